Source: an optimization exercise on an open RTL-to-GDS flow (aim: small area, a short achievable clock period and few clock cycles). Production flows keep margins and buffers that such runs may drop. In this exercise RTL edits were held to simulation tests only and were not proved equivalent to the original. The runs stand in the order in which they began. Some may have run side by side, so a run need not build on the results above it, and the first need not be the original design. Some runs may be left out. An edit can pass the tests and still lose a function that they never use. Power and IR drop assume default switching activity.

### design/flow/design.v
module etlv (
    input             clk,
    input             rst,
    input             reg_wr,
    input      [5:0]  reg_addr,
    input      [31:0] reg_wdata,
    output reg [31:0] reg_rdata,
    output reg        mem_req,
    output reg        mem_we,
    output reg [31:0] mem_addr,
    output reg [7:0]  mem_wdata,
    input             mem_ready,
    input      [7:0]  mem_rdata,
    input             mem_err
);
    localparam [2:0] OP_DECODE_TAG = 3'd1, OP_ENCODE_TAG = 3'd2,
                     OP_DECODE_LEN = 3'd3, OP_ENCODE_LEN = 3'd4,
                     OP_PARSE      = 3'd5, OP_SERIALIZE  = 3'd6,
                     OP_FIND       = 3'd7;
    localparam [3:0] E_OK = 4'd0, E_BADARG = 4'd1, E_NODATA = 4'd2,
                     E_NOMEM = 4'd3, E_INVALID = 4'd4, E_OVERFLOW = 4'd5,
                     E_MSGSIZE = 4'd6, E_NOTFOUND = 4'd7, E_BUS = 4'd8;
    localparam [3:0] S_IDLE      = 4'h0, S_DISPATCH  = 4'h1, S_TOK_START = 4'h2,
                     S_TAG_FIRST = 4'h3, S_TAG_CONT  = 4'h4, S_LEN_FIRST = 4'h5,
                     S_LEN_BYTES = 4'h6, S_TOK_END   = 4'h7, S_REC_WRITE = 4'h8,
                     S_REC_READ  = 4'h9, S_ENC_TAG   = 4'hA, S_ENC_LEN   = 4'hB,
                     S_EMIT      = 4'hC, S_VAL_COPY  = 4'hD;
    reg [2:0]  cmd;
    reg        done;
    reg [3:0]  err;
    reg [31:0] src_addr, src_len, dst_addr, dst_cap, tok_addr, tok_n, arg;
    reg [31:0] res0, res1, res2, res3;
    reg [3:0]  st;
    reg [31:0] off, acc, tstart, vstart, ctag, clen, cnt, wcnt, j, vaddr;
    reg        first;
    reg [2:0]  nrem;
    reg [3:0]  k;
    reg [95:0] rec;
    reg [39:0] ebuf;
    reg [2:0]  en, ei;
    reg        fld;
    reg        vph;      
    reg [7:0]  vbyte;
    wire busy = (st != S_IDLE);
    always @* begin
        reg_rdata = 32'h0;
        if (reg_addr[1:0] == 2'b00) begin
            case (reg_addr[5:2])
                4'h0: reg_rdata = {29'h0, cmd};
                4'h1: reg_rdata = {20'h0, err, 6'h0, done, busy};
                4'h2: reg_rdata = src_addr;
                4'h3: reg_rdata = src_len;
                4'h4: reg_rdata = dst_addr;
                4'h5: reg_rdata = dst_cap;
                4'h6: reg_rdata = tok_addr;
                4'h7: reg_rdata = tok_n;
                4'h8: reg_rdata = arg;
                4'h9: reg_rdata = res0;
                4'hA: reg_rdata = res1;
                4'hB: reg_rdata = res2;
                4'hC: reg_rdata = res3;
                default: reg_rdata = 32'h0;
            endcase
        end
    end
    function [2:0] sigbytes;
        input [31:0] v;
        begin
            if (v[31:24] != 8'h0)      sigbytes = 3'd4;
            else if (v[23:16] != 8'h0) sigbytes = 3'd3;
            else if (v[15:8] != 8'h0)  sigbytes = 3'd2;
            else                       sigbytes = 3'd1;
        end
    endfunction
    wire [7:0]  b       = mem_rdata;
    wire        acc_ok  = mem_req && mem_ready;    
    wire        src_end = (off >= src_len);
    wire        dst_full = (wcnt >= dst_cap);
    wire [31:0] off_inc = off + 32'd1;
    wire [31:0] acc_sh  = {acc[23:0], b};
    wire [31:0] rec_ptr = tok_addr + 32'd12 * cnt + {28'h0, k};
    wire [32:0] vend    = {1'b0, vstart} + {1'b0, clen};
    always @* begin
        mem_req   = 1'b0;
        mem_we    = 1'b0;
        mem_addr  = 32'h0;
        mem_wdata = 8'h0;
        case (st)
            S_TAG_FIRST, S_TAG_CONT, S_LEN_FIRST, S_LEN_BYTES: begin
                if (!src_end) begin
                    mem_req  = 1'b1;
                    mem_addr = src_addr + off;
                end
            end
            S_REC_WRITE: begin
                mem_req   = 1'b1;
                mem_we    = 1'b1;
                mem_addr  = rec_ptr;
                mem_wdata = rec[8*k +: 8];
            end
            S_REC_READ: begin
                mem_req  = 1'b1;
                mem_addr = rec_ptr;
            end
            S_EMIT: begin
                if (!dst_full) begin
                    mem_req   = 1'b1;
                    mem_we    = 1'b1;
                    mem_addr  = dst_addr + wcnt;
                    mem_wdata = ebuf[8*ei +: 8];
                end
            end
            S_VAL_COPY: begin
                if (!dst_full) begin
                    mem_req = 1'b1;
                    if (!vph) begin
                        mem_addr = vaddr + j;
                    end else begin
                        mem_we    = 1'b1;
                        mem_addr  = dst_addr + wcnt;
                        mem_wdata = vbyte;
                    end
                end
            end
            default: ;
        endcase
    end
    task finish;
        begin
            done <= 1'b1;
            err  <= E_OK;
            st   <= S_IDLE;
        end
    endtask
    task raise;
        input [3:0] code;
        begin
            done <= 1'b1;
            err  <= code;
            st   <= S_IDLE;
        end
    endtask
    task tag_complete;
        input [31:0] v;
        input [31:0] noff;
        begin
            ctag <= v;
            if (cmd == OP_DECODE_TAG) begin
                res0 <= v;
                res1 <= noff - arg;
                finish;
            end else begin
                st <= S_LEN_FIRST;
            end
        end
    endtask
    task len_complete;
        input [31:0] v;
        input [31:0] noff;
        begin
            clen <= v;
            if (cmd == OP_DECODE_LEN) begin
                res0 <= v;
                res1 <= noff - arg;
                finish;
            end else begin
                vstart <= noff;
                st     <= S_TOK_END;
            end
        end
    endtask
    integer i;
    wire [2:0] tag_n = sigbytes(ctag);    
    wire [2:0] len_n = sigbytes(clen);    
    always @(posedge clk) begin
        if (rst) begin
            cmd <= 3'd0; done <= 1'b0; err <= 4'd0;
            src_addr <= 32'h0; src_len <= 32'h0; dst_addr <= 32'h0; dst_cap <= 32'h0;
            tok_addr <= 32'h0; tok_n <= 32'h0; arg <= 32'h0;
            res0 <= 32'h0; res1 <= 32'h0; res2 <= 32'h0; res3 <= 32'h0;
            st <= S_IDLE;
            off <= 32'h0; acc <= 32'h0; tstart <= 32'h0; vstart <= 32'h0;
            ctag <= 32'h0; clen <= 32'h0; cnt <= 32'h0; wcnt <= 32'h0;
            j <= 32'h0; vaddr <= 32'h0; first <= 1'b0; nrem <= 3'd0; k <= 4'd0;
            rec <= 96'h0; ebuf <= 40'h0; en <= 3'd0; ei <= 3'd0; fld <= 1'b0;
            vph <= 1'b0; vbyte <= 8'h0;
        end else if (!busy) begin
            if (reg_wr && reg_addr[1:0] == 2'b00) begin
                case (reg_addr[5:2])
                    4'h0: begin
                        cmd  <= reg_wdata[2:0];
                        done <= 1'b0;
                        err  <= 4'd0;
                        res0 <= 32'h0; res1 <= 32'h0; res2 <= 32'h0; res3 <= 32'h0;
                        off <= 32'h0; acc <= 32'h0; tstart <= 32'h0; vstart <= 32'h0;
                        ctag <= 32'h0; clen <= 32'h0; cnt <= 32'h0; wcnt <= 32'h0;
                        j <= 32'h0; vaddr <= 32'h0; first <= 1'b0; nrem <= 3'd0;
                        k <= 4'd0; rec <= 96'h0; ebuf <= 40'h0; en <= 3'd0;
                        ei <= 3'd0; fld <= 1'b0; vph <= 1'b0; vbyte <= 8'h0;
                        st <= S_DISPATCH;
                    end
                    4'h2: src_addr <= reg_wdata;
                    4'h3: src_len  <= reg_wdata;
                    4'h4: dst_addr <= reg_wdata;
                    4'h5: dst_cap  <= reg_wdata;
                    4'h6: tok_addr <= reg_wdata;
                    4'h7: tok_n    <= reg_wdata;
                    4'h8: arg      <= reg_wdata;
                    default: ;
                endcase
            end
        end else begin
            case (st)
                S_DISPATCH: begin
                    case (cmd)
                        OP_DECODE_TAG: begin off  <= arg; st <= S_TAG_FIRST; end
                        OP_ENCODE_TAG: begin ctag <= arg; st <= S_ENC_TAG;   end
                        OP_DECODE_LEN: begin off  <= arg; st <= S_LEN_FIRST; end
                        OP_ENCODE_LEN: begin clen <= arg; st <= S_ENC_LEN;   end
                        OP_PARSE, OP_SERIALIZE, OP_FIND: st <= S_TOK_START;
                        default: raise(E_BADARG);
                    endcase
                end
                S_TOK_START: begin
                    case (cmd)
                        OP_PARSE: begin
                            if (src_end)              finish;
                            else if (cnt >= tok_n)    raise(E_NOMEM);
                            else begin tstart <= off; st <= S_TAG_FIRST; end
                        end
                        OP_SERIALIZE: begin
                            if (cnt >= tok_n) finish;
                            else begin k <= 4'd0; st <= S_REC_READ; end
                        end
                        default: begin  
                            if (src_end) raise(E_NOTFOUND);
                            else begin tstart <= off; st <= S_TAG_FIRST; end
                        end
                    endcase
                end
                S_TAG_FIRST: begin
                    if (src_end) raise(E_NODATA);
                    else if (acc_ok) begin
                        if (mem_err) raise(E_BUS);
                        else begin
                            off <= off_inc;
                            acc <= {24'h0, b};
                            if (b[4:0] != 5'd31) tag_complete({24'h0, b}, off_inc);
                            else begin first <= 1'b1; st <= S_TAG_CONT; end
                        end
                    end
                end
                S_TAG_CONT: begin
                    if (src_end) raise(E_MSGSIZE);
                    else if (acc_ok) begin
                        if (mem_err)                      raise(E_BUS);
                        else if (first && b == 8'h00)     raise(E_INVALID);
                        else if (acc[31:24] != 8'h00)     raise(E_OVERFLOW);
                        else begin
                            acc   <= acc_sh;
                            off   <= off_inc;
                            first <= 1'b0;
                            if (!b[7]) tag_complete(acc_sh, off_inc);
                        end
                    end
                end
                S_LEN_FIRST: begin
                    if (src_end) raise(E_NODATA);
                    else if (acc_ok) begin
                        if (mem_err) raise(E_BUS);
                        else if (!b[7]) begin
                            acc <= {24'h0, b};
                            off <= off_inc;
                            len_complete({24'h0, b}, off_inc);
                        end
                        else if (b == 8'hFF)         raise(E_INVALID);
                        else if (b[6:0] > 7'd4)      raise(E_OVERFLOW);
                        else if (b[6:0] == 7'd0)     raise(E_INVALID);
                        else begin
                            nrem  <= b[2:0];
                            acc   <= 32'h0;
                            first <= 1'b1;
                            off   <= off_inc;
                            st    <= S_LEN_BYTES;
                        end
                    end
                end
                S_LEN_BYTES: begin
                    if (src_end) raise(E_MSGSIZE);
                    else if (acc_ok) begin
                        if (mem_err) raise(E_BUS);
                        else if (first && nrem == 3'd4 && b[7]) raise(E_OVERFLOW);
                        else begin
                            acc   <= acc_sh;
                            off   <= off_inc;
                            first <= 1'b0;
                            nrem  <= nrem - 3'd1;
                            if (nrem == 3'd1) len_complete(acc_sh, off_inc);
                        end
                    end
                end
                S_TOK_END: begin
                    if (vend > {1'b0, src_len}) raise(E_MSGSIZE);
                    else if (cmd == OP_PARSE) begin
                        rec <= {src_addr + vstart, clen, ctag};
                        k   <= 4'd0;
                        st  <= S_REC_WRITE;
                    end else begin  
                        if (ctag == arg) begin
                            res0 <= tstart;
                            res1 <= ctag;
                            res2 <= clen;
                            res3 <= src_addr + vstart;
                            finish;
                        end else begin
                            off <= vend[31:0];
                            st  <= S_TOK_START;
                        end
                    end
                end
                S_REC_WRITE: begin
                    if (acc_ok) begin
                        if (mem_err) raise(E_BUS);
                        else begin
                            k <= k + 4'd1;
                            if (k == 4'd11) begin
                                cnt  <= cnt + 32'd1;
                                off  <= vend[31:0];
                                res0 <= cnt + 32'd1;
                                res1 <= vend[31:0];
                                st   <= S_TOK_START;
                            end
                        end
                    end
                end
                S_REC_READ: begin
                    if (acc_ok) begin
                        if (mem_err) raise(E_BUS);
                        else begin
                            rec[8*k +: 8] <= b;
                            k <= k + 4'd1;
                            if (k == 4'd11) begin
                                ctag  <= rec[31:0];
                                clen  <= rec[63:32];
                                vaddr <= {b, rec[87:64]};
                                st    <= S_ENC_TAG;
                            end
                        end
                    end
                end
                S_ENC_TAG: begin
                    if (ctag <= 32'hFF && ctag[4:0] <= 5'd30) begin
                        ebuf[7:0] <= ctag[7:0];
                        en  <= 3'd1;
                        ei  <= 3'd0;
                        fld <= 1'b0;
                        st  <= S_EMIT;
                    end else begin
                        if (ctag[8*(tag_n-1) +: 5] != 5'd31) raise(E_INVALID);
                        else begin
                            for (i = 0; i < 4; i = i + 1)
                                if (i < tag_n) ebuf[8*i +: 8] <= ctag[8*(tag_n-1-i) +: 8];
                            en  <= tag_n;
                            ei  <= 3'd0;
                            fld <= 1'b0;
                            st  <= S_EMIT;
                        end
                    end
                end
                S_ENC_LEN: begin
                    if (clen == 32'h0) raise(E_BADARG);
                    else if (clen <= 32'd127) begin
                        ebuf[7:0] <= clen[7:0];
                        en  <= 3'd1;
                        ei  <= 3'd0;
                        fld <= 1'b1;
                        st  <= S_EMIT;
                    end else begin
                        ebuf[7:0] <= {5'b10000, len_n};
                        for (i = 0; i < 4; i = i + 1)
                            if (i < len_n) ebuf[8*(i+1) +: 8] <= clen[8*(len_n-1-i) +: 8];
                        en  <= len_n + 3'd1;
                        ei  <= 3'd0;
                        fld <= 1'b1;
                        st  <= S_EMIT;
                    end
                end
                S_EMIT: begin
                    if (dst_full) raise(E_NOMEM);
                    else if (acc_ok) begin
                        if (mem_err) raise(E_BUS);
                        else begin
                            wcnt <= wcnt + 32'd1;
                            ei   <= ei + 3'd1;
                            res0 <= wcnt + 32'd1;
                            if (ei + 3'd1 == en) begin
                                if (cmd == OP_SERIALIZE) begin
                                    if (!fld) st <= S_ENC_LEN;
                                    else begin j <= 32'h0; st <= S_VAL_COPY; end
                                end else begin
                                    finish;
                                end
                            end
                        end
                    end
                end
                S_VAL_COPY: begin
                    if (dst_full) raise(E_NOMEM);
                    else if (acc_ok) begin
                        if (mem_err) raise(E_BUS);
                        else if (!vph) begin
                            vbyte <= b;
                            vph   <= 1'b1;
                        end else begin
                            vph  <= 1'b0;
                            wcnt <= wcnt + 32'd1;
                            j    <= j + 32'd1;
                            res0 <= wcnt + 32'd1;
                            if (j + 32'd1 == clen) begin
                                cnt  <= cnt + 32'd1;
                                res1 <= cnt + 32'd1;
                                st   <= S_TOK_START;
                            end
                        end
                    end
                end
                default: st <= S_IDLE;
            endcase
        end
    end
endmodule
### design/flow/run.sh
#!/bin/bash
# synth_recipe.tcl (not shown) runs the flow's synth.tcl, then flattens the netlist and writes it again
# the make line also repeats each setting of config.mk as NAME=value (left out here)
make -C /OpenROAD-flow-scripts/flow DESIGN_CONFIG=/design/flow/config.mk WORK_HOME=/design/flow/orfs CLKGATE_MAP_FILE= SYNTH_SCRIPT=/design/flow/synth_recipe.tcl finish
### design/flow/config.mk
export PLATFORM = sky130hd
export DESIGN_NAME = etlv
export DESIGN_NICKNAME = etlv
export VERILOG_FILES = /design/flow/design.v
export SDC_FILE = /design/flow/constraint.sdc
export NUM_CORES = 4
export LEC_CHECK = 0
export CAP_MARGIN = 20
export CORE_MARGIN = 2
export CORE_UTILIZATION = 40
export SLEW_MARGIN = 20
### design/flow/constraint.sdc
create_clock -name core_clock -period 12.0 [get_ports {clk}]
set_input_delay 2.4000 -clock core_clock [delete_from_list [all_inputs] [get_ports {clk}]]
set_output_delay 2.4000 -clock core_clock [all_outputs]
set_load 0.01 [all_outputs]
==> results of run 1 <==
[report_power, final]
group	leakage [nW]	switching, mW	internal (mW)
sequential	6.81	0.171	2.90
clock	1.85	1.46	2.05
combinational	16.8	2.41	0.665
[cells by family after synthesis]
logic type               count (synthesis)  share of synthesized area (%)
AND/OR/NAND/NOR                       2714                          20.27
AO/OA/AOI/OAI                         2622                          27.85
buffers and inverters                  877                          5.501
flip-flops                             844                          27.72
adder cells (fa/ha/maj)                429                          8.929
XOR/XNOR                               393                          5.659
multiplexers                           207                          4.072
[layer usage]
metal	vias to the layer above	GRT usage [%]	part of all wire, %
li1	29120	-	-
met1	32240	52.13	39
met2	4507	58.94	41
met3	1156	11.11	11
met4	28	33.35	9.8
met5	-	0	0.070
[synthesized netlist by cell type, types with 28 or more instances]
library cell  count  share of area [%]
nand2_1        1247                7.7
a21oi_1        1037                8.5
dfxtp_1         844                 28
clkbuf_1        579                3.6
nor2_1          559                3.4
ha_1            419                8.6
o21ai_0         349                2.9
inv_1           247                1.5
nand3_1         211                1.7
xnor2_1         207                3.0
xor2_1          185                2.7
a22oi_1         181                2.2
mux2i_1         167                2.7
a21o_1          152                1.9
nor3_1          117               0.96
o2111ai_1        97                1.4
a221oi_1         89                1.3
a222oi_1         87                1.4
a22o_1           78                1.1
and3_1           76               0.78
nand4_1          75               0.77
or3_1            70               0.72
nand2b_1         69               0.71
a211oi_1         67               0.83
a31oi_1          65               0.67
o22ai_1          59               0.61
and2_1           51               0.52
nor4_1           44               0.45
o211ai_1         44               0.54
nor2b_1          41               0.42
o21bai_1         41               0.50
and4_1           35               0.50
o21a_1           35               0.43
mux4_2           32                1.2
nand3b_1         29               0.36
o31ai_1          28               0.34
or4_1            28               0.34
[cell usage in the layout, fill, tap and decap left out, types with 28 or more instances in the layout]
master	n
a22oi_1	181
nand2b_1	67
clkbuf_16	105
a21o_1	151
a22o_1	78
ha_1	419
mux2i_1	167
xor2_1	185
nand3b_1	29
and3_1	76
dfxtp_1	843
nand3_1	211
nand4_1	75
o2111ai_1	97
inv_1	247
nor3_1	109
or4_1	28
a222oi_1	87
a221oi_1	89
a31oi_1	65
xnor2_1	205
o211ai_1	44
a21oi_1	1034
a211oi_1	66
nand2_1	1244
o21a_1	35
clkdlybuf4s50_1	122
or3_1	69
o22ai_1	59
and4_1	35
o21bai_1	41
nor4_1	42
nor2b_1	41
o21ai_0	348
and2_1	48
nor2_1	534
mux4_2	32
buf_4	190
[worst min-delay path by stage]
| stage | startpoint | endpoint | cells past startpoint |
|---|---|---|---|
| finish | acc[26] | acc[26] | 2 |
| global route | ebuf[32] | ebuf[32] | 2 |
| floorplan | rec[92] | rec[92] | 2 |
| global placement | acc[26] | acc[26] | 2 |
| detailed placement | ebuf[32] | ebuf[32] | 2 |
| CTS | ebuf[32] | ebuf[32] | 2 |
[tightest hold or removal path, cell delays in order, from the launching register on]
cell and delay [ns]:
dfxtp_1 0.30, nand2_1 0.05, a21oi_1 0.05
[metrics by stage]
stage               cells  area (um2)  hold WS [ns]  worst slack, ns
floorplan            8086       60960        0.4277            5.037
global placement     9807       64130        0.4390            3.006
detailed placement   9808       64140        0.4464            3.026
CTS                  9998       67880        0.4538            2.299
global route        10000       67960        0.4669            2.009
finish              10010       67990        0.4500            2.378
[cell type report]
| class | count | area, um2 | area share, % |
|---|---|---|---|
| inverters | 251 | 943.4 | 1.388 |
| flip-flops and latches | 844 | 16900 | 24.85 |
| repair buffers | 322 | 2801 | 4.120 |
| multi-input cells | 6365 | 41040 | 60.37 |
| clock inverters | 52 | 764.5 | 1.124 |
| well taps | 2030 | 2540 | 3.736 |
| diodes | 12 | 30.03 | 0.04417 |
| clock buffers | 138 | 2972 | 4.371 |
==> impl_metrics.ini, run 1 <==
[floorplanning]
boundaryPins = 125
row_count = 143
die_h_um = 394.4
initial_core_util_pct = 40.18
dieArea_mm2 = 0.1555
core_mm2 = 0.1517
die_w_um = 394.4

[run]
maxCapViolCount = 0

[critical_path]
r2r_slack_ns = 3.85
cp_max_fo = 11
critical_path.endpoint = mem_addr[31]
critical_path_arrival_ns = 7.22
ff2ff_path_depth = 26
path_buf_inv = 2
critPathMaxStageDelay_ns = 0.77
crit_path_start_kind = register
critical_path.top_delay_family = compound AO/OA/AOI/OAI gates
r2r_end = res3[29]
crit_chain = ha_1 -> a21o_1 -> a21oi_1 -> o21bai_1 -> a21oi_1 -> o31ai_1 -> buf_4 -> a2111oi_1 -> or2_2 -> o21bai_1 -> xor2_1 -> ha_1 -> ha_1 -> nand3_1 -> o21ai_0 -> a21oi_1 -> a211o_1 -> a31oi_1 -> xnor2_1 -> xnor2_1 -> o211ai_1 -> clkdlybuf4s50_1
critPathCaptureType = primary output
cpMaxStageDelayCell = a2111oi_1
worstSetupPathType = reg2out
required_ns = 9.60
crit_start = cnt[0]
r2r-start = clen[0]
crit_cells = 22

[clocking]
cts_buffer_depth = 3
cts_made_buffers = 104
clk_pin_slew_worst_paths_ns = 0.06
cts_hold_repair.buffers = 0
cts_setup_buffers = 0
cts_root_buf = clkbuf_16
htree_levels = 3
cts.sinks = 844
cts-resized-gates = 0
tritoncts = built
clkLatencyLatePin_ns = 0.79

[timing]
slew_headroom_pct = 13.78
max_freq_mhz = 103.9
tns_ns = 0
final.setup_skew_ns = 0.08460
rsz0062_at_grt = false
period_needed_ns = 9.622
period_share_pct = 80.18
report.final.slew_viol_count = 0
hold_viol = 0
worst_slew_pin_slew_ns = 1.284
setup_viol = 0

[route]
post_drt_wl_per_cell_um = 33.70
routed_wl_mm = 337.5
dr_total_vias = 67040
drt_iter0_drc = 10360
drt.antenna.violating_nets = 0
first_pass_iters = 12
avgViaCountPerCell = 6.695
drc = 0

[yosys]
syn-instance-count = 8086
ys_seq_area_share_pct = 27.72
synth_top_flop_cell = dfxtp_1
netlist_area_mm2 = 0.06096
synth_cell_type_count = 94
synth_edf_count = 0
yosys_warnings = 3
synth-seq-cells = 844
syn-num-nets = 8566
async_reset_ff_share_pct = 0
post_synth.cell_area_avg_um2 = 7.539

[placement]
port_buffers = 124
hpwl_mm = 250.7
gp_congestion = 1.076

[power_and_ir_drop]
p_total_mw = 9.658
p_per_area_mw_per_mm2 = 142.0
ir_drop_v = 0.0001772
p_leak_nw = 25.43

[grt]
antenna_found_initial = 27
grt_start_max_net_pins = 167
grt_pass1_wl_mm = 465.3
grt_usage_pct = 41.33
grt-ovfl-total = 0
grt_pass1_vias = 60020

[cells_and_area]
drive_gt1_share_pct = 6.673
areaGrowthSynthToFinish_pct = 11.54
largest_reg_flops = 96
fin_util_pct = 44.81
n_fill_cell = 15520
top_register = rec
reg_top3 = rec: 96 flops, ebuf: 40 flops
final_nets = 8368

[run_status]
status = complete, no violations

[hold_path]
min_path_type = reg2reg
Testbench counts, summed over its fixed seeds: cycles 128,595.
==> run 2: changes to the inputs <==
==> design/flow/design.v (replaced) <==
module etlv (
    input             clk,
    input             rst,
    input             reg_wr,
    input      [5:0]  reg_addr,
    input      [31:0] reg_wdata,
    output reg [31:0] reg_rdata,
    output reg        mem_req,
    output reg        mem_we,
    output reg [31:0] mem_addr,
    output reg [7:0]  mem_wdata,
    input             mem_ready,
    input      [7:0]  mem_rdata,
    input             mem_err
);
    localparam [2:0] OP_DECODE_TAG = 3'd1, OP_ENCODE_TAG = 3'd2,
                     OP_DECODE_LEN = 3'd3, OP_ENCODE_LEN = 3'd4,
                     OP_PARSE      = 3'd5, OP_SERIALIZE  = 3'd6,
                     OP_FIND       = 3'd7;
    localparam [3:0] E_OK = 4'd0, E_BADARG = 4'd1, E_NODATA = 4'd2,
                     E_NOMEM = 4'd3, E_INVALID = 4'd4, E_OVERFLOW = 4'd5,
                     E_MSGSIZE = 4'd6, E_NOTFOUND = 4'd7, E_BUS = 4'd8;
    localparam [3:0] S_IDLE = 4'd0, S_TAG0 = 4'd1, S_TAGC = 4'd2, S_LEN0 = 4'd3,
                     S_LENB = 4'd4, S_TEND = 4'd5, S_RECW = 4'd6, S_RECR = 4'd7,
                     S_EMIT = 4'd8, S_VRD  = 4'd9, S_VWR  = 4'd10;
    reg [2:0]  cmd;
    reg        done;
    reg [3:0]  err;
    reg [31:0] src_addr, src_len, dst_addr, dst_cap, tok_addr, tok_n, arg;
    reg        rz;       
    reg [3:0]  st;
    reg [31:0] off;      
    reg [31:0] C;        
    reg [31:0] S;        
    reg [31:0] T;        
    reg [31:0] L;        
    reg [31:0] V;        
    reg [3:0]  k;        
    reg        fresh;    
    reg        ph;       
    wire busy = (st != S_IDLE);
    wire is_dec  = (cmd == OP_DECODE_TAG) || (cmd == OP_DECODE_LEN);
    wire is_find = (cmd == OP_FIND);
    wire is_ser  = (cmd == OP_SERIALIZE);
    wire is_parse = (cmd == OP_PARSE);
    wire [31:0] res0 = rz ? 32'h0 : (is_dec ? T : C);
    wire [31:0] res1 = rz ? 32'h0 : (is_find ? T : S);
    wire [31:0] res2 = (!rz && is_find) ? L : 32'h0;
    wire [31:0] res3 = (!rz && is_find) ? V : 32'h0;
    always @* begin
        reg_rdata = 32'h0;
        if (reg_addr[1:0] == 2'b00) begin
            case (reg_addr[5:2])
                4'h0: reg_rdata = {29'h0, cmd};
                4'h1: reg_rdata = {20'h0, err, 6'h0, done, busy};
                4'h2: reg_rdata = src_addr;
                4'h3: reg_rdata = src_len;
                4'h4: reg_rdata = dst_addr;
                4'h5: reg_rdata = dst_cap;
                4'h6: reg_rdata = tok_addr;
                4'h7: reg_rdata = tok_n;
                4'h8: reg_rdata = arg;
                4'h9: reg_rdata = res0;
                4'hA: reg_rdata = res1;
                4'hB: reg_rdata = res2;
                4'hC: reg_rdata = res3;
                default: reg_rdata = 32'h0;
            endcase
        end
    end
    wire [7:0]  b        = mem_rdata;
    wire        acc_ok   = mem_ready;             
    wire        src_end  = (off >= src_len);
    wire [32:0] vend     = {1'b0, off} + {1'b0, L};
    wire        vend_gt  = (vend > {1'b0, src_len});
    wire        wfull    = (C == dst_cap);        
    wire        cnt_full = (C == tok_n);          
    wire        rec_end  = (S == tok_n);          
    wire        use_dst  = (st == S_EMIT) || (st == S_VWR);
    wire [31:0] a_base   = use_dst ? dst_addr : ((st == S_VRD) ? 32'h0 : src_addr);
    wire [31:0] a_off    = use_dst ? C : off;
    wire [31:0] asum     = a_base + a_off;
    wire [31:0] W = is_ser ? (ph ? L : T) : arg;
    wire [2:0]  wn = (W[31:24] != 8'h0) ? 3'd4 : (W[23:16] != 8'h0) ? 3'd3 :
                     (W[15:8] != 8'h0) ? 3'd2 : 3'd1;
    wire [1:0]  wtop = wn[1:0] - 2'd1;            
    wire [7:0]  wtopb = W[8*wtop +: 8];
    wire        w_long = (W[31:7] != 25'h0);      
    wire        w_zero = (W == 32'h0);
    wire        w_hdr  = fresh && ph && w_long;   
    wire [1:0]  esel   = fresh ? wtop : k[1:0];
    wire [7:0]  ebyte  = w_hdr ? {5'b10000, wn} : W[8*esel +: 8];
    wire        e_bad  = fresh && (ph ? w_zero : (wn != 3'd1 && wtopb[4:0] != 5'd31));
    wire [3:0]  e_code = ph ? E_BADARG : E_INVALID;
    wire        e_last = fresh ? (ph ? !w_long : (wn == 3'd1)) : (k[1:0] == 2'd0);
    reg [7:0] rbyte;
    always @* begin
        case (k)
            4'd0:  rbyte = T[7:0];
            4'd1:  rbyte = T[15:8];
            4'd2:  rbyte = T[23:16];
            4'd3:  rbyte = T[31:24];
            4'd4:  rbyte = L[7:0];
            4'd5:  rbyte = L[15:8];
            4'd6:  rbyte = L[23:16];
            4'd7:  rbyte = L[31:24];
            4'd8:  rbyte = asum[7:0];
            4'd9:  rbyte = asum[15:8];
            4'd10: rbyte = asum[23:16];
            default: rbyte = asum[31:24];
        endcase
    end
    always @* begin
        mem_req   = 1'b0;
        mem_we    = 1'b0;
        mem_addr  = asum;
        mem_wdata = T[7:0];
        case (st)
            S_TAG0:  mem_req = !src_end && !(is_parse && cnt_full);
            S_TAGC, S_LEN0, S_LENB: mem_req = !src_end;
            S_RECW: begin
                mem_req   = !(k == 4'd0 && vend_gt);
                mem_we    = 1'b1;
                mem_addr  = V;
                mem_wdata = rbyte;
            end
            S_RECR: begin
                mem_req  = !(k == 4'd0 && rec_end);
                mem_addr = V;
            end
            S_EMIT: begin
                mem_req   = !e_bad && !wfull;
                mem_we    = 1'b1;
                mem_wdata = ebyte;
            end
            S_VRD:  mem_req = !wfull;
            S_VWR: begin
                mem_req = !wfull;
                mem_we  = 1'b1;
            end
            default: ;
        endcase
    end
    task finish;
        begin
            done <= 1'b1;
            st   <= S_IDLE;
        end
    endtask
    task raise;
        input [3:0] code;
        begin
            done <= 1'b1;
            err  <= code;
            st   <= S_IDLE;
        end
    endtask
    wire [2:0] wop = reg_wdata[2:0];
    always @(posedge clk) begin
        if (rst) begin
            cmd <= 3'd0; done <= 1'b0; err <= 4'd0; rz <= 1'b1;
            src_addr <= 32'h0; src_len <= 32'h0; dst_addr <= 32'h0; dst_cap <= 32'h0;
            tok_addr <= 32'h0; tok_n <= 32'h0; arg <= 32'h0;
            st <= S_IDLE;
        end else if (!busy) begin
            if (reg_wr && reg_addr[1:0] == 2'b00) begin
                case (reg_addr[5:2])
                    4'h0: begin
                        cmd   <= wop;
                        done  <= 1'b0;
                        err   <= E_OK;
                        rz    <= (wop == OP_DECODE_TAG) || (wop == OP_DECODE_LEN) ||
                                 (wop == OP_FIND) || (wop == 3'd0);
                        C     <= 32'h0;
                        S     <= 32'h0;
                        off   <= (wop == OP_DECODE_TAG || wop == OP_DECODE_LEN) ? arg : 32'h0;
                        V     <= tok_addr;
                        k     <= 4'd0;
                        fresh <= 1'b1;
                        ph    <= (wop == OP_ENCODE_LEN);
                        case (wop)
                            OP_DECODE_TAG, OP_PARSE, OP_FIND: st <= S_TAG0;
                            OP_DECODE_LEN: st <= S_LEN0;
                            OP_ENCODE_TAG, OP_ENCODE_LEN: st <= S_EMIT;
                            OP_SERIALIZE: st <= S_RECR;
                            default: begin done <= 1'b1; err <= E_BADARG; end
                        endcase
                    end
                    4'h2: src_addr <= reg_wdata;
                    4'h3: src_len  <= reg_wdata;
                    4'h4: dst_addr <= reg_wdata;
                    4'h5: dst_cap  <= reg_wdata;
                    4'h6: tok_addr <= reg_wdata;
                    4'h7: tok_n    <= reg_wdata;
                    4'h8: arg      <= reg_wdata;
                    default: ;
                endcase
            end
        end else begin
            case (st)
                S_TAG0: begin
                    if (src_end) begin
                        if (is_parse)     finish;
                        else if (is_find) raise(E_NOTFOUND);
                        else              raise(E_NODATA);
                    end else if (is_parse && cnt_full) raise(E_NOMEM);
                    else if (acc_ok) begin
                        if (mem_err) raise(E_BUS);
                        else begin
                            off <= off + 32'd1;
                            if (is_dec) S <= S + 32'd1;
                            T   <= {24'h0, b};
                            if (is_find) C <= off;
                            if (b[4:0] != 5'd31) begin
                                if (is_dec) begin rz <= 1'b0; finish; end
                                else st <= S_LEN0;
                            end else st <= S_TAGC;
                        end
                    end
                end
                S_TAGC: begin
                    if (src_end) raise(E_MSGSIZE);
                    else if (acc_ok) begin
                        if (mem_err)                        raise(E_BUS);
                        else if (T[15:8] == 8'h0 && b == 8'h0) raise(E_INVALID);
                        else if (T[31:24] != 8'h0)          raise(E_OVERFLOW);
                        else begin
                            off <= off + 32'd1;
                            if (is_dec) S <= S + 32'd1;
                            T   <= {T[23:0], b};
                            if (!b[7]) begin
                                if (is_dec) begin rz <= 1'b0; finish; end
                                else st <= S_LEN0;
                            end
                        end
                    end
                end
                S_LEN0: begin
                    if (src_end) raise(E_NODATA);
                    else if (acc_ok) begin
                        if (mem_err) raise(E_BUS);
                        else if (!b[7]) begin
                            off <= off + 32'd1;
                            if (is_dec) S <= S + 32'd1;
                            if (is_dec) begin T <= {24'h0, b}; rz <= 1'b0; finish; end
                            else begin
                                L  <= {24'h0, b};
                                k  <= 4'd0;
                                st <= is_find ? S_TEND : S_RECW;
                            end
                        end
                        else if (b == 8'hFF)         raise(E_INVALID);
                        else if (b[6:0] > 7'd4)      raise(E_OVERFLOW);
                        else if (b[6:0] == 7'd0)     raise(E_INVALID);
                        else begin
                            off <= off + 32'd1;
                            if (is_dec) S <= S + 32'd1;
                            k   <= {1'b0, b[2:0]};
                            if (is_dec) T <= 32'h0; else L <= 32'h0;
                            st  <= S_LENB;
                        end
                    end
                end
                S_LENB: begin
                    if (src_end) raise(E_MSGSIZE);
                    else if (acc_ok) begin
                        if (mem_err) raise(E_BUS);
                        else if (k[2] && b[7]) raise(E_OVERFLOW);
                        else begin
                            off <= off + 32'd1;
                            if (is_dec) S <= S + 32'd1;
                            k   <= k - 4'd1;
                            if (is_dec) T <= {T[23:0], b}; else L <= {L[23:0], b};
                            if (k == 4'd1) begin
                                if (is_dec) begin rz <= 1'b0; finish; end
                                else st <= is_find ? S_TEND : S_RECW;
                            end
                        end
                    end
                end
                S_TEND: begin    
                    if (vend_gt) raise(E_MSGSIZE);
                    else if (T == arg) begin
                        V  <= asum;
                        rz <= 1'b0;
                        finish;
                    end else begin
                        off <= vend[31:0];
                        st  <= S_TAG0;
                    end
                end
                S_RECW: begin    
                    if (k == 4'd0 && vend_gt) raise(E_MSGSIZE);
                    else if (acc_ok) begin
                        if (mem_err) raise(E_BUS);
                        else begin
                            k <= k + 4'd1;
                            V <= V + 32'd1;
                            if (k == 4'd11) begin
                                C   <= C + 32'd1;
                                off <= vend[31:0];
                                S   <= vend[31:0];
                                st  <= S_TAG0;
                            end
                        end
                    end
                end
                S_RECR: begin    
                    if (k == 4'd0 && rec_end) finish;
                    else if (acc_ok) begin
                        if (mem_err) raise(E_BUS);
                        else begin
                            k   <= k + 4'd1;
                            V   <= V + 32'd1;
                            off <= {b, off[31:8]};
                            L   <= {off[7:0], L[31:8]};
                            T   <= {L[7:0], T[31:8]};
                            if (k == 4'd11) begin
                                fresh <= 1'b1;
                                ph    <= 1'b0;
                                st    <= S_EMIT;
                            end
                        end
                    end
                end
                S_EMIT: begin
                    if (e_bad) raise(e_code);
                    else if (wfull) raise(E_NOMEM);
                    else if (acc_ok) begin
                        if (mem_err) raise(E_BUS);
                        else begin
                            C     <= C + 32'd1;
                            fresh <= 1'b0;
                            k     <= {2'b0, (fresh ? (ph ? wn[1:0] - 2'd1 : wtop - 2'd1) : k[1:0] - 2'd1)};
                            if (e_last) begin
                                if (!is_ser) finish;
                                else if (!ph) begin fresh <= 1'b1; ph <= 1'b1; end
                                else st <= S_VRD;
                            end
                        end
                    end
                end
                S_VRD: begin
                    if (wfull) raise(E_NOMEM);
                    else if (acc_ok) begin
                        if (mem_err) raise(E_BUS);
                        else begin
                            T[7:0] <= b;
                            off    <= off + 32'd1;
                            st     <= S_VWR;
                        end
                    end
                end
                S_VWR: begin
                    if (wfull) raise(E_NOMEM);
                    else if (acc_ok) begin
                        if (mem_err) raise(E_BUS);
                        else begin
                            C <= C + 32'd1;
                            L <= L - 32'd1;
                            if (L == 32'd1) begin
                                S  <= S + 32'd1;
                                k  <= 4'd0;
                                st <= S_RECR;
                            end else st <= S_VRD;
                        end
                    end
                end
                default: st <= S_IDLE;
            endcase
        end
    end
endmodule
==> impl_metrics.ini, run 2 <==
[grt]
grt-ovfl-total = 0
grt_pass1_wl_mm = 293.5
grt_pass1_vias = 35760
grt_start_max_net_pins = 97
grt_usage_pct = 46.49
antenna_found_initial = 17

[cells_and_area]
final_nets = 4666
areaGrowthSynthToFinish_pct = 12.76
fin_util_pct = 45.43
layout_commonest_cell = nand2_1
drive_gt1_share_pct = 8.053
layout_common_cells = 888 x nand2_1, 541 x a21oi_1, 244 x o21ai_0, 237 x dfxtp_1, 228 x nor2_1

[critical_path]
path_buf_inv = 2
critPathMaxStageDelay_ns = 0.79
crit_chain = ha_1 -> a211oi_1 -> o211ai_1 -> a21oi_1 -> o21ai_0 -> a31oi_1 -> o31ai_1 -> o21ai_0 -> nand2b_1 -> xnor2_1 -> inv_1 -> ha_1 -> nand4_1 -> or4_1 -> o22ai_1 -> a21oi_1 -> a21oi_2 -> a21o_1 -> a2bb2oi_1 -> nand3_1 -> clkdlybuf4s50_1
required_ns = 9.60
critPathCaptureType = primary output
cp_max_fo = 11
critical_path.top_delay_family = compound AO/OA/AOI/OAI gates
critical_path_arrival_ns = 6.84
r2r_slack_ns = 4.84
worstSetupPathType = reg2out
cpMaxStageDelayCell = edfxtp_1
crit_path_start_kind = register

[yosys]
synth-seq-cells = 435
ys_top_cells_by_area = edfxtp_1 17%, dfxtp_1 14%, nand2_1 9.7%
async_reset_ff_share_pct = 0
syn-num-nets = 4748
synth_top_area_share_pct = 17.06
synth_edf_count = 198
synth_comb_area_leader = compound AO/OA/AOI/OAI gates
synth_top_flop_cell = dfxtp_1
yosys_warnings = 1
synth_mux_area_share_pct = 1.874
synth_adder_area_share_pct = 5.070
synthSimpleGateAreaFrac_pct = 21.57
synth_cell_type_count = 102
synth_top_area_cell = edfxtp_1
ys_seq_area_share_pct = 30.68
netlist_area_mm2 = 0.03485
synthTopCellsByCount = 897 x nand2_1, 542 x a21oi_1, 362 x clkbuf_1, 244 x o21ai_0, 238 x nor2_1
syn-instance-count = 4557
yosysMostFrequentCell = nand2_1
post_synth.cell_area_avg_um2 = 7.647
synth_compound_area_share_pct = 27.86
synth_xor_area_share_pct = 7.289

[timing]
rsz0062_at_grt = false
max_freq_mhz = 108.3
slew_headroom_pct = 17.18
report.final.slew_viol_count = 0
worst_slew_pin_slew_ns = 1.237
hold_viol = 0
final.setup_skew_ns = 0.06311
period_needed_ns = 9.235
period_share_pct = 76.96
setup_viol = 0
tns_ns = 0
final.setup.worst_slack_ns = 2.765

[floorplanning]
initial_core_util_pct = 40.29
die_w_um = 299.2
dieArea_mm2 = 0.08949
boundaryPins = 125
die_h_um = 299.2
row_count = 108
core_mm2 = 0.08648

[placement]
hpwl_mm = 159.2
gp_congestion = 1.093
dpl_worst_slack_ns = 3.524
port_buffers = 124

[clocking]
cts_setup_buffers = 0
clkLatencyLatePin_ns = 0.69
cts_buffer_depth = 3
cts_made_buffers = 55
htree_levels = 2
cts_root_buf = clkbuf_16
clk_pin_slew_worst_paths_ns = 0.06
tritoncts = built
cts_hold_repair.buffers = 0
cts.sinks = 435
cts-resized-gates = 0

[power_and_ir_drop]
p_per_area_mw_per_mm2 = 213.5
p_leak_nw = 13.70
ir_drop_v = 0.0001263

[run]
maxCapViolCount = 0

[route]
dr_total_vias = 40110
drt_iter0_drc = 7681
avgViaCountPerCell = 7.043
post_drt_wl_per_cell_um = 37.99
first_pass_iters = 10
drc = 0
routed_wl_mm = 216.3
drt.antenna.violating_nets = 0

[run_status]
status = complete, no violations

[hold_path]
min_path_type = reg2reg
[run 2: cell types whose count changed in the layout (fill, tap and decap cells not counted), sizes merged, moves of 93 or more]
cell | previous run | this run
o2111ai | 97 | 4
dfxtp | 844 | 237
nor2 | 559 | 238
edfxtp | 0 | 198
inv | 254 | 83
a22oi | 181 | 63
a21o | 152 | 49
mux2i | 167 | 28
ha | 419 | 138
nand2 | 1247 | 897
a21oi | 1037 | 547
o21ai | 356 | 249
[run 2: worst paths after layout]
path | startpoint | endpoint | depth (start not counted)
worst max-delay path | L[1] | mem_req | 21
worst min-delay path | arg[6] | arg[6] | 2
worst max register to register | L[1] | S[18] | 22
worst min register to register | arg[6] | arg[6] | 2
[run 2: worst register-to-register path, cell delays in order (launching register included)]
cell and delay [ns]:
edfxtp_1 0.79, ha_1 0.36, a211oi_1 0.35, o211ai_1 0.18, a21oi_1 0.26, o21ai_0 0.20, a31oi_1 0.31, o31ai_1 0.19
o21ai_0 0.20, nand2b_1 0.09, xnor2_1 0.32, inv_1 0.10, ha_1 0.31, nand4_1 0.13, or4_1 0.48, o22ai_1 0.13
a21oi_1 0.11, a21oi_2 0.53, a21oi_1 0.33, nand2_1 0.17, or3b_2 0.51, nor3_2 0.22, buf_4 0.46
[run 2: metrics by stage]
stage	hold WS [ns]	area, um2	std cells	total power, mW
global placement	0.4427	37300	5573	6.336
floorplan	0.4438	34850	4557	4.480
CTS	0.4578	39250	5675	8.139
detailed placement	0.4491	37300	5573	6.314
finish	0.4629	39290	5694	8.390
global route	0.4771	39250	5677	8.583
[run 2: per-layer routing]
layer  up-vias  routed length, um  share of wire (%)  global-route usage [%]
met5         -                 54              0.025                       0
met4         8              21350                9.9                   36.40
met3       838              30290                 14                   15.92
met2      3439              85250                 39                   64.26
met1     19250              79370                 37                   58.82
li1      16580                  -                  -                       -
[run 2: cell families (layout without fill, tap and decap cells)]
group,Yosys count,in the layout
simple gates,1671,1671
compound gates,1470,1470
buf+inv,503,466
flops,435,435
xor+xnor,290,290
fa+ha+maj,140,140
mux,48,48
other cells,0,19
[run 2: final cells by class]
class	instances	area [um2]
Clock buffer	74	1569
Sequential cell	435	10690
Fill cell	8831	47190
Tap cell	1155	1445
Antenna cell	19	47.55
Clock inverter	28	375.4
Multi-Input combinational cell	3619	22400
Inverter	80	300.3
Timing Repair Buffer	284	2469
[run 2: report_power, final]
group	switching, mW	total [mW]	internal (mW)	leakage, nW
logic	2.75	4.09	1.34	8.99
clock network	0.771	1.84	1.07	0.948
registers	0.595	2.46	1.87	3.76
total	4.11	8.39	4.27	13.7
Testbench counts for the RTL of run 2, summed over its fixed seeds: cycles 116,366.
==> run 3: changes to the inputs <==
==> design/flow/design.v (replaced) <==
module etlv (
    input             clk,
    input             rst,
    input             reg_wr,
    input      [5:0]  reg_addr,
    input      [31:0] reg_wdata,
    output reg [31:0] reg_rdata,
    output reg        mem_req,
    output reg        mem_we,
    output reg [31:0] mem_addr,
    output reg [7:0]  mem_wdata,
    input             mem_ready,
    input      [7:0]  mem_rdata,
    input             mem_err
);
    localparam [2:0] OP_DECODE_TAG = 3'd1, OP_ENCODE_TAG = 3'd2,
                     OP_DECODE_LEN = 3'd3, OP_ENCODE_LEN = 3'd4,
                     OP_PARSE      = 3'd5, OP_SERIALIZE  = 3'd6,
                     OP_FIND       = 3'd7;
    localparam [3:0] E_OK = 4'd0, E_BADARG = 4'd1, E_NODATA = 4'd2,
                     E_NOMEM = 4'd3, E_INVALID = 4'd4, E_OVERFLOW = 4'd5,
                     E_MSGSIZE = 4'd6, E_NOTFOUND = 4'd7, E_BUS = 4'd8;
    localparam [3:0] S_IDLE = 4'd0, S_TAG0 = 4'd1, S_TAGC = 4'd2, S_LEN0 = 4'd3,
                     S_LENB = 4'd4, S_TEND = 4'd5, S_RECW = 4'd6, S_RECR = 4'd7,
                     S_EMIT = 4'd8, S_VRD  = 4'd9, S_VWR  = 4'd10;
    reg [2:0]  cmd;
    reg        done;
    reg [3:0]  err;
    reg [31:0] src_addr, src_len, dst_addr, dst_cap, tok_addr, tok_n, arg;
    reg        rz;       
    reg [3:0]  st;
    reg [31:0] off;      
    reg [31:0] C;        
    reg [31:0] S;        
    reg [31:0] T;        
    reg [31:0] L;        
    reg [31:0] V;        
    reg [3:0]  k;        
    reg        fresh;    
    reg        ph;       
    reg        tk;       
    reg        mflag;    
    wire busy = (st != S_IDLE);
    wire is_dec  = (cmd == OP_DECODE_TAG) || (cmd == OP_DECODE_LEN);
    wire is_find = (cmd == OP_FIND);
    wire is_ser  = (cmd == OP_SERIALIZE);
    wire is_parse = (cmd == OP_PARSE);
    wire       ra_ok = (reg_addr[1:0] == 2'b00);
    wire [15:0] dsel = ra_ok ? (16'h1 << reg_addr[5:2]) : 16'h0;
    wire       res_ok = !rz;
    wire       sel_T = (dsel[9] && res_ok && is_dec) || (dsel[10] && res_ok && is_find);
    wire       sel_C = dsel[9] && res_ok && !is_dec;
    wire       sel_S = dsel[10] && res_ok && !is_find;
    wire       sel_L = dsel[11] && res_ok && is_find;
    wire       sel_V = dsel[12] && res_ok && is_find;
    always @* begin
        reg_rdata = ({32{dsel[0]}} & {29'h0, cmd}) |
                    ({32{dsel[1]}} & {20'h0, err, 6'h0, done, busy}) |
                    ({32{dsel[2]}} & src_addr) |
                    ({32{dsel[3]}} & src_len) |
                    ({32{dsel[4]}} & dst_addr) |
                    ({32{dsel[5]}} & dst_cap) |
                    ({32{dsel[6]}} & tok_addr) |
                    ({32{dsel[7]}} & tok_n) |
                    ({32{dsel[8]}} & arg) |
                    ({32{sel_T}} & T) |
                    ({32{sel_C}} & C) |
                    ({32{sel_S}} & S) |
                    ({32{sel_L}} & L) |
                    ({32{sel_V}} & V);
    end
    wire [7:0]  b        = mem_rdata;
    wire        acc_ok   = mem_ready;             
    wire        src_end  = (off >= src_len);
    wire        lenst    = (st == S_LEN0) || (st == S_LENB);
    wire [31:0] lv       = (st == S_LENB) ? {L[23:0], b} : {24'h0, b};
    wire [32:0] vend     = {1'b0, off} + {1'b0, lenst ? lv : L} + {32'h0, lenst};
    wire        vend_gt  = (vend > {1'b0, src_len});
    wire        wfull    = (C == dst_cap);        
    wire        cnt_full = (C == tok_n);          
    wire        rec_end  = (S == tok_n);          
    wire        tmatch   = (T == arg);
    wire        fchk     = is_find && tk;         
    wire        use_dst  = (st == S_EMIT) || (st == S_VWR);
    wire        use_src  = !use_dst && (st != S_VRD);
    wire [31:0] a_base   = ({32{use_dst}} & dst_addr) | ({32{use_src}} & src_addr);
    wire [31:0] a_off    = ({32{use_dst}} & C) | ({32{!use_dst}} & off);
    wire [31:0] asum     = a_base + a_off;
    wire [31:0] Tr = {T[7:0], T[15:8], T[23:16], T[31:24]};
    wire [31:0] Lr = {L[7:0], L[15:8], L[23:16], L[31:24]};
    wire [31:0] Lr_m1 = Lr - 32'd1;
    wire [31:0] Lr_dec = {Lr_m1[7:0], Lr_m1[15:8], Lr_m1[23:16], Lr_m1[31:24]};
    wire        w_ser = is_ser;
    wire [31:0] W = ({32{w_ser && ph}} & Lr) | ({32{w_ser && !ph}} & Tr) | ({32{!w_ser}} & arg);
    wire [2:0]  wn = (W[31:24] != 8'h0) ? 3'd4 : (W[23:16] != 8'h0) ? 3'd3 :
                     (W[15:8] != 8'h0) ? 3'd2 : 3'd1;
    wire [1:0]  wtop = wn[1:0] - 2'd1;            
    wire [3:0]  w31 = {W[28:24] == 5'd31, W[20:16] == 5'd31, W[12:8] == 5'd31, W[4:0] == 5'd31};
    wire        wtop31 = w31[wtop];
    wire        w_long = (W[31:7] != 25'h0);      
    wire        w_zero = (W == 32'h0);
    wire        w_hdr  = fresh && ph && w_long;   
    wire [1:0]  esel   = fresh ? wtop : k[1:0];
    wire [7:0]  ebyte  = w_hdr ? {5'b10000, wn} : W[8*esel +: 8];
    wire        e_bad  = fresh && (ph ? w_zero : (wn != 3'd1 && !wtop31));
    wire [3:0]  e_code = ph ? E_BADARG : E_INVALID;
    wire        e_last = fresh ? (ph ? !w_long : (wn == 3'd1)) : (k[1:0] == 2'd0);
    wire        st_recw = (st == S_RECW);
    wire        st_emit = (st == S_EMIT);
    wire [15:0] k1h = 16'h1 << k;
    wire [3:0]  e1h = 4'h1 << esel;
    wire [3:0]  selW = {4{st_emit && !w_hdr}} & e1h;
    wire [3:0]  selT = ({4{st_recw}} & k1h[3:0]) | {3'b000, (st == S_VWR)};
    wire [3:0]  selL = {4{st_recw}} & k1h[7:4];
    wire [3:0]  selA = {4{st_recw}} & k1h[11:8];
    reg  [7:0]  wdata;
    integer q;
    always @* begin
        wdata = {8{st_emit && w_hdr}} & {5'b10000, wn};
        for (q = 0; q < 4; q = q + 1)
            wdata = wdata | ({8{selW[q]}} & W[8*q +: 8]) | ({8{selT[q]}} & T[8*q +: 8]) |
                            ({8{selL[q]}} & L[8*q +: 8]) | ({8{selA[q]}} & asum[8*q +: 8]);
    end
    always @* begin
        mem_req   = 1'b0;
        mem_we    = 1'b0;
        mem_addr  = asum;
        mem_wdata = wdata;
        case (st)
            S_TAG0:  mem_req = !src_end && !(is_parse && cnt_full) && !(fchk && (mflag || tmatch));
            S_TAGC, S_LEN0, S_LENB: mem_req = !src_end;
            S_RECW: begin
                mem_req   = !(k == 4'd0 && mflag);
                mem_we    = 1'b1;
                mem_addr  = V;
            end
            S_RECR: begin
                mem_req  = !(k == 4'd0 && rec_end);
                mem_addr = V;
            end
            S_EMIT: begin
                mem_req   = !e_bad && !wfull;
                mem_we    = 1'b1;
            end
            S_VRD:  mem_req = !wfull;
            S_VWR: begin
                mem_req = !wfull;
                mem_we  = 1'b1;
            end
            default: ;
        endcase
    end
    task finish;
        begin
            done <= 1'b1;
            st   <= S_IDLE;
        end
    endtask
    task raise;
        input [3:0] code;
        begin
            done <= 1'b1;
            err  <= code;
            st   <= S_IDLE;
        end
    endtask
    wire [2:0] wop = reg_wdata[2:0];
    task len_done;
        begin
            mflag <= vend_gt;
            if (is_find) begin
                tk  <= 1'b1;
                st  <= S_TAG0;
            end else begin
                k   <= 4'd0;
                st  <= S_RECW;
            end
        end
    endtask
    wire start   = !busy && reg_wr && reg_addr[1:0] == 2'b00 && reg_addr[5:2] == 4'h0;
    wire ack     = mem_req && mem_ready;
    wire ok      = ack && !mem_err;
    wire rd_src  = (st == S_TAG0) || (st == S_TAGC) || lenst;
    wire lastlen = (st == S_LEN0 && !b[7]) || (st == S_LENB && k == 4'd1);
    wire f_last  = is_find && lastlen;
    wire rec_last = (st == S_RECW) && (k == 4'd11);
    wire wop_dec = (wop == OP_DECODE_TAG) || (wop == OP_DECODE_LEN);
    wire [7:0] b_lo = (st == S_LEN0 && b[7]) ? 8'h00 : b;    
    always @(posedge clk) begin
        if (start)
            off <= wop_dec ? arg : 32'h0;
        else if (ack && (rd_src || (st == S_RECR && k[3]) || st == S_VRD || rec_last))
            off <= (st == S_RECR) ? {b, off[31:8]} :
                   (f_last || rec_last) ? vend[31:0] : off + 32'd1;
        if (start)
            C <= 32'h0;
        else if (ok && ((st == S_TAG0 && is_find) || rec_last || st == S_EMIT || st == S_VWR))
            C <= (st == S_TAG0) ? off : C + 32'd1;
        if (start)
            S <= 32'h0;
        else if (ok && ((is_dec && rd_src) || rec_last || (st == S_VWR && Lr == 32'd1)))
            S <= rec_last ? vend[31:0] : S + 32'd1;
        if (ack && ((st == S_TAG0) || (st == S_TAGC) || (is_dec && lenst) ||
                    (st == S_RECR && k[3:2] == 2'd0) || st == S_VRD))
            T <= (st == S_TAG0 || st == S_LEN0) ? {24'h0, b_lo} : {T[23:0], b};
        if (ack && ((!is_dec && lenst) || (st == S_RECR && k[3:2] == 2'd1) || st == S_VWR))
            L <= (st == S_VWR) ? Lr_dec :
                 (st == S_LEN0) ? {24'h0, b_lo} : {L[23:0], b};
        if (start)
            V <= tok_addr;
        else if ((ack && (st == S_RECW || st == S_RECR || (f_last && rd_src))) ||
                 (st == S_TAG0 && fchk && !mflag && tmatch))
            V <= (ack && f_last) ? asum : V + 32'd1;
    end
    always @(posedge clk) begin
        if (rst) begin
            cmd <= 3'd0; done <= 1'b0; err <= 4'd0; rz <= 1'b1;
            src_addr <= 32'h0; src_len <= 32'h0; dst_addr <= 32'h0; dst_cap <= 32'h0;
            tok_addr <= 32'h0; tok_n <= 32'h0; arg <= 32'h0;
            st <= S_IDLE;
        end else if (!busy) begin
            if (reg_wr && reg_addr[1:0] == 2'b00) begin
                case (reg_addr[5:2])
                    4'h0: begin
                        cmd   <= wop;
                        done  <= 1'b0;
                        err   <= E_OK;
                        rz    <= (wop == OP_DECODE_TAG) || (wop == OP_DECODE_LEN) ||
                                 (wop == OP_FIND) || (wop == 3'd0);
                        k     <= 4'd0;
                        fresh <= 1'b1;
                        tk    <= 1'b0;
                        ph    <= (wop == OP_ENCODE_LEN);
                        case (wop)
                            OP_DECODE_TAG, OP_PARSE, OP_FIND: st <= S_TAG0;
                            OP_DECODE_LEN: st <= S_LEN0;
                            OP_ENCODE_TAG, OP_ENCODE_LEN: st <= S_EMIT;
                            OP_SERIALIZE: st <= S_RECR;
                            default: begin done <= 1'b1; err <= E_BADARG; end
                        endcase
                    end
                    4'h2: src_addr <= reg_wdata;
                    4'h3: src_len  <= reg_wdata;
                    4'h4: dst_addr <= reg_wdata;
                    4'h5: dst_cap  <= reg_wdata;
                    4'h6: tok_addr <= reg_wdata;
                    4'h7: tok_n    <= reg_wdata;
                    4'h8: arg      <= reg_wdata;
                    default: ;
                endcase
            end
        end else begin
            case (st)
                S_TAG0: begin
                    if (fchk && mflag) raise(E_MSGSIZE);
                    else if (fchk && tmatch) begin
                        rz <= 1'b0;
                        finish;
                    end else if (src_end) begin
                        if (is_parse)     finish;
                        else if (is_find) raise(E_NOTFOUND);
                        else              raise(E_NODATA);
                    end else if (is_parse && cnt_full) raise(E_NOMEM);
                    else if (acc_ok) begin
                        if (mem_err) raise(E_BUS);
                        else begin
                            if (b[4:0] != 5'd31) begin
                                if (is_dec) begin rz <= 1'b0; finish; end
                                else st <= S_LEN0;
                            end else st <= S_TAGC;
                        end
                    end
                end
                S_TAGC: begin
                    if (src_end) raise(E_MSGSIZE);
                    else if (acc_ok) begin
                        if (mem_err)                        raise(E_BUS);
                        else if (T[15:8] == 8'h0 && b == 8'h0) raise(E_INVALID);
                        else if (T[31:24] != 8'h0)          raise(E_OVERFLOW);
                        else begin
                            if (!b[7]) begin
                                if (is_dec) begin rz <= 1'b0; finish; end
                                else st <= S_LEN0;
                            end
                        end
                    end
                end
                S_LEN0: begin
                    if (src_end) raise(E_NODATA);
                    else if (acc_ok) begin
                        if (mem_err) raise(E_BUS);
                        else if (!b[7]) begin
                            if (is_dec) begin rz <= 1'b0; finish; end
                            else len_done;
                        end
                        else if (b == 8'hFF)         raise(E_INVALID);
                        else if (b[6:0] > 7'd4)      raise(E_OVERFLOW);
                        else if (b[6:0] == 7'd0)     raise(E_INVALID);
                        else begin
                            k   <= {1'b0, b[2:0]};
                            st  <= S_LENB;
                        end
                    end
                end
                S_LENB: begin
                    if (src_end) raise(E_MSGSIZE);
                    else if (acc_ok) begin
                        if (mem_err) raise(E_BUS);
                        else if (k[2] && b[7]) raise(E_OVERFLOW);
                        else begin
                            k   <= k - 4'd1;
                            if (k == 4'd1) begin
                                if (is_dec) begin rz <= 1'b0; finish; end
                                else len_done;
                            end
                        end
                    end
                end
                S_RECW: begin    
                    if (k == 4'd0 && mflag) raise(E_MSGSIZE);
                    else if (acc_ok) begin
                        if (mem_err) raise(E_BUS);
                        else begin
                            k <= k + 4'd1;
                            if (k == 4'd11) begin
                                st  <= S_TAG0;
                            end
                        end
                    end
                end
                S_RECR: begin    
                    if (k == 4'd0 && rec_end) finish;
                    else if (acc_ok) begin
                        if (mem_err) raise(E_BUS);
                        else begin
                            k   <= k + 4'd1;
                            if (k == 4'd11) begin
                                fresh <= 1'b1;
                                ph    <= 1'b0;
                                st    <= S_EMIT;
                            end
                        end
                    end
                end
                S_EMIT: begin
                    if (e_bad) raise(e_code);
                    else if (wfull) raise(E_NOMEM);
                    else if (acc_ok) begin
                        if (mem_err) raise(E_BUS);
                        else begin
                            fresh <= 1'b0;
                            k     <= {2'b0, (fresh ? (ph ? wn[1:0] - 2'd1 : wtop - 2'd1) : k[1:0] - 2'd1)};
                            if (e_last) begin
                                if (!is_ser) finish;
                                else if (!ph) begin fresh <= 1'b1; ph <= 1'b1; end
                                else st <= S_VRD;
                            end
                        end
                    end
                end
                S_VRD: begin
                    if (wfull) raise(E_NOMEM);
                    else if (acc_ok) begin
                        if (mem_err) raise(E_BUS);
                        else begin
                            st     <= S_VWR;
                        end
                    end
                end
                S_VWR: begin
                    if (wfull) raise(E_NOMEM);
                    else if (acc_ok) begin
                        if (mem_err) raise(E_BUS);
                        else begin
                            if (Lr == 32'd1) begin
                                k  <= 4'd0;
                                st <= S_RECR;
                            end else st <= S_VRD;
                        end
                    end
                end
                default: st <= S_IDLE;
            endcase
        end
    end
endmodule
--- a/design/flow/config.mk
+++ b/design/flow/config.mk
@@ -7,5 +7,6 @@
 export LEC_CHECK = 0
 export CAP_MARGIN = 20
 export CORE_MARGIN = 2
-export CORE_UTILIZATION = 40
+export CORE_UTILIZATION = 45
+export SETUP_SLACK_MARGIN = 5
 export SLEW_MARGIN = 20
==> impl_metrics.ini, run 3 <==
[critical_path]
ff2ff_path_depth = 23
crit_chain = buf_12 -> nand2b_4 -> nor2_4 -> buf_12 -> buf_4 -> buf_16 -> mux2_4 -> ha_4 -> a21o_1 -> a21oi_2 -> o211ai_1 -> buf_4 -> o211a_4 -> o21bai_4 -> a21oi_4 -> or4_4 -> nand3_4 -> buf_6 -> nand2_2 -> o211ai_1 -> buf_2
cpMaxStageDelayCell = or4_4
required_ns = 9.60
critical_path_arrival_ns = 4.66
cp_max_fo = 7
r2r_end = mflag
crit_start = st[0]
crit_path_start_kind = register
critPathCaptureType = primary output
worstSetupPathType = reg2out
critPathMaxStageDelay_ns = 0.44
r2r-start = st[2]
r2r_slack_ns = 5.38
critical_path.endpoint = mem_wdata[6]

[yosys]
syn-instance-count = 4446
netlist_area_mm2 = 0.03370
synth-seq-cells = 437
synth_top_area_cell = dfxtp_1
synth_edf_count = 136
synth_cell_type_count = 97
post_synth.cell_area_avg_um2 = 7.579
synth_top_area_share_pct = 17.88
syn-num-nets = 4640
ys_top_cells_by_area = dfxtp_1 18%, edfxtp_1 12%, nand2_1 9.7%
yosys_warnings = 1
yosysMostFrequentCell = nand2_1
synth_top_flop_cell = dfxtp_1
async_reset_ff_share_pct = 0
synthTopCellsByCount = 868 x nand2_1, 490 x a21oi_1, 311 x clkbuf_1, 301 x dfxtp_1, 242 x nor2_1
ys_seq_area_share_pct = 30.00

[timing]
setup_viol = 0
final.setup_skew_ns = 0.03805
slew_headroom_pct = 16.96
report.final.slew_viol_count = 0
period_needed_ns = 7.061
period_share_pct = 58.84
hold_viol = 0
tns_ns = 0
max_freq_mhz = 141.6
rsz0062_at_grt = true
worst_slew_pin_slew_ns = 1.246
final.setup.worst_slack_ns = 4.939

[grt]
grt-ovfl-total = 0
grt_usage_pct = 53.92
grt_start_max_net_pins = 180
antenna_found_initial = 27
grt_pass1_wl_mm = 291.1
grt_pass1_vias = 35940

[floorplanning]
core_mm2 = 0.07432
initial_core_util_pct = 45.34
die_w_um = 277.6
dieArea_mm2 = 0.07708
row_count = 100
die_h_um = 277.6
boundaryPins = 125

[clocking]
cts_buffer_depth = 3
clkLatencyLatePin_ns = 0.67
clk_pin_slew_worst_paths_ns = 0.06
htree_levels = 2
cts.sinks = 437
cts_root_buf = clkbuf_16
tritoncts = built
cts_hold_repair.buffers = 0
cts_made_buffers = 53

[cells_and_area]
stdcell_area_mm2 = 0.04107
layout_commonest_cell = nand2_1
drive_gt1_share_pct = 15.58
layout_common_cells = 853 x nand2_1, 475 x a21oi_1, 294 x dfxtp_1, 231 x buf_4, 221 x nor2_1
final-seq-area_mm2 = 0.01013
multiInputGateArea_mm2 = 0.02354
areaGrowthSynthToFinish_pct = 21.88
fin_util_pct = 55.26
final_nets = 4752
n_fill_cell = 7178

[power_and_ir_drop]
p_leak_nw = 15.18
p_sw_mw = 2.906
seqPwrFrac_pct = 27.0
swShare_pct = 42.85
p_per_area_mw_per_mm2 = 165.1
power.share.clock_pct = 27.5
p_int_mw = 3.876
ir_drop_v = 0.0001217
p_comb_share_pct = 45.6

[placement]
port_buffers = 124
placed_cell_area_mm2 = 0.03598
dpl_worst_slack_ns = 3.196
gp_congestion = 1.102
hpwl_mm = 155.0

[hold_path]
min_path_type = reg2reg

[run]
maxCapViolCount = 0

[route]
dr_total_vias = 40120
first_pass_iters = 9
avgViaCountPerCell = 7.182
drc = 0
drt.antenna.violating_nets = 0
post_drt_wl_per_cell_um = 38.80
routed_wl_mm = 216.8
drt_iter0_drc = 6887

[run_status]
status = complete, no violations
-- run 3: cell types whose count changed after synthesis, sizes merged, moves of 27 or more --
cell	previous run	this run
nor2b	23	50
mux2i	28	67
a222oi	84	32
nand2b	55	22
dfxtp	237	301
nand2	897	868
clkbuf	362	313
edfxtp	198	136
mux2	8	52
a21oi	547	490
-- run 3: worst min path at each step --
stage,start,cells after the start,slack (ns),end
after detailed placement,src_addr[21],2,0.47,src_addr[21]
after global routing,src_addr[27],2,0.50,src_addr[27]
after CTS,src_addr[21],2,0.47,src_addr[21]
final,src_addr[21],2,0.48,src_addr[21]
after global placement,src_addr[0],2,0.46,src_addr[0]
after floorplan,src_addr[17],2,0.45,src_addr[17]
-- run 3: cells by family after synthesis --
family	synth area share, %
compound gates	25.94
flops	30.00
buf+inv	5.046
mux	3.795
fa+ha+maj	5.377
xor+xnor	6.992
simple gates	22.85
-- run 3: cell type report --
| class | count | area share [%] |
|---|---|---|
| multi-input cells | 3577 | 57.32 |
| flip-flops and latches | 437 | 24.66 |
| repair buffers | 406 | 9.502 |
| clock buffers | 72 | 3.735 |
| well taps | 969 | 2.952 |
| clock inverters | 28 | 0.9749 |
| inverters | 83 | 0.7769 |
| diodes | 14 | 0.08531 |
-- run 3: through the flow --
stage	hold WS, ns	std cells	power [mW]
3_3_place_gp	0.4619	5316	4.367
4_1_cts	0.4743	5499	6.413
2_1_floorplan	0.4463	4446	3.375
6_report	0.4788	5586	6.782
5_1_grt	0.5008	5573	6.949
3_5_place_dp	0.4666	5317	4.382
-- run 3: power groups by stage --
| stage | sequential (mW) | combinational (mW) | clock, mW |
|---|---|---|---|
| after floorplan | 1.71 | 1.67 | 0 |
| final | 1.83 | 3.09 | 1.86 |
| after CTS | 1.80 | 2.76 | 1.84 |
| after detailed placement | 1.83 | 2.55 | 0 |
| after global routing | 1.81 | 3.23 | 1.90 |
| after global placement | 1.84 | 2.53 | 0 |
-- run 3: routing by layer --
layer  vias to the layer above  share of wire (%)  track usage (%)
met5                         -               0.18           0.5629
met4                        20                 11            45.93
met3                      1077                 15            22.61
met2                      3450                 39            74.78
met1                     19110                 35            63.94
li1                      16460                  -                -
-- run 3: timing repair --
item / CTS / global route
setup endpoints to repair: 72 / 56
gates cloned: 12 / 2
setup buffers: 70 / 71
resized for setup: 289 / 179
pin swaps: 59 / 67
-- run 3: worst max-delay path, delay by kind of cell (launching register included) --
| family | cells | cell delay [ns] |
|---|---|---|
| AND/OR/NAND/NOR | 5 | 0.94 |
| flip-flops | 1 | 0.35 |
| multiplexers | 1 | 0.32 |
| AO/OA/AOI/OAI | 7 | 1.19 |
| adder cells (fa/ha/maj) | 1 | 0.17 |
| buffers and inverters | 7 | 1.03 |
Testbench counts for the RTL of run 3, summed over its fixed seeds: cycles 114,262.
==> run 4: changes to the inputs <==
--- a/design/flow/config.mk
+++ b/design/flow/config.mk
@@ -8,5 +8,4 @@
 export CAP_MARGIN = 20
 export CORE_MARGIN = 2
 export CORE_UTILIZATION = 45
-export SETUP_SLACK_MARGIN = 5
 export SLEW_MARGIN = 20
==> impl_metrics.ini, run 4 <==
[yosys]
ys_top_cells_by_area = dfxtp_1 18%, edfxtp_1 12%, nand2_1 9.7%
synth_cell_type_count = 97
netlist_area_mm2 = 0.03370
syn-instance-count = 4446
syn-num-nets = 4640
yosys_warnings = 1
post_synth.cell_area_avg_um2 = 7.579
synth_top_area_share_pct = 17.88
ys_seq_area_share_pct = 30.00
synth-seq-cells = 437
synth_top_flop_cell = dfxtp_1
async_reset_ff_share_pct = 0
yosysMostFrequentCell = nand2_1
synth_top_area_cell = dfxtp_1
synth_edf_count = 136
synthTopCellsByCount = 868 x nand2_1, 490 x a21oi_1, 311 x clkbuf_1, 301 x dfxtp_1, 242 x nor2_1

[grt]
grt_pass1_vias = 34970
grt_pass1_wl_mm = 283.1
grt_usage_pct = 52.32
antenna_found_initial = 25
grt-ovfl-total = 0
grt_start_max_net_pins = 180

[floorplanning]
die_w_um = 277.6
row_count = 100
core_mm2 = 0.07432
die_h_um = 277.6
boundaryPins = 125
dieArea_mm2 = 0.07708
initial_core_util_pct = 45.34

[critical_path]
cpMaxStageDelayCell = nor2_4
cp_max_fo = 40
critPathMaxStageDelay_ns = 0.81
worstSetupPathType = reg2out
required_ns = 9.60
path_buf_inv = 2
critical_path.top_delay_family = compound AO/OA/AOI/OAI gates
crit_path_start_kind = register
critPathCaptureType = primary output
crit_top_cell = a31oi_1
crit_chain = nand2b_1 -> nor2_4 -> buf_4 -> mux2_2 -> ha_1 -> nor3_1 -> o21ai_0 -> a31oi_1 -> o21ai_0 -> a31oi_1 -> a31oi_1 -> a31oi_1 -> xnor2_1 -> a22oi_1 -> nand3_1 -> clkdlybuf4s50_1
critical_path_arrival_ns = 6.96

[cells_and_area]
areaGrowthSynthToFinish_pct = 12.68
layout_commonest_cell = nand2_1
final_cells = 5437
fin_util_pct = 51.09
drive_gt1_share_pct = 8.071
stdcell_area_mm2 = 0.03797
final_nets = 4597
layout_common_cells = 860 x nand2_1, 490 x a21oi_1, 301 x dfxtp_1, 228 x nor2_1, 201 x o21ai_0

[power_and_ir_drop]
ir_drop_v = 0.0001225
p_per_area_mw_per_mm2 = 167.9
p_leak_nw = 13.65

[timing]
setup_viol = 0
period_needed_ns = 9.365
period_share_pct = 78.04
tns_ns = 0
final.setup_skew_ns = 0.03145
worst_slew_pin_slew_ns = 1.290
max_freq_mhz = 106.8
slew_headroom_pct = 13.06
rsz0062_at_grt = false
report.final.slew_viol_count = 0
hold_viol = 0

[clocking]
cts_hold_repair.buffers = 0
clkLatencyLatePin_ns = 0.67
cts_buffer_depth = 3
cts.sinks = 437
cts_made_buffers = 53
clk_pin_slew_worst_paths_ns = 0.06
cts_root_buf = clkbuf_16
cts_setup_buffers = 0
cts-resized-gates = 0
tritoncts = built
htree_levels = 2

[route]
routed_wl_mm = 208.5
first_pass_iters = 9
dr_total_vias = 39060
avgViaCountPerCell = 7.185
drt_iter0_drc = 6954
post_drt_wl_per_cell_um = 38.35
drt.antenna.violating_nets = 0
drc = 0

[placement]
port_buffers = 124
hpwl_mm = 155.0
placed_cell_area_mm2 = 0.03598
dp.cells = 5317
gp_congestion = 1.102

[run_status]
status = complete, no violations

[hold_path]
min_path_type = reg2reg

[run]
maxCapViolCount = 0
==> run 4: area by class of cell <==
| type | count | area [um2] |
|---|---|---|
| timing repair buffer | 255 | 2233 |
| fill | 7477 | 36350 |
| inverter | 83 | 311.5 |
| clock buffer | 72 | 1534 |
| tap | 969 | 1212 |
| antenna | 20 | 50.05 |
| clock inverter | 28 | 400.4 |
| sequential | 437 | 10110 |
| multi-input combinational | 3573 | 22120 |
==> run 4: power by group <==
| group | switching [mW] | total, mW | leakage (nW) | internal (mW) |
|---|---|---|---|---|
| registers | 0.204 | 1.83 | 3.65 | 1.62 |
| logic | 1.78 | 2.69 | 9.04 | 0.913 |
| clock network | 0.763 | 1.86 | 0.957 | 1.09 |
| total | 2.75 | 6.38 | 13.6 | 3.63 |
==> run 4: worst register-to-register path, cell delays in order (launching register included) <==
cell	delay (ns)
dfxtp_1	0.90
nand2b_1	0.41
nor2_1	0.62
nor2_1	0.15
inv_1	0.50
mux2_2	0.44
fa_1	0.46
fa_1	0.45
a21oi_1	0.21
o211ai_1	0.24
o22ai_1	0.33
nor3_1	0.09
o32a_1	0.41
a41o_1	0.33
a221o_1	0.42
a21oi_1	0.26
xnor2_1	0.19
ha_1	0.29
a21o_1	0.18
a21oi_1	0.20
nand4_1	0.12
o22ai_1	0.30
o211ai_1	0.18
==> run 4: cell families (layout without fill, tap and decap cells) <==
group           Yosys count  in the layout  synth area share, %
compound gates         1341           1341                25.94
buf+inv                 436            438                5.046
flops                   437            437                30.00
mux                     120            120                3.795
other cells               0             20                    0
xor+xnor                269            269                6.992
simple gates           1700           1700                22.85
fa+ha+maj               143            143                5.377
==> run 4: per-stage QoR <==
step	hold slack (ns)	worst slack [ns]	power, mW
after floorplan	0.4463	5.286	3.375
after global routing	0.4933	2.415	6.540
after global placement	0.4619	3.278	4.367
final	0.4753	2.635	6.376
after detailed placement	0.4666	3.196	4.382
after CTS	0.4743	2.958	6.209
==> run 4: final timing paths <==
| check | slack (ns) | end | startpoint | cells past startpoint |
|---|---|---|---|---|
| worst min register to register | 0.48 | src_addr[7] | src_addr[7] | 2 |
| worst max-delay path | 2.64 | mem_wdata[1] | st[3] | 16 |
| worst min-delay path | 0.48 | src_addr[7] | src_addr[7] | 2 |
| worst max register to register | 4.05 | mflag | st[1] | 22 |
==> run 4: metal layers <==
layer / vias up / wire length, um / track usage, %
met1: 18580 / 73780 / 63.95
met2: 3362 / 82570 / 72.93
met3: 955 / 30200 / 19.11
met4: 16 / 21800 / 43.45
li1: 16150 / - / -
met5: - / 137 / 0.3752
==> run 5: changes to the inputs <==
--- a/design/flow/config.mk
+++ b/design/flow/config.mk
@@ -7,5 +7,6 @@
 export LEC_CHECK = 0
 export CAP_MARGIN = 20
 export CORE_MARGIN = 2
-export CORE_UTILIZATION = 45
+export CORE_UTILIZATION = 50
+export SETUP_SLACK_MARGIN = 5
 export SLEW_MARGIN = 20
==> impl_metrics.ini, run 5 <==
[route]
avgViaCountPerCell = 7.492
post_drt_wl_per_cell_um = 38.39
drt.antenna.violating_nets = 0
drt_iter0_drc = 7915
dr_total_vias = 41170
drc = 0
routed_wl_mm = 210.9
first_pass_iters = 10

[floorplanning]
dieArea_mm2 = 0.06949
initial_core_util_pct = 50.35
row_count = 95
die_w_um = 263.6
core_mm2 = 0.06692
die_h_um = 263.6
boundaryPins = 125

[clocking]
cts.sinks = 437
cts_made_buffers = 51
clkLatencyLatePin_ns = 0.69
tritoncts = built
htree_levels = 2
clk_pin_slew_worst_paths_ns = 0.06
cts_buffer_depth = 3
cts_root_buf = clkbuf_16

[timing]
period_share_pct = 59.43
worst_slew_pin_slew_ns = 1.311
rsz0062_at_grt = true
final.setup_skew_ns = 0.02733
hold_viol = 0
max_freq_mhz = 140.2
slew_headroom_pct = 12.27
setup_viol = 0
period_needed_ns = 7.132
tns_ns = 0
report.final.slew_viol_count = 0

[critical_path]
path_buf_inv = 6
critical_path.top_delay_family = compound AO/OA/AOI/OAI gates
cpMaxStageDelayCell = or3_4
worstSetupPathType = reg2out
crit_path_start_kind = register
critPathMaxStageDelay_ns = 0.50
critical_path_arrival_ns = 4.73
cp_max_fo = 8
crit_chain = buf_12 -> clkinvlp_4 -> or3_4 -> buf_12 -> buf_16 -> a22o_4 -> ha_4 -> a21o_1 -> a21o_1 -> a21o_1 -> a22o_4 -> a31oi_4 -> a31oi_4 -> a31oi_4 -> xnor2_2 -> buf_4 -> a22oi_2 -> nand3_1 -> buf_2
critPathCaptureType = primary output
required_ns = 9.60

[grt]
antenna_found_initial = 28
top_usage_layer = met2
grt_usage_pct = 58.25
use_met3_pct = 29.14
grt-ovfl-total = 0
grt_start_max_net_pins = 87
grt_pass1_wl_mm = 284.8
grt_pass1_vias = 36300
grt_util_met1_pct = 67.69
grtUsageMet2_pct = 77.66

[cells_and_area]
final_cells = 5495
final_nets = 4746
drive_gt1_share_pct = 15.37
final-seq-area_mm2 = 0.01012
stdcell_area_mm2 = 0.04060
fin_util_pct = 60.67
n_fill_cell = 5979
multiInputGateArea_mm2 = 0.02338
areaGrowthSynthToFinish_pct = 20.49
layout_commonest_cell = nand2_1
layout_common_cells = 856 x nand2_1, 475 x a21oi_1, 298 x dfxtp_1, 233 x buf_4, 220 x nor2_1

[placement]
gp_congestion = 1.098
hpwl_mm = 148.2
port_buffers = 124
dp.cells = 5231
placed_cell_area_mm2 = 0.03589

[yosys]
syn-instance-count = 4446
synth_top_area_share_pct = 17.88
synth_top_area_cell = dfxtp_1
synth_top_flop_cell = dfxtp_1
async_reset_ff_share_pct = 0
synth_mux_area_share_pct = 3.795
ys_seq_area_share_pct = 30.00
synth_compound_area_share_pct = 25.94
synthTopCellsByCount = 868 x nand2_1, 490 x a21oi_1, 311 x clkbuf_1, 301 x dfxtp_1, 242 x nor2_1
synthSimpleGateAreaFrac_pct = 22.85
synth_xor_area_share_pct = 6.992
yosys_warnings = 1
post_synth.cell_area_avg_um2 = 7.579
netlist_area_mm2 = 0.03370
syn-num-nets = 4640
ys_top_cells_by_area = dfxtp_1 18%, edfxtp_1 12%, nand2_1 9.7%
yosysMostFrequentCell = nand2_1
synth-seq-cells = 437
synth_comb_area_leader = compound AO/OA/AOI/OAI gates
synth_cell_type_count = 97
synth_edf_count = 136
synth_adder_area_share_pct = 5.377

[power_and_ir_drop]
seqPwrFrac_pct = 27.1
swShare_pct = 43.38
ir_drop_v = 0.0001265
p_per_area_mw_per_mm2 = 164.4
p_sw_mw = 2.896
p_comb_share_pct = 46.7
power.share.clock_pct = 26.1
p_leak_nw = 15.06
p_int_mw = 3.780

[hold_path]
min_path_type = reg2reg

[run_status]
status = complete, no violations

[run]
maxCapViolCount = 0
==> run 5: cell counts after synthesis <==
Identical to the previous run, type by type.
==> run 5: worst paths after layout <==
check,from,end,slack (ns),cells after the start
worst max register to register,st[3],mflag,5.28,25
worst max-delay path,st[3],mem_wdata[1],4.87,19
worst min-delay path,arg[22],arg[22],0.46,2
worst min register to register,arg[22],arg[22],0.46,2
==> run 5: logic make-up (layout without fill, tap and decap cells) <==
logic type,count (synthesis),count (layout)
AOI/OAI and AO/OA,1341,1341
xor gates and xnor gates,269,269
adders and majority gates,143,143
buffers and inverters,436,580
DFF,437,437
muxes,120,120
other,0,30
and+or+nand+nor,1700,1702
==> run 5: layout make-up <==
| type | count | share of cell area [%] |
|---|---|---|
| clock buffers | 77 | 3.753 |
| well taps | 873 | 2.690 |
| flip-flops and latches | 437 | 24.92 |
| repair buffers | 404 | 9.384 |
| inverters | 83 | 0.7858 |
| diodes | 30 | 0.1849 |
| multi-input cells | 3575 | 57.59 |
| clock inverters | 16 | 0.6934 |
==> run 5: power by group through the flow <==
stage               logic [mW]  clock network (mW)  registers, mW
global placement          2.55                   0           1.81
finish                    3.12                1.74           1.81
global route              3.24                1.77           1.80
CTS                       2.83                1.71           1.79
detailed placement        2.57                   0           1.81
floorplan                 1.67                   0           1.71
==> run 5: routing by layer <==
metal  share of wire [%]  wire length [um]
met2                  38             79390
met4                  12             25030
met3                  17             36260
met1                  33             70060
met5               0.096               203
==> run 5: timing repair <==
item,in CTS,in global routing
pin swaps,89,55
cloned,13,2
setup buffers,78,48
hold buffers,0,0
endpoints found under the setup margin,73,59
resized for setup,374,131
==> run 5: worst min-delay path, cell delays in order, from the launching register on <==
cell and delay (ns):
dfxtp_1 0.31, nand2_1 0.05, a21oi_1 0.06
==> run 5: per-stage QoR <==
step	setup slack [ns]	power, mW	hold WS [ns]
floorplan	5.286	3.375	0.4463
global placement	3.395	4.363	0.4427
detailed placement	3.380	4.380	0.4537
CTS	4.881	6.321	0.4618
global route	4.818	6.812	0.4910
finish	4.868	6.676	0.4638

-- port drivers added, routing unchanged --
No port has a modelled driver above. Below, the same layouts with a new extraction and two added sets of constraints.
Step 1 (the two cells are an assumption about what drives the block):
set clk [get_ports {clk}]
set_driving_cell -lib_cell sky130_fd_sc_hd__clkbuf_16 $clk
set_driving_cell -lib_cell sky130_fd_sc_hd__buf_2 [delete_from_list [all_inputs] $clk]
Step 2 times the ports against the registers' clock, not the clock port: input delays grow and output delays shrink by t, the midpoint of the rising clock arrivals with the driver on.
a / b / c = no drivers / after step 1 / after step 2; a / b = the first two.
| run | t, ns | setup WS [ns] | latest minus earliest clock arrival (ns) | slew at the worst register clock pin (ns) |
|---|---|---|---|---|
| run 1 | 0.844 | 2.378 / 2.280 / 2.658 | 0.085 / 0.085 | 0.07 / 0.07 |
| run 2 | 0.728 | 2.765 / 2.692 / 3.074 | 0.063 / 0.064 | 0.07 / 0.07 |
| run 3 | 0.724 | 4.939 / 4.864 / 4.407 | 0.038 / 0.038 | 0.07 / 0.07 |
| run 4 | 0.720 | 2.635 / 2.564 / 3.041 | 0.031 / 0.031 | 0.07 / 0.07 |
| run 5 | 0.746 | 4.868 / 4.798 / 4.456 | 0.028 / 0.028 | 0.07 / 0.07 |
After both steps setup and hold are still met in every run listed. For run 3, which loses most, drivers alone change the setup slack by -0.075 ns; drivers and shift together by -0.532 ns.
